Context: an optimization exercise on an open-source flow, tuned for small area, a short achievable clock period and few clock cycles per item. The choices shown serve that exercise and are no tape-out recipe.
The RTL was checked by simulation tests, not by an equivalence proof against the original design.
Runs are listed by start time; runs that overlapped did not see each other's results, and the first one shown may already differ from the original design.
Some runs may be left out. An edit can pass the tests and still lose a function that they never use.
The flow treats the clock pin as an ideal source, which a real chip does not have.
Power figures rest on the tool's default switching activity, not on a simulated workload.

[design/flow/design.v]
module lz78_enc (
    input  wire        clk,
    input  wire        rst,
    input  wire        in_valid,
    output wire        in_ready,
    input  wire [7:0]  in_sym,
    input  wire        in_last,
    output wire        out_valid,
    input  wire        out_ready,
    output wire [1:0]  out_type,
    output wire [15:0] out_code,
    output wire [7:0]  out_sym
);
    localparam MAX_ENTRIES = 256;
    localparam T_PAIR = 2'd0;
    localparam T_SENT = 2'd1;
    localparam T_END  = 2'd2;
    localparam T_ERR  = 2'd3;
    localparam S_IN     = 2'd0;
    localparam S_SEARCH = 2'd1;
    localparam S_OUT    = 2'd2;
    localparam S_DRAIN  = 2'd3;
    reg [7:0] dict_par [0:MAX_ENTRIES-1];
    reg [7:0] dict_sym [0:MAX_ENTRIES-1];
    reg [1:0]  state;
    reg [8:0]  dsz;         
    reg [7:0]  cur;         
    reg [8:0]  j;           
    reg [7:0]  s;           
    reg        last_r;      
    reg [15:0] nsym;        
    reg [15:0] idx;         
    reg [1:0]  otype;
    reg [15:0] ocode;
    reg [7:0]  osym;
    reg        end_pend;    
    reg        drain;       
    wire hit = (dict_par[j[7:0]] == cur) && (dict_sym[j[7:0]] == s);
    assign in_ready  = (state == S_IN) || (state == S_DRAIN);
    assign out_valid = (state == S_OUT);
    assign out_type  = otype;
    assign out_code  = ocode;
    assign out_sym   = osym;
    always @(posedge clk) begin
        if (state == S_SEARCH && j == dsz && dsz != MAX_ENTRIES) begin
            dict_par[dsz[7:0]] <= cur;
            dict_sym[dsz[7:0]] <= s;
        end
    end
    always @(posedge clk) begin
        if (rst) begin
            state    <= S_IN;
            dsz      <= 9'd1;
            cur      <= 8'd0;
            j        <= 9'd1;
            s        <= 8'd0;
            last_r   <= 1'b0;
            nsym     <= 16'd0;
            idx      <= 16'd0;
            otype    <= T_PAIR;
            ocode    <= 16'd0;
            osym     <= 8'd0;
            end_pend <= 1'b0;
            drain    <= 1'b0;
        end else begin
            case (state)
                S_IN: begin
                    if (in_valid) begin
                        s      <= in_sym;
                        last_r <= in_last;
                        idx    <= nsym;
                        nsym   <= nsym + 16'd1;
                        j      <= 9'd1;
                        state  <= S_SEARCH;
                    end
                end
                S_SEARCH: begin
                    if (j == dsz) begin
                        if (dsz == MAX_ENTRIES) begin
                            otype    <= T_ERR;
                            ocode    <= idx;
                            osym     <= 8'd0;
                            end_pend <= 1'b0;
                            drain    <= !last_r;
                        end else begin
                            otype    <= T_PAIR;
                            ocode    <= {8'd0, cur};
                            osym     <= s;
                            end_pend <= last_r;
                            drain    <= 1'b0;
                            dsz      <= dsz + 9'd1;
                            cur      <= 8'd0;
                        end
                        state <= S_OUT;
                    end else if (hit) begin
                        cur <= j[7:0];
                        if (last_r) begin
                            otype    <= T_SENT;
                            ocode    <= {7'd0, j};
                            osym     <= 8'd0;
                            end_pend <= 1'b1;
                            drain    <= 1'b0;
                            state    <= S_OUT;
                        end else begin
                            state <= S_IN;
                        end
                    end else begin
                        j <= j + 9'd1;
                    end
                end
                S_OUT: begin
                    if (out_ready) begin
                        if (end_pend) begin
                            otype    <= T_END;
                            ocode    <= {7'd0, dsz};
                            osym     <= 8'd0;
                            end_pend <= 1'b0;
                        end else if (otype == T_END || otype == T_ERR) begin
                            dsz   <= 9'd1;
                            cur   <= 8'd0;
                            nsym  <= 16'd0;
                            state <= drain ? S_DRAIN : S_IN;
                        end else begin
                            state <= S_IN;
                        end
                    end
                end
                S_DRAIN: begin
                    if (in_valid && in_last)
                        state <= S_IN;
                end
            endcase
        end
    end
endmodule
[design/flow/run.sh]
#!/bin/bash
# synth_recipe.tcl (not shown) runs the flow's synth.tcl, then flattens the netlist and writes it again
# the make line also repeats each setting of config.mk as NAME=value (left out here)
make -C /OpenROAD-flow-scripts/flow DESIGN_CONFIG=/design/flow/config.mk WORK_HOME=/design/flow/orfs CLKGATE_MAP_FILE= SYNTH_SCRIPT=/design/flow/synth_recipe.tcl finish
[design/flow/config.mk]
export PLATFORM = sky130hd
export DESIGN_NAME = lz78_enc
export DESIGN_NICKNAME = lz78_enc
export VERILOG_FILES = /design/flow/design.v
export SDC_FILE = /design/flow/constraint.sdc
export NUM_CORES = 4
export LEC_CHECK = 0
export CAP_MARGIN = 20
export CORE_MARGIN = 2
export CORE_UTILIZATION = 40
export SLEW_MARGIN = 20
[design/flow/constraint.sdc]
create_clock -name core_clock -period 8.0 [get_ports {clk}]
set_input_delay 1.6000 -clock core_clock [delete_from_list [all_inputs] [get_ports {clk}]]
set_output_delay 1.6000 -clock core_clock [all_outputs]
set_load 0.01 [all_outputs]
==> results of run 1 <==
## synthesized netlist by cell type, drive strengths merged, types with 66 or more instances
master	n
edfxtp	4096
mux4	721
mux2i	718
nor2	375
nand2	346
buf	323
a22oi	277
a21oi	236
clkbuf	163
nand3	106
dfxtp	105
o22ai	99
o21ai	66
## worst paths after layout
| check | slack [ns] | to | startpoint |
|---|---|---|---|
| max reg2reg | 0.72 | otype[1] | flip-flop |
| min reg2reg | 0.46 | idx[2] | idx[2] |
| max | 0.72 | otype[1] | flip-flop |
| min | 0.46 | idx[2] | idx[2] |
## report_power, final
part | internal, W | switching [W]
clock network | 0.0113 | 0.00843
logic | 0.00260 | 0.00456
registers | 0.0246 | 0.000284
total | 0.0385 | 0.0133
## logic make-up (layout without fill, tap and decap cells)
kind of cell,after synthesis,count (layout),synth area share
compound gates,933,933,0.03895
xor+xnor,34,34,0.001816
fa+ha+maj,10,10,0.0007629
buf+inv,511,1316,0.02196
flops,4201,4201,0.7628
mux,1469,1469,0.1451
other cells,0,9,0
simple gates,1048,1048,0.02869
## state kept, by name, summed over array words and instances (netlist names), 2 cells and up, named ones only
signal and flops:
nsym 16, dict_par 2048, idx 16, s 8
dict_sym 2048, osym 8, otype 2, state 2
j 9, cur 8, dsz 9, ocode 16
## worst register-to-register path, cell delays in order (launching register included)
cell and delay, ns:
dfxtp_4 0.93, buf_12 0.50, buf_4 0.58, mux2i_1 0.16
a22oi_1 0.20, a21oi_1 0.11, o41ai_1 1.01, buf_4 0.33
nand4_1 0.62, o31a_1 0.52, or4b_1 0.55, nand4b_1 0.26
nor4_4 0.39, buf_4 0.27, a41oi_4 0.12, buf_4 0.30
nor2b_1 0.20, nor3_1 0.15
## metrics by stage
step / power [W] / hold slack, ns / instances / utilization
floorplan: 0.03036 / 0.4357 / 8206 / -
finish: 0.05174 / 0.4586 / 14470 / 0.4559
detailed placement: 0.03243 / 0.4515 / 13700 / 0.4224
global route: 0.05303 / 0.4876 / 14470 / 0.4559
global placement: 0.03232 / 0.4493 / 13700 / 0.4219
CTS: 0.05183 / 0.4607 / 14460 / 0.4557
## cell type report
cell class | instances | area share
diodes | 9 | 0.0001208
multi-input cells | 3494 | 0.1939
inverters | 21 | 0.0004898
clock buffers | 500 | 0.05843
clock inverters | 259 | 0.01466
repair buffers | 536 | 0.02448
flip-flops and latches | 4201 | 0.6713
well taps | 5451 | 0.03658
## per-layer routing
layer	routed length [um]	global-route usage
met1	195000	0.3294
met2	227500	0.3637
met3	55390	0.05299
met4	23430	0.09389
met5	155	0
==> summary.txt, run 1 <==
- Hold buffer count at CTS: 0
- CTS buffer count: 417
- DR vias: 88010
- Primary FF master, synth: edfxtp_1
- Slowest CP cell: o41ai_1
- Row count: 235
- Fin Setup TNS: 0 ns
- Placement Cell Area: 172700 um2
- Vias in the first global route: 85340
- Worst-path maximum fanout: 60
- Worst IR Drop VDD: 218.0 uV
- Hold Crit Depth: 2
- Routed Antenna Nets: 0
- Critical Path Stages: 17
- Relative slew slack: 0.1704
- Worst-Skew Late Latency: 0.99 ns
- Fin area: 186500 um2
- Max cap viols: 0
- Fin. Hold Viols: 0
- Worst Path Required: 8.89 ns
- Clock period minus worst slack: 7.280 ns
- Num ports: 41
- CORE AREA: 409000 um2
- Syn avg cell area: 19.99 um2
- Grt ovf: 0
- DR iter-0 viols: 13550
- Die X: 644.3 um
- WP buf/inv: 5
- Gate count after technology mapping: 8206
- TritonRoute pass-1 iters: 7
- Worst Max-Slew Pin Slew: 1.234 ns
- Dpl hpwl: 305400 um
- Area occupied by multi-input gates: 36160 um2
- Unique cell type count in the Yosys netlist: 95
- P&R area growth vs syn: 13.69%
- Fillers: 34010
- WL/cell: 34.66 um
- Fmax: 137.4 MHz
- Postcts setup bufs: 0
- Area leader, netlist: edfxtp_1
- IO buf count: 40
- Initial antenna violation count: 33
- # setup viols final: 0
- Resize count post-CTS: 0
- CTS tree: done
- Final WL: 501500 um
- Yosys reg bits: 4201
- Initial Util: 0.4010
- Pins Over Slew Limit: 0
- Worst R2R Path Depth: 17
- GRT Total Usage: 0.2369
- EDFF count, synth: 4096
- Nets: 8694
- Yosys warning count: 1
- Register area: 125200 um2
- Critical Path AT: 8.17 ns
- Share of cells above drive strength 1: 0.2329
- Synth top area share: 0.7499
- Die Ht: 644.3 um
- Lkg Pwr: 58.94 nW
- Global-route wire length before repair: 691800 um
- Vias/cell: 6.082
- RSZ-0062 raised after global routing: false
- Crit Path Class: reg2reg
- CTS H-Tree Depth: 5
- CP max stage delay: 1.01 ns
- Cell family contributing the most delay on the critical path: simple AND/OR/NAND/NOR gates
- Final RePlAce weighted congestion: 0.9584
- FFs w/ async S/R, synth: 0
- Area of the die: 415200 um2
- Most used cell, CP: buf_4
- Area contributors post-synth: edfxtp_1 (75%), mux4_2 (9.8%), mux2i_1 (4.4%)
- Mapped Area: 164000 um2
- Largest net degree at the start of global routing: 193
- Hold Path Class: reg2reg
- Synthesized Nets: 8229
- Setup crit end kind: flip-flop
- Most common cell after layout, fill and taps aside: edfxtp_1
- Outcome: timing/DRC/antenna clean
- Power Dens Cells: 277.5 nW/um2
- Reg clk slew, reported paths: 0.06 ns
- Dpl ws: 0.7355 ns
- Worst path cell trace: buf_12 > buf_4 > mux2i_1 > a22oi_1 > a21oi_1 > o41ai_1 > buf_4 > nand4_1 > o31a_1 > or4b_1 > nand4b_1 > nor4_4 > buf_4 > a41oi_4 > buf_4 > nor2b_1 > nor3_1
- DRC errors left: 0
- Crit share post-route: 0.9100
- Most frequent cells in the layout: edfxtp_1 (4096), mux2i_1 (717), mux4_2 (713)
- Final worst slack: 0.7204 ns
- CP Launch Type: flip-flop
- Clock sink count: 4201
- CTS Buffer Depth: 4
- Worst Clk Skew: 0.06985 ns
- Sequential fraction of the synthesis area: 0.7628
- Clock root buffer master: clkbuf_16
Testbench counts, summed over its fixed seeds: cycles 514,468, items 22,920.
==> run 2, diff against run 1 <==
==> design/flow/design.v (replaced) <==
module lz78_enc (
    input  wire        clk,
    input  wire        rst,
    input  wire        in_valid,
    output wire        in_ready,
    input  wire [7:0]  in_sym,
    input  wire        in_last,
    output wire        out_valid,
    input  wire        out_ready,
    output wire [1:0]  out_type,
    output wire [15:0] out_code,
    output wire [7:0]  out_sym
);
    localparam T_PAIR = 2'd0;
    localparam T_SENT = 2'd1;
    localparam T_END  = 2'd2;
    localparam T_ERR  = 2'd3;
    localparam QN = 3;           
    reg        v_r;              
    reg  [7:0] s_r;
    reg        l_r;
    reg  [7:0] cur;              
    reg  [8:0] dsz;              
    reg [15:0] idx;              
    reg        drain;            
    reg  [1:0] q_t [0:QN-1];
    reg  [7:0] q_a [0:QN-1];
    reg  [7:0] q_b [0:QN-1];
    reg        q_e [0:QN-1];     
    reg  [1:0] q_wp, q_rp;
    reg  [1:0] q_n;
    reg        ov;
    reg  [1:0] ot;
    reg [15:0] oc;
    reg  [7:0] os;
    reg        oe;               
    reg  [8:0] end_d;            
    reg        end_p;            
    wire stall = (q_n == QN) || (l_r && end_p);
    wire adv   = v_r && !stall;          
    wire go    = adv && !drain;          
    assign in_ready = !v_r || !stall;
    wire [3:0] d_hi = dsz[7:4];
    wire [3:0] d_lo = dsz[3:0];
    wire [255:0] match;
    assign match[0] = 1'b0;
    genvar k;
    generate
        for (k = 1; k < 256; k = k + 1) begin : ent
            reg [7:0] par;
            reg [7:0] sym;
            wire vld = dsz[8] || (d_hi > (k >> 4)) || ((d_hi == (k >> 4)) && (d_lo > (k & 15)));
            wire we  = go && !dsz[8] && (dsz[7:0] == k);
            always @(posedge clk) begin
                if (we) begin
                    par <= cur;
                    sym <= s_r;
                end
            end
            assign match[k] = vld && (par == cur) && (sym == s_r);
        end
    endgenerate
    reg [7:0] j;
    integer m;
    always @(*) begin
        j = 8'd0;
        for (m = 1; m < 256; m = m + 1)
            j = j | (match[m] ? m[7:0] : 8'd0);
    end
    wire hit  = |match;
    wire full = dsz[8];
    reg  [1:0] r_t;
    reg  [7:0] r_a, r_b;
    reg        r_e;
    always @(*) begin
        if (hit) begin
            r_t = T_SENT; r_a = j;        r_b = 8'd0;      r_e = 1'b1;
        end else if (full) begin
            r_t = T_ERR;  r_a = idx[7:0]; r_b = idx[15:8]; r_e = 1'b0;
        end else begin
            r_t = T_PAIR; r_a = cur;      r_b = s_r;       r_e = l_r;
        end
    end
    wire push = go && (!hit || l_r);
    wire o_ld    = !ov || out_ready;
    wire o_end   = ov && oe;             
    wire pop     = o_ld && !o_end && (q_n != 2'd0);
    always @(posedge clk) begin
        if (push) begin
            q_t[q_wp] <= r_t;
            q_a[q_wp] <= r_a;
            q_b[q_wp] <= r_b;
            q_e[q_wp] <= r_e;
        end
    end
    always @(posedge clk) begin
        if (rst) begin
            v_r   <= 1'b0;
            cur   <= 8'd0;
            dsz   <= 9'd1;
            idx   <= 16'd0;
            drain <= 1'b0;
            q_wp  <= 2'd0;
            q_rp  <= 2'd0;
            q_n   <= 2'd0;
            ov    <= 1'b0;
            oe    <= 1'b0;
            end_p <= 1'b0;
        end else begin
            v_r <= (in_valid && in_ready) || (v_r && stall);
            if (go) begin
                if (l_r || (!hit && full)) begin
                    cur   <= 8'd0;
                    dsz   <= 9'd1;
                    idx   <= 16'd0;
                    drain <= !hit && full && !l_r;
                end else begin
                    cur <= j;
                    dsz <= dsz + {8'd0, !hit};
                    idx <= idx + 16'd1;
                end
            end else if (adv && l_r) begin
                drain <= 1'b0;
            end
            if (push)
                q_wp <= (q_wp == QN - 1) ? 2'd0 : q_wp + 2'd1;
            if (pop)
                q_rp <= (q_rp == QN - 1) ? 2'd0 : q_rp + 2'd1;
            q_n <= q_n + {1'b0, push} - {1'b0, pop};
            if (push && r_e)
                end_p <= 1'b1;
            else if (o_ld && o_end)
                end_p <= 1'b0;
            if (o_ld) begin
                ov <= o_end || (q_n != 2'd0);
                oe <= !o_end && q_e[q_rp];
            end
        end
    end
    always @(posedge clk) begin
        if (in_ready) begin
            s_r <= in_sym;
            l_r <= in_last;
        end
        if (push && r_e)
            end_d <= dsz + {8'd0, !hit};
        if (o_ld) begin
            if (o_end) begin
                ot <= T_END;
                oc <= {7'd0, end_d};
                os <= 8'd0;
            end else begin
                ot <= q_t[q_rp];
                oc <= (q_t[q_rp] == T_ERR) ? {q_b[q_rp], q_a[q_rp]} : {8'd0, q_a[q_rp]};
                os <= (q_t[q_rp] == T_PAIR) ? q_b[q_rp] : 8'd0;
            end
        end
    end
    assign out_valid = ov;
    assign out_type  = ot;
    assign out_code  = oc;
    assign out_sym   = os;
endmodule
==> run 2 against run 1 <==
Net effect: still clean on timing, DRC and antenna; global-route usage shrank 1.3 points; first-iteration DRC count shrank 26%; wire length grew 5.1%; setup slack lost 0.20 ns; clock-buffer cell count grew 27; cell area grew 11%.
==> summary.txt, run 2 <==
- Worst-path maximum fanout: 21
- Crit share post-route: 0.9356
- Fin Setup TNS: 0 ns
- Primary FF master, synth: edfxtp_1
- Vias/cell: 5.391
- Hold buffer count at CTS: 0
- Count leader, synth: edfxtp_1
- Worst path cell trace: buf_12 > buf_4 > buf_4 > xor2_1 > nor4_1 > nand4_1 > o22ai_1 > nor4_1 > nand4_1 > or3_1 > buf_4 > nor2_2 > ha_1 > ha_1 > nand2_1 > nor2_1 > nand2_1 > o21ai_0 > a21oi_1 > o21a_1
- Setup crit end kind: flip-flop
- Most used cell, CP: buf_4
- Pins Over Slew Limit: 0
- Die X: 676.8 um
- Clock period minus worst slack: 7.485 ns
- Synthesized-area fraction occupied by xor and xnor cells: 0.1983
- Lkg Pwr: 62.97 nW
- Yosys warning count: 1
- Nets: 12280
- Synthesized Nets: 11640
- Worst Max-Slew Pin Slew: 1.289 ns
- CTS Buffer Depth: 4
- Dpl hpwl: 343300 um
- P&R area growth vs syn: 14.67%
- Relative slew slack: 0.1343
- Power Dens Cells: 225.7 nW/um2
- Area contributors post-synth: edfxtp_1 (69%), xor2_1 (17%), nor4_1 (3.3%)
- Sequential fraction of the synthesis area: 0.6984
- CTS buffer count: 438
- DR vias: 100300
- Mux cell area share after synthesis: 0.001983
- Final RePlAce weighted congestion: 0.9831
- Die Ht: 676.8 um
- Commonest cells post-synth: edfxtp_1 (4181), xor2_1 (3425), nor4_1 (950)
- CP Launch Type: flip-flop
- Reg clk slew, reported paths: 0.06 ns
- Area fraction in compound gates after synthesis: 0.01486
- Syn avg cell area: 15.58 um2
- Max cap viols: 0
- Grt ovf: 0
- Critical Path AT: 8.35 ns
- Worst Clk Skew: 0.1337 ns
- Row count: 247
- Resize count post-CTS: 0
- Area of the die: 458100 um2
- GRT Total Usage: 0.2243
- Clock root buffer master: clkbuf_16
- Global-route wire length before repair: 750700 um
- # setup viols final: 0
- Share of cells above drive strength 1: 0.1217
- CTS tree: done
- Slowest CP cell: edfxtp_1
- EDFF count, synth: 4181
- Largest net degree at the start of global routing: 80
- Dpl ws: 0.8298 ns
- Outcome: timing/DRC/antenna clean
- Most common cell after layout, fill and taps aside: edfxtp_1
- FFs w/ async S/R, synth: 0
- Area leader, netlist: edfxtp_1
- RSZ-0062 raised after global routing: false
- Yosys reg bits: 4227
- Final worst slack: 0.5154 ns
- Fmax: 133.6 MHz
- DR iter-0 viols: 10080
- Most frequent cells in the layout: edfxtp_1 (4181), xor2_1 (3425), nor4_1 (926)
- Fin util: 0.4596
- CTS H-Tree Depth: 5
- Final WL: 527000 um
- Mapped Area: 181100 um2
- WL/cell: 28.32 um
- Gate count after technology mapping: 11630
- Worst IR Drop VDD: 196.4 uV
- Clock sink count: 4227
- CORE AREA: 451800 um2
- Worst-Skew Late Latency: 1.05 ns
- Largest family of logic cells by synthesized area: XOR/XNOR gates
- Crit Path Class: reg2reg
- Hold Path Class: reg2reg
- Postcts setup bufs: 0
- Unique cell type count in the Yosys netlist: 66
- TritonRoute pass-1 iters: 6
- Fraction of the mapped netlist area in adder cells: 0.0003455
- CP max stage delay: 1.11 ns
- Num ports: 41
- Fin. Hold Viols: 0
- Simple-Gate Fraction of Synth Area: 0.06658
- Initial antenna violation count: 27
- Vias in the first global route: 99530
- DRC errors left: 0
- Routed Antenna Nets: 0
- Initial Util: 0.4008
- Worst Path Required: 8.86 ns
- IO buf count: 40
- Synth top area share: 0.6933
run 2: cells by family (layout without fill, tap and decap cells):
| group | Yosys count | after routing |
|---|---|---|
| multiplexers | 35 | 35 |
| other | 0 | 10 |
| AND/OR/NAND/NOR | 2196 | 2196 |
| AO/OA/AOI/OAI | 442 | 442 |
| adder cells (fa/ha/maj) | 5 | 5 |
| buffers and inverters | 620 | 1617 |
| XOR/XNOR | 4101 | 4101 |
| flip-flops | 4227 | 4227 |
run 2: power breakdown:
part / internal, W / leakage, nW / switching, W
Sequential: 0.0243 / 34.2 / 0.0000594
Clock: 0.0117 / 6.96 / 0.00866
Combinational: 0.000712 / 21.8 / 0.00142
Total: 0.0367 / 63.0 / 0.0101
run 2: worst paths after layout:
check	start	end	slack, ns	depth (start not counted)
setup / recovery	s_r[5]	dsz[8]	0.52	20
hold / removal	q_wp[1]	q_wp[1]	0.50	2
setup reg to reg	s_r[5]	dsz[8]	0.52	20
hold reg to reg	q_wp[1]	q_wp[1]	0.50	2
run 2: per-layer routing:
| layer | up-vias | track usage | wire length, um |
|---|---|---|---|
| met5 | - | 0 | 102 |
| met4 | 14 | 0.07992 | 21480 |
| met3 | 887 | 0.04136 | 34890 |
| met2 | 3393 | 0.3563 | 242500 |
| met1 | 52090 | 0.3092 | 228000 |
| li1 | 43940 | - | - |
run 2: stage by stage:
step	std cells	instance area [um2]	total power, W	hold WS (ns)
after floorplan	11630	181100	0.02616	0.4368
after global placement	17780	192900	0.02698	0.4734
after detailed placement	17790	193300	0.02702	0.4989
after CTS	18600	207600	0.04724	0.5074
after global routing	18600	207600	0.04825	0.5237
final	18610	207700	0.04687	0.5044
run 2: layout make-up:
type | count | area (um2)
flip-flops and latches | 4227 | 126500
clock inverters | 278 | 2930
fillers | 38790 | 244200
well taps | 5976 | 7477
repair buffers | 794 | 7686
inverters | 18 | 67.56
multi-input cells | 6779 | 51610
clock buffers | 527 | 11360
diodes | 10 | 25.02
run 2: worst max-delay path, delay by kind of cell (launching register included):
family                     cells  cell delay, ns
DFF                            1            1.11
AOI/OAI and AO/OA              4            0.77
xor gates and xnor gates       1            0.17
and+or+nand+nor                9            3.42
buffers and inverters          4            1.23
adders and majority gates      2            0.58
Testbench counts for the RTL of run 2, summed over its fixed seeds: cycles 22,944, items 22,920.
==> run 3, diff against run 2 <==
==> design/flow/design.v (replaced) <==
module lz78_enc (
    input  wire        clk,
    input  wire        rst,
    input  wire        in_valid,
    output wire        in_ready,
    input  wire [7:0]  in_sym,
    input  wire        in_last,
    output wire        out_valid,
    input  wire        out_ready,
    output wire [1:0]  out_type,
    output wire [15:0] out_code,
    output wire [7:0]  out_sym
);
    localparam T_PAIR = 2'd0;
    localparam T_SENT = 2'd1;
    localparam T_END  = 2'd2;
    localparam T_ERR  = 2'd3;
    localparam QN = 3;           
    reg        in_rdy;           
    reg        v_r;              
    reg  [7:0] s_r;
    reg        l_r;
    reg  [7:0] s_b, s_w;
    reg  [7:0] cur_b, cur_w;
    reg  [7:0] cur;              
    reg  [8:0] dsz;              
    reg [15:0] wsel_h;           
    reg [15:0] wsel_l;           
    reg [15:0] vth_h;            
    reg [15:0] vth_l;            
    reg [15:0] idx;              
    reg        drain;            
    reg  [1:0] q_t [0:QN-1];
    reg  [7:0] q_a [0:QN-1];
    reg  [7:0] q_b [0:QN-1];
    reg        q_e [0:QN-1];     
    reg  [1:0] q_wp, q_rp;
    reg  [2:0] q_n;              
    reg        ov;
    reg  [1:0] ot;
    reg [15:0] oc;
    reg  [7:0] os;
    reg        oe;               
    reg  [8:0] end_d;            
    reg        end_p;            
    wire stall = q_n[2] || (l_r && end_p);
    wire adv   = v_r && !stall;          
    wire go    = adv && !drain;          
    wire full  = dsz[8];
    assign in_ready = in_rdy;
    wire [3:0] d_hi = dsz[7:4];
    wire [3:0] d_lo = dsz[3:0];
    wire [255:0] match;
    assign match[0] = 1'b0;
    genvar k;
    generate
        for (k = 1; k < 256; k = k + 1) begin : ent
            localparam PW = (k > 128) ? 8 : (k > 64) ? 7 : (k > 32) ? 6 : (k > 16) ? 5 :
                            (k > 8) ? 4 : (k > 4) ? 3 : (k > 2) ? 2 : (k > 1) ? 1 : 0;
            reg [7:0] sym;
            wire vld = vth_h[k >> 4] || (wsel_h[k >> 4] && vth_l[k & 15]);
            wire we  = wsel_h[k >> 4] && wsel_l[k & 15];
            wire [7:0] cc = (k < 128) ? cur : cur_b;
            wire [7:0] sc = (k < 128) ? s_r : s_b;
            wire pmatch;
            if (PW == 0) begin : p0
                assign pmatch = (cc == 8'd0);
            end else if (PW == 8) begin : p8
                reg [7:0] par;
                always @(posedge clk)
                    if (we) par <= cur_w;
                assign pmatch = (par == cc);
            end else begin : pn
                reg [PW-1:0] par;
                always @(posedge clk)
                    if (we) par <= cur_w[PW-1:0];
                assign pmatch = (par == cc[PW-1:0]) && (cc[7:PW] == 0);
            end
            always @(posedge clk)
                if (we) sym <= s_w;
            assign match[k] = vld && pmatch && (sym == sc);
        end
    endgenerate
    reg [7:0] j;
    integer m;
    always @(*) begin
        j = 8'd0;
        for (m = 1; m < 256; m = m + 1)
            j = j | (match[m] ? m[7:0] : 8'd0);
    end
    wire hit = |match;
    reg  [1:0] r_t;
    reg  [7:0] r_a, r_b;
    reg        r_e;
    always @(*) begin
        if (hit) begin
            r_t = T_SENT; r_a = j;        r_b = 8'd0;      r_e = 1'b1;
        end else if (full) begin
            r_t = T_ERR;  r_a = idx[7:0]; r_b = idx[15:8]; r_e = 1'b0;
        end else begin
            r_t = T_PAIR; r_a = cur;      r_b = s_r;       r_e = l_r;
        end
    end
    wire push = go && (!hit || l_r);
    wire grow = !hit && !full;           
    wire [8:0] dsz_p1 = dsz + 9'd1;
    wire [8:0] dsz_nx = grow ? dsz_p1 : dsz;
    wire [15:0] wsel_l_p1 = {wsel_l[14:0], wsel_l[15]};
    wire [15:0] wsel_h_p1 = wsel_l[15] ? {wsel_h[14:0], 1'b0} : wsel_h;
    wire [15:0] vth_l_p1  = wsel_l[15] ? 16'd0 : {vth_l[14:0], 1'b1};
    wire [15:0] vth_h_p1  = wsel_l[15] ? {vth_h[14:0], 1'b1} : vth_h;
    wire o_ld    = !ov || out_ready;
    wire o_end   = ov && oe;             
    wire pop     = o_ld && !o_end && q_n[0];
    wire [2:0] q_n_p1 = {q_n[1:0], 1'b1};
    wire [2:0] q_n_m1 = {1'b0, q_n[2:1]};
    wire v_nx     = (in_valid && in_rdy) || (v_r && stall);
    wire l_nx     = in_rdy ? in_last : l_r;
    wire qfull_nx = (go && !pop) ? q_n[1] : (go || !pop) && q_n[2];
    wire endp_nx  = end_p || (go && l_r);
    always @(posedge clk) begin
        if (go) begin
            q_t[q_wp] <= r_t;
            q_a[q_wp] <= r_a;
            q_b[q_wp] <= r_b;
            q_e[q_wp] <= r_e;
        end
    end
    always @(posedge clk) begin
        if (rst) begin
            in_rdy <= 1'b0;
            v_r    <= 1'b0;
            s_b    <= 8'd0;
            cur    <= 8'd0;
            dsz    <= 9'd1;
            wsel_h <= 16'd1;
            wsel_l <= 16'd2;
            vth_h  <= 16'd0;
            vth_l  <= 16'd1;
            idx    <= 16'd0;
            drain  <= 1'b0;
            q_wp   <= 2'd0;
            q_rp   <= 2'd0;
            q_n    <= 3'd0;
            ov     <= 1'b0;
            oe     <= 1'b0;
            end_p  <= 1'b0;
        end else begin
            v_r    <= v_nx;
            if (in_rdy)
                s_b <= in_sym;
            in_rdy <= !v_nx || !(qfull_nx || (l_nx && endp_nx));
            if (go) begin
                cur <= l_r ? 8'd0 : j;
                idx <= l_r ? 16'd0 : idx + 16'd1;
                if (l_r) begin
                    dsz    <= 9'd1;
                    wsel_h <= 16'd1;
                    wsel_l <= 16'd2;
                    vth_h  <= 16'd0;
                    vth_l  <= 16'd1;
                end else if (grow) begin
                    dsz    <= dsz_p1;
                    wsel_h <= wsel_h_p1;
                    wsel_l <= wsel_l_p1;
                    vth_h  <= vth_h_p1;
                    vth_l  <= vth_l_p1;
                end
                drain <= !hit && full && !l_r;
            end else if (adv && l_r) begin
                idx    <= 16'd0;
                dsz    <= 9'd1;
                wsel_h <= 16'd1;
                wsel_l <= 16'd2;
                vth_h  <= 16'd0;
                vth_l  <= 16'd1;
                drain  <= 1'b0;
            end
            if (push)
                q_wp <= (q_wp == QN - 1) ? 2'd0 : q_wp + 2'd1;
            if (pop)
                q_rp <= (q_rp == QN - 1) ? 2'd0 : q_rp + 2'd1;
            if (push && !pop)
                q_n <= q_n_p1;
            else if (!push && pop)
                q_n <= q_n_m1;
            if (go && l_r && (hit || !full))
                end_p <= 1'b1;
            else if (o_ld && o_end)
                end_p <= 1'b0;
            if (o_ld) begin
                ov <= o_end || q_n[0];
                oe <= !o_end && q_e[q_rp];
            end
        end
    end
    always @(posedge clk) begin
        if (in_rdy) begin
            s_r <= in_sym;
            l_r <= in_last;
        end
        if (in_rdy && in_valid)
            s_w <= in_sym;
        if (go) begin
            cur_b <= l_r ? 8'd0 : j;
            cur_w <= j;
        end
        if (go && l_r)
            end_d <= dsz_nx;
        if (o_ld) begin
            if (o_end) begin
                ot <= T_END;
                oc <= {7'd0, end_d};
                os <= 8'd0;
            end else begin
                ot <= q_t[q_rp];
                oc <= (q_t[q_rp] == T_ERR) ? {q_b[q_rp], q_a[q_rp]} : {8'd0, q_a[q_rp]};
                os <= (q_t[q_rp] == T_PAIR) ? q_b[q_rp] : 8'd0;
            end
        end
    end
    assign out_valid = ov;
    assign out_type  = ot;
    assign out_code  = oc;
    assign out_sym   = os;
endmodule
==> design/flow/flow/run.sh (new file) <==
#!/bin/bash
# Layout flow: the standard ORFS flow, run stage by stage, with
#  - port buffers of a regular buffer cell (buf_4) instead of the default pick,
#  - timing repair aimed below the clock period only from CTS on (the
#    floorplan-stage sizing, before any net is buffered, gets no margin).
# Each stage's full output goes to its own log in this folder.
set -euo pipefail
source flow/vars.sh
bash standard.sh synth > log_1_synth.txt 2>&1
bash standard.sh floorplan > log_2_floorplan.txt 2>&1
bash standard.sh "BUFFER_PORTS_ARGS=-buffer_cell sky130_fd_sc_hd__buf_4" place > log_3_place.txt 2>&1
bash standard.sh "${LATE_VARS[@]}" cts > log_4_cts.txt 2>&1
bash standard.sh "${LATE_VARS[@]}" route > log_5_route.txt 2>&1
bash standard.sh "${LATE_VARS[@]}" finish > log_6_finish.txt 2>&1
==> design/flow/flow/vars.sh (new file) <==
# make variables for the stages from CTS on
LATE_VARS=(SETUP_SLACK_MARGIN=4.7 TNS_END_PERCENT=20)
==> design/flow/standard.sh (new file) <==
#!/bin/bash
# synth_recipe.tcl (not shown) runs the flow's synth.tcl, then flattens the netlist and writes it again
# the make line also repeats each setting of config.mk as NAME=value (left out here)
make -C /OpenROAD-flow-scripts/flow DESIGN_CONFIG=/design/flow/config.mk WORK_HOME=/design/flow/orfs CLKGATE_MAP_FILE= SYNTH_SCRIPT=/design/flow/synth_recipe.tcl "${@:-finish}"
--- a/design/flow/config.mk
+++ b/design/flow/config.mk
@@ -8,4 +8,4 @@
 export CAP_MARGIN = 20
 export CORE_MARGIN = 2
-export CORE_UTILIZATION = 40
+export CORE_UTILIZATION = 55
 export SLEW_MARGIN = 20
removed: design/flow/run.sh
==> run 3 against run 2 <==
Net effect: largest power group unchanged; non-clock buffer count grew 187; total power shrank 4.9%; die area shrank 29%; hold slack lost 0.017 ns; sequential power shrank 5%; first-iteration DRC count grew 70%; combinational power shrank 3%; now fails the layout checks on slew limit; critical path type unchanged.
==> summary.txt, run 3 <==
- Yosys reg bits: 4070
- Worst R2R Path Depth: 12
- CTS tree: done
- IO buf count: 40
- Syn avg cell area: 15.37 um2
- Vias in the first global route: 102000
- Reg-to-Reg Start: cur[1]
- Fin. Hold Viols: 0
- Worst min-delay path endpoint: wsel_l[5]
- Gate count after technology mapping: 11450
- Largest net degree at the start of global routing: 133
- Yosys warning count: 1
- Global-route wire length before repair: 863500 um
- CTS H-Tree Depth: 5
- Worst Path Required: 8.75 ns
- Hold Crit Depth: 2
- WHS: 0.4869 ns
- Worst-path maximum fanout: 12
- Vias/cell: 6.474
- Clock root buffer master: clkbuf_16
- Num ports: 41
- DRC errors left: 0
- Hold Path Class: reg2reg
- Grt ovf: 0
- Worst Max-Slew Pin Slew: 1.533 ns
- Worst IR Drop VDD: 190.3 uV
- Worst Clk Skew: 0.04121 ns
- CP Launch Type: flip-flop
- Crit share post-route: 0.5334
- Initial antenna violation count: 57
- Initial Util: 0.5532
- DR iter-0 viols: 17170
- Most frequent cells in the layout: edfxtp_1 (3949), xor2_1 (2797), xnor2_1 (1015)
- Outcome: failed layout checks
- WL/cell: 38.85 um
- Max reg flops: 2040
- P&R area growth vs syn: 16.47%
- Power Dens Cells: 217.4 nW/um2
- CTS buffer count: 427
- Nets: 12240
- Final RePlAce weighted congestion: 0.9009
- Mapped Area: 175900 um2
- Most common cell after layout, fill and taps aside: edfxtp_1
- Reg clk slew, reported paths: 0.07 ns
- Primary FF master, synth: edfxtp_1
- Violated checks: slew limit
- TritonRoute pass-1 iters: 8
- Row count: 207
- R2R Setup Slk: 3.73 ns
- Worst-Skew Late Latency: 1.02 ns
- Count leader, synth: edfxtp_1
- GRT Total Usage: 0.3897
- Fin Setup TNS: 0 ns
- # setup viols final: 0
- Crit Path Class: reg2reg
- Final WL: 654500 um
- Commonest cells post-synth: edfxtp_1 (3949), xor2_1 (2814), xnor2_1 (1020)
- Die X: 569.6 um
- Sequential fraction of the synthesis area: 0.6878
- Fmax: 234.3 MHz
- Area contributors post-synth: edfxtp_1 (67%), xor2_1 (14%), xnor2_1 (5.1%)
- Setup crit end kind: flip-flop
- DR vias: 109100
- Unique cell type count in the Yosys netlist: 75
- Pins Over Slew Limit: 29
- Lkg Pwr: 72.09 nW
- Routed Antenna Nets: 0
- Dpl hpwl: 333300 um
- EDFF count, synth: 3949
- CORE AREA: 318100 um2
- Clock period minus worst slack: 4.268 ns
- Synthesized Nets: 11470
- Worst R2R End: q_a[0][1]
- CTS Buffer Depth: 4
- Area of the die: 324400 um2
- Share of cells above drive strength 1: 0.1530
- Synth top area share: 0.6740
- FFs w/ async S/R, synth: 0
- Area leader, netlist: edfxtp_1
- RSZ-0062 raised after global routing: true
- Hold buffer count at CTS: 0
- Critical Path AT: 5.02 ns
- Top reg by flops: ent.sym
- Worst Hold Launch: wsel_l[5]
- Relative slew slack: -0.02214
- Max cap viols: 0
- Fillers: 22850
- Clock sink count: 4070
- Die Ht: 569.6 um
run 3: changes by cell type after synthesis, sizes merged, moves of 67 or more:
cell	change
nand3	+191
xnor2	+344
nor3	+67
a21oi	+78
dfxtp	+75
nor4	-247
edfxtp	-232
xor2	-611
nor2	-213
clkbuf	+88
nand4	-85
and2	+266
run 3: cell type report:
class | count | area [um2] | share of cell area
Sequential cell | 4070 | 121200 | 0.5913
Multi-Input combinational cell | 6722 | 53040 | 0.2588
Timing Repair Buffer | 981 | 11930 | 0.05821
Clock buffer | 560 | 11490 | 0.05608
Tap cell | 4180 | 5230 | 0.02552
Clock inverter | 210 | 1733 | 0.008457
Antenna cell | 106 | 265.3 | 0.001295
Inverter | 18 | 67.56 | 0.0003297
run 3: report_power, final:
| part | switching, W | internal [W] | leakage, nW |
|---|---|---|---|
| clock network | 0.00831 | 0.0109 | 6.49 |
| registers | 0.0000319 | 0.0232 | 37.3 |
| logic | 0.00138 | 0.000675 | 28.3 |
| total | 0.00973 | 0.0348 | 72.1 |
run 3: repair_timing:
action	CTS	global route
resized for setup	335	305
pin swaps	59	109
setup buffers	210	224
endpoints found under the setup margin	172	179
gates cloned	31	40
run 3: stage by stage:
stage	area, um2	utilization	setup WS, ns	std cells	power (W)
after detailed placement	181800	0.5716	1.545	15470	0.02537
after global routing	204700	0.6436	3.763	16760	0.04548
after floorplan	175900	-	3.968	11450	0.02475
after CTS	200000	0.6290	3.810	16480	0.04440
final	204900	0.6442	3.732	16850	0.04456
after global placement	181500	0.5706	0.9749	15450	0.02536
run 3: worst max-delay path: stages (launching register included):
cell	delay (ns)
dfxtp_4	0.39
buf_12	0.17
buf_12	0.17
buf_4	0.36
xor2_1	0.18
nor4_1	0.06
nand2_1	0.38
o22ai_1	0.43
nor3_1	0.48
nand4_1	0.15
nor4_1	0.57
nand4_1	0.35
o21bai_1	0.29
run 3: how the worst max path moves through the flow:
stage                        start              end  cells after the start
after floorplan             s_w[0]  ent[100].sym[0]                      0
after detailed placement  cur_b[4]        vth_l[14]                     13
after global placement      s_b[2]         vth_l[3]                     11
after CTS                   s_b[4]         vth_h[4]                     19
after global routing        s_r[3]         vth_l[8]                     20
final                       cur[1]        q_a[0][1]                     12
run 3: per-layer routing:
layer | global-route usage | up-vias | part of all wire
li1 | - | 43540 | -
met1 | 0.5132 | 56290 | 0.36
met2 | 0.6101 | 7505 | 0.46
met3 | 0.07855 | 1723 | 0.11
met4 | 0.2137 | 18 | 0.067
met5 | 0 | - | 0.00019
run 3: logic make-up after synthesis:
family	count (synthesis)	share of synthesized area
compound gates	562	0.01969
mux	62	0.003535
simple gates	2261	0.07254
flops	4070	0.6878
fa+ha+maj	3	0.0002134
xor+xnor	3834	0.1909
buf+inv	658	0.02536
Testbench counts for the RTL of run 3, summed over its fixed seeds: cycles 22,950, items 22,920.
==> run 4, diff against run 3 <==
--- a/design/flow/design.v
+++ b/design/flow/design.v
@@ -21,7 +21,7 @@
     reg  [7:0] s_r;
     reg        l_r;
-    reg  [7:0] s_b, s_w;
-    reg  [7:0] cur_b, cur_w;
     reg  [7:0] cur;              
+    reg  [7:0] cur_1, cur_2, cur_3;
+    reg  [7:0] s_1, s_2, s_3;
     reg  [8:0] dsz;              
     reg [15:0] wsel_h;           
@@ -29,4 +29,8 @@
     reg [15:0] vth_h;            
     reg [15:0] vth_l;            
+    reg        miss_r;           
+    reg  [7:0] p_par;            
+    reg  [7:0] p_sym;
+    reg        p_z;              
     reg [15:0] idx;              
     reg        drain;            
@@ -47,8 +51,6 @@
     wire adv   = v_r && !stall;          
     wire go    = adv && !drain;          
-    wire full  = dsz[8];
+    wire full  = dsz[8] || (miss_r && wsel_h[15] && wsel_l[15]);
     assign in_ready = in_rdy;
-    wire [3:0] d_hi = dsz[7:4];
-    wire [3:0] d_lo = dsz[3:0];
     wire [255:0] match;
     assign match[0] = 1'b0;
@@ -60,7 +62,7 @@
             reg [7:0] sym;
             wire vld = vth_h[k >> 4] || (wsel_h[k >> 4] && vth_l[k & 15]);
-            wire we  = wsel_h[k >> 4] && wsel_l[k & 15];
-            wire [7:0] cc = (k < 128) ? cur : cur_b;
-            wire [7:0] sc = (k < 128) ? s_r : s_b;
+            wire we  = miss_r && wsel_h[k >> 4] && wsel_l[k & 15];
+            wire [7:0] cc = (k < 64) ? cur : (k < 128) ? cur_1 : (k < 192) ? cur_2 : cur_3;
+            wire [7:0] sc = (k < 64) ? s_r : (k < 128) ? s_1   : (k < 192) ? s_2   : s_3;
             wire pmatch;
             if (PW == 0) begin : p0
@@ -69,25 +71,26 @@
                 reg [7:0] par;
                 always @(posedge clk)
-                    if (we) par <= cur_w;
+                    if (we) par <= p_par;
                 assign pmatch = (par == cc);
             end else begin : pn
                 reg [PW-1:0] par;
                 always @(posedge clk)
-                    if (we) par <= cur_w[PW-1:0];
+                    if (we) par <= p_par[PW-1:0];
                 assign pmatch = (par == cc[PW-1:0]) && (cc[7:PW] == 0);
             end
             always @(posedge clk)
-                if (we) sym <= s_w;
+                if (we) sym <= p_sym;
             assign match[k] = vld && pmatch && (sym == sc);
         end
     endgenerate
+    wire bp = miss_r && p_z && (p_sym == s_r);
     reg [7:0] j;
     integer m;
     always @(*) begin
-        j = 8'd0;
+        j = bp ? dsz[7:0] : 8'd0;
         for (m = 1; m < 256; m = m + 1)
             j = j | (match[m] ? m[7:0] : 8'd0);
     end
-    wire hit = |match;
+    wire hit = bp || (|match);
     reg  [1:0] r_t;
     reg  [7:0] r_a, r_b;
@@ -105,5 +108,7 @@
     wire grow = !hit && !full;           
     wire [8:0] dsz_p1 = dsz + 9'd1;
-    wire [8:0] dsz_nx = grow ? dsz_p1 : dsz;
+    wire [8:0] dsz_p2 = dsz + 9'd2;
+    wire [8:0] d_now  = miss_r ? dsz_p1 : dsz;       
+    wire [8:0] d_nx1  = miss_r ? dsz_p2 : dsz_p1;    
     wire [15:0] wsel_l_p1 = {wsel_l[14:0], wsel_l[15]};
     wire [15:0] wsel_h_p1 = wsel_l[15] ? {wsel_h[14:0], 1'b0} : wsel_h;
@@ -115,8 +120,12 @@
     wire [2:0] q_n_p1 = {q_n[1:0], 1'b1};
     wire [2:0] q_n_m1 = {1'b0, q_n[2:1]};
+    wire [2:0] q_n_psh = pop ? q_n : q_n_p1;
+    wire [2:0] q_n_nop = pop ? q_n_m1 : q_n;
+    wire [1:0] q_wp_p1 = (q_wp == QN - 1) ? 2'd0 : q_wp + 2'd1;
     wire v_nx     = (in_valid && in_rdy) || (v_r && stall);
     wire l_nx     = in_rdy ? in_last : l_r;
     wire qfull_nx = (go && !pop) ? q_n[1] : (go || !pop) && q_n[2];
     wire endp_nx  = end_p || (go && l_r);
+    wire msg_end = adv && l_r;
     always @(posedge clk) begin
         if (go) begin
@@ -128,9 +137,22 @@
     end
     always @(posedge clk) begin
+        p_par <= cur;
+        p_sym <= s_r;
+        p_z   <= (cur == 8'd0);
+        if (go) begin
+            cur_1 <= l_r ? 8'd0 : j;
+            cur_2 <= j;
+        end
+        if (in_rdy && in_valid)
+            s_2 <= in_sym;
+    end
+    always @(posedge clk) begin
         if (rst) begin
             in_rdy <= 1'b0;
             v_r    <= 1'b0;
-            s_b    <= 8'd0;
             cur    <= 8'd0;
+            cur_3  <= 8'd0;
+            s_1    <= 8'd0;
+            s_3    <= 8'd0;
             dsz    <= 9'd1;
             wsel_h <= 16'd1;
@@ -138,4 +160,5 @@
             vth_h  <= 16'd0;
             vth_l  <= 16'd1;
+            miss_r <= 1'b0;
             idx    <= 16'd0;
             drain  <= 1'b0;
@@ -148,26 +171,20 @@
         end else begin
             v_r    <= v_nx;
+            in_rdy <= !v_nx || !(qfull_nx || (l_nx && endp_nx));
             if (in_rdy)
-                s_b <= in_sym;
-            in_rdy <= !v_nx || !(qfull_nx || (l_nx && endp_nx));
+                s_1 <= in_sym;
+            if (in_rdy && in_valid)
+                s_3 <= in_sym;
+            miss_r <= go && grow && !l_r;
             if (go) begin
-                cur <= l_r ? 8'd0 : j;
-                idx <= l_r ? 16'd0 : idx + 16'd1;
-                if (l_r) begin
-                    dsz    <= 9'd1;
-                    wsel_h <= 16'd1;
-                    wsel_l <= 16'd2;
-                    vth_h  <= 16'd0;
-                    vth_l  <= 16'd1;
-                end else if (grow) begin
-                    dsz    <= dsz_p1;
-                    wsel_h <= wsel_h_p1;
-                    wsel_l <= wsel_l_p1;
-                    vth_h  <= vth_h_p1;
-                    vth_l  <= vth_l_p1;
-                end
+                cur   <= l_r ? 8'd0 : j;
+                cur_3 <= j;
+                idx   <= l_r ? 16'd0 : idx + 16'd1;
                 drain <= !hit && full && !l_r;
-            end else if (adv && l_r) begin
-                idx    <= 16'd0;
+            end else if (msg_end) begin
+                idx   <= 16'd0;
+                drain <= 1'b0;
+            end
+            if (msg_end) begin
                 dsz    <= 9'd1;
                 wsel_h <= 16'd1;
@@ -175,14 +192,15 @@
                 vth_h  <= 16'd0;
                 vth_l  <= 16'd1;
-                drain  <= 1'b0;
-            end
-            if (push)
-                q_wp <= (q_wp == QN - 1) ? 2'd0 : q_wp + 2'd1;
+            end else if (miss_r) begin
+                dsz    <= dsz_p1;
+                wsel_h <= wsel_h_p1;
+                wsel_l <= wsel_l_p1;
+                vth_h  <= vth_h_p1;
+                vth_l  <= vth_l_p1;
+            end
+            q_wp <= push ? q_wp_p1 : q_wp;
             if (pop)
                 q_rp <= (q_rp == QN - 1) ? 2'd0 : q_rp + 2'd1;
-            if (push && !pop)
-                q_n <= q_n_p1;
-            else if (!push && pop)
-                q_n <= q_n_m1;
+            q_n <= push ? q_n_psh : q_n_nop;
             if (go && l_r && (hit || !full))
                 end_p <= 1'b1;
@@ -200,12 +218,6 @@
             l_r <= in_last;
         end
-        if (in_rdy && in_valid)
-            s_w <= in_sym;
-        if (go) begin
-            cur_b <= l_r ? 8'd0 : j;
-            cur_w <= j;
-        end
         if (go && l_r)
-            end_d <= dsz_nx;
+            end_d <= grow ? d_nx1 : d_now;
         if (o_ld) begin
             if (o_end) begin
==> design/flow/flow/vars.sh (replaced) <==
# make variables for the stages from CTS on
LATE_VARS=(SETUP_SLACK_MARGIN=4.7 TNS_END_PERCENT=20 SKIP_BUFFER_REMOVAL=1)
--- a/design/flow/config.mk
+++ b/design/flow/config.mk
@@ -6,6 +6,6 @@
 export NUM_CORES = 4
 export LEC_CHECK = 0
-export CAP_MARGIN = 20
+export CAP_MARGIN = 30
 export CORE_MARGIN = 2
 export CORE_UTILIZATION = 55
-export SLEW_MARGIN = 20
+export SLEW_MARGIN = 40
==> run 4 against run 3 <==
Net effect: now clean on timing, DRC and antenna; sequential power hardly changed; total power is 1.4% higher; die area is 0.80% higher; non-clock buffer count is 81 higher; first-iteration DRC count is 5.9% higher; synthesized cell count is 1.1% higher; maximum frequency is 3.4% higher; critical path type unchanged; critical endpoint is now end_d[2].
==> summary.txt, run 4 <==
- Clock period minus worst slack: 4.128 ns
- Max reg flops: 2040
- Syn avg cell area: 15.31 um2
- Critical Path AT: 4.84 ns
- RSZ-0062 raised after global routing: true
- R2R Setup Slk: 3.87 ns
- Row count: 208
- Num ports: 41
- Synthesized Nets: 11600
- WL/cell: 39.06 um
- Outcome: timing/DRC/antenna clean
- Max cap viols: 0
- Gate count after technology mapping: 11580
- Most common cell after layout, fill and taps aside: edfxtp_1
- Unique cell type count in the Yosys netlist: 81
- Pins Over Slew Limit: 0
- EDFF count, synth: 3949
- # setup viols final: 0
- Worst R2R Path Depth: 16
- Vias in the first global route: 104300
- WHS: 0.4322 ns
- Reg clk slew, reported paths: 0.06 ns
- Area contributors post-synth: edfxtp_1 (67%), xor2_1 (15%), xnor2_1 (4.0%)
- Lkg Pwr: 75.03 nW
- CP Launch Type: flip-flop
- Clock sink count: 4104
- Synth top area share: 0.6687
- Placement Cell Area: 183500 um2
- Mapped Area: 177300 um2
- Primary FF master, synth: edfxtp_1
- Clock root buffer master: clkbuf_16
- Worst R2R End: end_d[2]
- TritonRoute pass-1 iters: 8
- Top reg by flops: ent.sym
- Hold buffer count at CTS: 0
- DR vias: 112300
- Grt ovf: 0
- Most frequent cells in the layout: edfxtp_1 (3949), xor2_1 (3018), xnor2_1 (802)
- Share of cells above drive strength 1: 0.1671
- P&R area growth vs syn: 17.58%
- Die X: 571.8 um
- Final WL: 671600 um
- Fin area: 208500 um2
- Yosys reg bits: 4104
- Die Ht: 571.8 um
- Critical Path Source: cur_1[5]
- CTS Buffer Depth: 4
- Area leader, netlist: edfxtp_1
- Initial antenna violation count: 62
- CTS buffer count: 430
- Vias/cell: 6.529
- Power Dens Cells: 216.7 nW/um2
- DRC errors left: 0
- IO buf count: 40
- Crit Path Class: reg2reg
- GRT met2 Usage: 0.6092
- Commonest cells post-synth: edfxtp_1 (3949), xor2_1 (3042), xnor2_1 (803)
- Area of the die: 327000 um2
- CORE AREA: 320900 um2
- GR Util met1: 0.5509
- Fin Setup TNS: 0 ns
- CTS tree: done
- Count leader, synth: edfxtp_1
- Largest net degree at the start of global routing: 110
- Dpl hpwl: 350000 um
- Crit share post-route: 0.5159
- Worst Clk Skew: 0.05822 ns
- Worst setup endpoint: end_d[2]
- FFs w/ async S/R, synth: 0
- GRT Total Usage: 0.4063
- GRT met3 Usage: 0.09333
- Worst-Skew Late Latency: 1.01 ns
- Worst IR Drop VDD: 213.5 uV
- Worst Max-Slew Pin Slew: 1.018 ns
- CTS H-Tree Depth: 5
- Final RePlAce weighted congestion: 0.9507
- Reg-to-Reg Start: cur_1[5]
- Sequential fraction of the synthesis area: 0.6862
- Worst-path maximum fanout: 16
- DR iter-0 viols: 18180
- Global-route wire length before repair: 899600 um
- Worst Path Required: 8.71 ns
- Yosys warning count: 1
- Fin. Hold Viols: 0
- Fmax: 242.3 MHz
- Nets: 12440
- Setup crit end kind: flip-flop
- Initial Util: 0.5527
- Routed Antenna Nets: 0
- Relative slew slack: 0.3216
- GRT Max-Usage Layer: met2
- Hold Path Class: reg2reg
run 4: cell count changes after synthesis, sizes merged, moves of 65 or more:
cell   change
and2     -264
and3     +244
nand3     -65
nor4      +66
xnor2    -217
xor2     +228
run 4: worst min path at each step:
stage          cells after the start   start       end  slack, ns
2_1_floorplan                      0  cur[3]  p_par[3]       0.33
3_3_place_gp                       0  cur[7]  p_par[7]       0.41
3_5_place_dp                       0  cur[7]  p_par[7]       0.41
4_1_cts                            0  cur[7]  p_par[7]       0.42
5_1_grt                            0  cur[7]  p_par[7]       0.45
6_report                           0  cur[7]  p_par[7]       0.43
run 4: critical path, stage by stage (launching register included):
cell	delay, ns
edfxtp_1	0.39
buf_4	0.21
bufbuf_16	0.42
xor2_1	0.18
nor4_1	0.08
nand3_1	0.21
o22ai_1	0.18
nor4_2	0.40
nand4_1	0.25
nor4_4	0.34
nand4_4	0.20
buf_12	0.19
nor3_4	0.15
buf_6	0.15
buf_6	0.12
mux2i_2	0.22
a211oi_2	0.10
run 4: cells by family after synthesis:
group | share of synthesized area
flip-flops | 0.6862
XOR/XNOR | 0.1899
AND/OR/NAND/NOR | 0.07398
buffers and inverters | 0.02846
AO/OA/AOI/OAI | 0.01745
multiplexers | 0.003732
adder cells (fa/ha/maj) | 0.0003246
run 4: cell type report:
type,count,area (um2)
multi-input cells,6798,53680
inverters,30,118.9
repair buffers,1062,13400
diodes,92,230.2
well taps,4305,5386
flip-flops and latches,4104,122000
clock inverters,236,2012
fillers,22820,112400
clock buffers,569,11740
run 4: power breakdown:
part	internal, W	switching [W]	total (W)	leakage, nW
clock network	0.0113	0.00850	0.0198	6.72
logic	0.000618	0.00130	0.00192	30.4
registers	0.0234	0.0000648	0.0235	37.9
total	0.0353	0.00987	0.0452	75.0
run 4: stage by stage:
stage / power [W] / utilization / std cells / worst slack [ns]
2_1_floorplan: 0.02485 / - / 11580 / 2.276
4_1_cts: 0.04514 / 0.6442 / 17030 / 4.025
6_report: 0.04518 / 0.6499 / 17200 / 3.872
3_3_place_gp: 0.02539 / 0.5686 / 15680 / 1.442
5_1_grt: 0.04606 / 0.6492 / 17120 / 3.803
3_5_place_dp: 0.02542 / 0.5720 / 15720 / 2.001
run 4: timing repair:
| item | CTS | global route |
|---|---|---|
| endpoints found under the setup margin | 626 | 645 |
| setup buffers | 435 | 74 |
| cloned | 68 | 2 |
| pin swaps | 156 | 60 |
| resized for setup | 608 | 171 |
run 4: layer usage:
layer  vias up  share of wire
met5         -        0.00012
met4        12          0.062
met3      1702           0.13
met2      8332           0.45
met1     58010           0.36
li1      44220              -
Testbench counts for the RTL of run 4, summed over its fixed seeds: cycles 22,950, items 22,920.
==> run 5, diff against run 4 <==
--- a/design/flow/config.mk
+++ b/design/flow/config.mk
@@ -8,4 +8,4 @@
 export CAP_MARGIN = 30
 export CORE_MARGIN = 2
-export CORE_UTILIZATION = 55
+export CORE_UTILIZATION = 45
 export SLEW_MARGIN = 40
==> run 5 against run 4 <==
Net effect: still clean; synthesized cell count stayed put; via count is 0.60% lower; non-clock buffer count is 51 lower; total power is 1.4% higher; cell area is 0.56% higher; sequential share of layout area is 0.33 points lower; flip-flop and latch count stayed put; utilization is 12 points lower; first-iteration DRC count is 1.1% higher; maximum frequency is 2.7% lower; clock skew is 0.0091 ns lower; sequential power hardly changed; critical path type unchanged; critical endpoint is now cur[3]; largest cell class unchanged.
==> summary.txt, run 5 <==
- Outcome: timing/DRC/antenna clean
- DRC errors left: 0
- Die Ht: 631.8 um
- Grt ovf: 0
- Cell internal pwr: 0.03569 W
- Mapped Area: 177300 um2
- Commonest cells post-synth: edfxtp_1 (3949), xor2_1 (3042), xnor2_1 (803)
- WHS: 0.4347 ns
- Primary FF master, synth: edfxtp_1
- Die X: 631.8 um
- DR iter-0 viols: 18380
- Clock root buffer master: clkbuf_16
- Placement Cell Area: 184800 um2
- Share of cells above drive strength 1: 0.1672
- IO buf count: 40
- Synthesized-area fraction occupied by xor and xnor cells: 0.1899
- Area leader, netlist: edfxtp_1
- Area of the die: 399100 um2
- Area contributors post-synth: edfxtp_1 (67%), xor2_1 (15%), xnor2_1 (4.0%)
- Worst-Skew Late Latency: 1.06 ns
- Final WL: 672900 um
- Num ports: 41
- EDFF count, synth: 3949
- Power share of the sequential group: 0.512
- GRT Total Usage: 0.3290
- Worst Clk Skew: 0.04913 ns
- Comb power frac: 0.043
- Crit Path Class: reg2reg
- Largest net degree at the start of global routing: 106
- Worst Max-Slew Pin Slew: 1.021 ns
- Row count: 230
- TritonRoute pass-1 iters: 8
- Yosys reg bits: 4104
- Fillers: 31500
- Vias in the first global route: 105100
- Simple-Gate Fraction of Synth Area: 0.07398
- Crit share post-route: 0.5300
- Fin. Hold Viols: 0
- Unique cell type count in the Yosys netlist: 81
- FFs w/ async S/R, synth: 0
- Most frequent cells in the layout: edfxtp_1 (3949), xor2_1 (3019), xnor2_1 (802)
- Reg clk slew, reported paths: 0.06 ns
- Hold Path Class: reg2reg
- Area occupied by multi-input gates: 54070 um2
- Worst R2R Path Depth: 16
- Count leader, synth: edfxtp_1
- Switching Share: 0.2210
- Top reg by flops: ent.sym
- Nets: 12400
- Clock period minus worst slack: 4.240 ns
- Register area: 121900 um2
- Fin Setup TNS: 0 ns
- Fmax: 235.8 MHz
- Routed Antenna Nets: 0
- Clock sink count: 4104
- Critical Path AT: 5.17 ns
- Hold Crit Depth: 0
- Gate count after technology mapping: 11580
- CTS buffer count: 437
- WL/cell: 37.26 um
- Syn avg cell area: 15.31 um2
- Setup crit end kind: flip-flop
- CTS H-Tree Depth: 5
- CORE AREA: 392500 um2
- Synthesized Nets: 11600
- Final RePlAce weighted congestion: 0.9805
- Worst-path maximum fanout: 7
- Initial Util: 0.4518
- DR vias: 111600
- CP Launch Type: flip-flop
- Yosys warning count: 1
- CTS Buffer Depth: 4
- Pins Over Slew Limit: 0
- Fin area: 209700 um2
- Synth top area share: 0.6687
- RSZ-0062 raised after global routing: true
- Max reg flops: 2040
- Lkg Pwr: 75.02 nW
- Worst Path Required: 8.93 ns
- Vias/cell: 6.180
- Max cap viols: 0
- Most common cell after layout, fill and taps aside: edfxtp_1
- Worst IR Drop VDD: 196.8 uV
- Fraction of the mapped netlist area in adder cells: 0.0003245
- Global-route wire length before repair: 902200 um
- Net Switching: 0.01012 W
- Clock power share: 0.445
- P&R area growth vs syn: 18.24%
- CTS tree: done
- Initial antenna violation count: 74
- Largest family of logic cells by synthesized area: XOR/XNOR gates
- # setup viols final: 0
- Area fraction in compound gates after synthesis: 0.01745
- Relative slew slack: 0.3192
- Dpl hpwl: 352600 um
- Power Dens Cells: 218.5 nW/um2
- Mux cell area share after synthesis: 0.003732
- Sequential fraction of the synthesis area: 0.6862
[run 5: timing repair]
action	in CTS	in global routing
pin swaps	152	30
setup endpoints to repair	2131	154
setup buffers	447	40
hold buffers	0	0
gates cloned	58	8
resized for setup	672	69
[run 5: through the flow]
stage / util / cells / power, W / setup slack (ns)
final: 0.5342 / 18060 / 0.04581 / 3.760
after global routing: 0.5339 / 18000 / 0.04672 / 3.759
after CTS: 0.5314 / 17930 / 0.04578 / 4.008
after detailed placement: 0.4708 / 16610 / 0.02545 / 1.973
after global placement: 0.4673 / 16570 / 0.02542 / 1.169
after floorplan: - / 11580 / 0.02485 / 2.276
[run 5: area by class of cell]
cell class                      instances  share of cell area
Antenna cell                           75           0.0008950
Clock buffer                          562             0.05629
Clock inverter                        255             0.01168
Inverter                               30           0.0005549
Multi-Input combinational cell       6801              0.2579
Sequential cell                      4104              0.5816
Tap cell                             5220             0.03115
Timing Repair Buffer                 1011             0.05999
[run 5: logic make-up (layout without fill, tap and decap cells)]
family	count (synthesis)	in the layout
other	0	75
buffers and inverters	678	1858
flip-flops	4104	4104
XOR/XNOR	3845	3845
adder cells (fa/ha/maj)	5	5
AO/OA/AOI/OAI	544	544
AND/OR/NAND/NOR	2338	2341
multiplexers	66	66
[run 5: power groups by stage]
stage,Sequential (W),Combinational [W],Clock [W]
CTS,0.0235,0.00188,0.0204
floorplan,0.0240,0.000851,0
finish,0.0235,0.00195,0.0204
detailed placement,0.0240,0.00146,0
global placement,0.0240,0.00140,0
global route,0.0234,0.00198,0.0213
[run 5: layer usage]
layer / vias up / global-route usage / share of wire
met5: - / 0 / 0.00015
met4: 16 / 0.1676 / 0.059
met3: 1671 / 0.08384 / 0.13
met2: 8157 / 0.4974 / 0.44
met1: 57620 / 0.4402 / 0.37
li1: 44140 / - / -
[run 5: worst max-delay path, cell delays in order, from the launching register on]
cell,delay [ns]
edfxtp_1,0.41
buf_12,0.17
buf_12,0.15
buf_16,0.16
xor2_2,0.23
nor4_2,0.08
nand4_1,0.11
buf_6,0.14
o22ai_4,0.16
or3_4,0.50
or4_4,0.47
or3_4,0.43
nor3_4,0.17
nand4_1,0.14
or2_4,0.37
nor3b_1,0.16
o21ba_1,0.20
[run 5: path summary, 6_finish.rpt]
path	start	end	slack, ns
setup / recovery	cur_2[5]	cur[3]	3.76
hold reg to reg	cur[6]	p_par[6]	0.43
setup reg to reg	cur_2[5]	cur[3]	3.76
hold / removal	cur[6]	p_par[6]	0.43
==> run 6, diff against run 5 <==
--- a/design/flow/design.v
+++ b/design/flow/design.v
@@ -47,4 +47,5 @@
     reg        oe;               
     reg  [8:0] end_d;            
+    reg        end_i;            
     reg        end_p;            
     wire stall = q_n[2] || (l_r && end_p);
@@ -108,11 +109,10 @@
     wire grow = !hit && !full;           
     wire [8:0] dsz_p1 = dsz + 9'd1;
-    wire [8:0] dsz_p2 = dsz + 9'd2;
     wire [8:0] d_now  = miss_r ? dsz_p1 : dsz;       
-    wire [8:0] d_nx1  = miss_r ? dsz_p2 : dsz_p1;    
     wire [15:0] wsel_l_p1 = {wsel_l[14:0], wsel_l[15]};
     wire [15:0] wsel_h_p1 = wsel_l[15] ? {wsel_h[14:0], 1'b0} : wsel_h;
     wire [15:0] vth_l_p1  = wsel_l[15] ? 16'd0 : {vth_l[14:0], 1'b1};
     wire [15:0] vth_h_p1  = wsel_l[15] ? {vth_h[14:0], 1'b1} : vth_h;
+    wire [8:0] end_d_p1 = end_d + 9'd1;
     wire o_ld    = !ov || out_ready;
     wire o_end   = ov && oe;             
@@ -218,10 +218,12 @@
             l_r <= in_last;
         end
-        if (go && l_r)
-            end_d <= grow ? d_nx1 : d_now;
+        if (go && l_r) begin
+            end_d <= d_now;
+            end_i <= grow;
+        end
         if (o_ld) begin
             if (o_end) begin
                 ot <= T_END;
-                oc <= {7'd0, end_d};
+                oc <= {7'd0, end_i ? end_d_p1 : end_d};
                 os <= 8'd0;
             end else begin
--- a/design/flow/config.mk
+++ b/design/flow/config.mk
@@ -8,4 +8,4 @@
 export CAP_MARGIN = 30
 export CORE_MARGIN = 2
-export CORE_UTILIZATION = 45
+export CORE_UTILIZATION = 55
 export SLEW_MARGIN = 40
==> run 6 against run 5 <==
Net effect: non-clock buffer count is 68 lower; die area is 18% lower; synthesized cell count is 0.45% lower; hold slack worse by 0.0015 ns; combinational power is 3% higher; cell count is 5.7% lower; via count is 0.39% lower; maximum frequency is 0.47% lower; clock power is 3% lower; total power is 1.2% lower; cell area is 1.5% lower; critical path depth is 3 lower.
==> summary.txt, run 6 <==
- Outcome: timing/DRC/antenna clean
- CTS Buffer Depth: 4
- Area leader, netlist: edfxtp_1
- Die X: 571.7 um
- DR vias: 111200
- Slowest CP cell: or4_4
- Vias in the first global route: 102300
- Fin Setup TNS: 0 ns
- Hold Path Class: reg2reg
- Mapped Area: 177200 um2
- Area of the die: 326800 um2
- # setup viols final: 0
- Commonest cells post-synth: edfxtp_1 (3950), xor2_1 (2819), xnor2_1 (1028)
- Hold buffer count at CTS: 0
- Worst Clk Skew: 0.03996 ns
- RSZ-0062 raised after global routing: true
- Fin area: 206500 um2
- Worst-path maximum fanout: 10
- Initial Util: 0.5523
- Crit share post-route: 0.5325
- Reg clk slew, reported paths: 0.06 ns
- Relative slew slack: 0.3613
- Dpl hpwl: 338300 um
- Placement Cell Area: 183200 um2
- Count leader, synth: edfxtp_1
- Final worst slack: 3.740 ns
- CTS H-Tree Depth: 5
- CP Launch Type: flip-flop
- Synthesized Nets: 11540
- Fin. Hold Viols: 0
- Crit Path Class: reg2reg
- WP buf/inv: 2
- Max reg flops: 2040
- Synth top area share: 0.6692
- Gate count after technology mapping: 11530
- Dpl ws: 2.746 ns
- Clock period minus worst slack: 4.260 ns
- Unique cell type count in the Yosys netlist: 76
- Yosys reg bits: 4105
- Global-route wire length before repair: 887100 um
- Vias/cell: 6.526
- Clock sink count: 4105
- Nets: 12270
- Fillers: 22930
- TritonRoute pass-1 iters: 6
- Max cap viols: 0
- Critical Path AT: 5.19 ns
- P&R area growth vs syn: 16.49%
- Share of cells above drive strength 1: 0.1569
- CTS buffer count: 427
- GRT Total Usage: 0.4021
- Num ports: 41
- Pins Over Slew Limit: 0
- Most used cell, CP: nand4_1
- Worst Path Required: 8.93 ns
- CTS tree: done
- Fmax: 234.7 MHz
- Sequential fraction of the synthesis area: 0.6867
- Power Dens Cells: 219.3 nW/um2
- Primary FF master, synth: edfxtp_1
- FFs w/ async S/R, synth: 0
- Clock root buffer master: clkbuf_16
- IO buf count: 40
- Final RePlAce weighted congestion: 0.9221
- Worst path cell trace: buf_8 > xor2_1 > nor4_1 > nand4_1 > o32ai_4 > and4bb_1 > nand4_1 > or4_4 > nor4_4 > buf_6 > a21oi_4 > or4b_4 > a21oi_2
- CORE AREA: 320900 um2
- Setup crit end kind: flip-flop
- Die Ht: 571.7 um
- EDFF count, synth: 3950
- Row count: 208
- Worst-Skew Late Latency: 1.00 ns
- Routed Antenna Nets: 0
- DRC errors left: 0
- Worst IR Drop VDD: 188.0 uV
- Grt ovf: 0
- WL/cell: 39.52 um
- Final WL: 673200 um
- WHS: 0.4332 ns
- Yosys warning count: 1
- Initial antenna violation count: 75
- Most common cell after layout, fill and taps aside: edfxtp_1
- Largest net degree at the start of global routing: 106
- Lkg Pwr: 72.41 nW
- Cell family contributing the most delay on the critical path: simple AND/OR/NAND/NOR gates
- Area contributors post-synth: edfxtp_1 (67%), xor2_1 (14%), xnor2_1 (5.1%)
- Top reg by flops: ent.sym
- Worst Max-Slew Pin Slew: 0.9580 ns
- CP max stage delay: 0.74 ns
- DR iter-0 viols: 18730
- Syn avg cell area: 15.37 um2
- Most frequent cells in the layout: edfxtp_1 (3950), xor2_1 (2788), xnor2_1 (1026)
-- run 6: power by group --
| part | internal [W] | switching, W | total (W) |
|---|---|---|---|
| sequential | 0.0234 | 0.0000706 | 0.0235 |
| clock | 0.0113 | 0.00847 | 0.0198 |
| combinational | 0.000635 | 0.00136 | 0.00200 |
| total | 0.0354 | 0.00990 | 0.0453 |
-- run 6: logic make-up (layout without fill, tap and decap cells) --
logic type      Yosys count  in the layout  synth area share
xor+xnor               3849           3849            0.1903
fa+ha+maj                 3              3         0.0002118
buf+inv                 679           1769           0.02893
flops                  4105           4105            0.6867
other cells               0            109                 0
simple gates           2321           2322           0.07402
mux                      59             59          0.003389
compound gates          512            512           0.01643
-- run 6: path summary, 6_finish.rpt --
path              slack, ns  cells past startpoint  startpoint  endpoint
setup reg to reg       3.74                     13      s_2[0]   q_wp[1]
hold / removal         0.43                      0      cur[6]  p_par[6]
hold reg to reg        0.43                      0      cur[6]  p_par[6]
setup / recovery       3.74                     13      s_2[0]   q_wp[1]
-- run 6: area by class of cell --
type                            instances  area, um2  share of cell area
Antenna cell                          109      272.8            0.001321
Clock buffer                          542      11500             0.05570
Clock inverter                        249       2188             0.01060
Inverter                               35      131.4           0.0006363
Multi-Input combinational cell       6745      53140              0.2574
Sequential cell                      4105     122000              0.5908
Tap cell                             4305       5386             0.02609
Timing Repair Buffer                  943      11860             0.05746
-- run 6: layer usage --
metal / up-vias / share of wire / global-route usage
met5: - / 0.00063 / 0
met4: 50 / 0.061 / 0.2167
met3: 1733 / 0.13 / 0.1056
met2: 8507 / 0.44 / 0.5945
met1: 57050 / 0.37 / 0.5457
li1: 43820 / - / -
-- run 6: stage by stage --
step                instances    util  power (W)
floorplan               11530       -    0.02490
finish                  17030  0.6434    0.04527
detailed placement      15620  0.5710    0.02547
CTS                     16760  0.6330    0.04515
global route            16940  0.6427    0.04614
global placement        15580  0.5670    0.02545
-- run 6: repair_timing --
| item | CTS | global route |
|---|---|---|
| pin swaps | 66 | 94 |
| cloned | 59 | 23 |
| endpoints found under the setup margin | 216 | 218 |
| setup buffers | 285 | 141 |
| resized for setup | 301 | 225 |
Testbench counts for the RTL of run 6, summed over its fixed seeds: cycles 22,950, items 22,920.
==> run 7, diff against run 6 <==
--- a/design/flow/config.mk
+++ b/design/flow/config.mk
@@ -9,3 +9,5 @@
 export CORE_MARGIN = 2
 export CORE_UTILIZATION = 55
+export CTS_CLUSTER_DIAMETER = 60
+export CTS_CLUSTER_SIZE = 30
 export SLEW_MARGIN = 40
==> run 7 against run 6 <==
Net effect: utilization fell by 1.3 points; clock-buffer cell count fell by 212; flip-flop and latch count did not move; still clean; critical path depth rose by 1; synthesized area did not move; largest cell class unchanged.
==> summary.txt, run 7 <==
- Outcome: timing/DRC/antenna clean
- RSZ-0062 raised after global routing: true
- Synth top area share: 0.6692
- Area contributors post-synth: edfxtp_1 (67%), xor2_1 (14%), xnor2_1 (5.1%)
- Final total power: 0.04193 W
- Register area: 122000 um2
- WL met3: 89130 um
- Slowest CP cell: or4_4
- FFs w/ async S/R, synth: 0
- Area of the die: 326800 um2
- Worst Max-Slew Pin Slew: 1.150 ns
- Die X: 571.7 um
- Dpl hpwl: 338300 um
- Worst Clk Skew: 0.04659 ns
- Placement Cell Area: 183200 um2
- WHS: 0.4693 ns
- DR iter-0 viols: 19120
- Pins Over Slew Limit: 0
- Primary FF master, synth: edfxtp_1
- Area leader, netlist: edfxtp_1
- Fin area: 202300 um2
- Worst path cell trace: buf_4 > buf_4 > xor2_2 > nor4_1 > nand4_1 > o32ai_4 > and4bb_1 > nand4_1 > or4_4 > nor4_4 > buf_6 > a21oi_4 > or4b_4 > a21oi_2
- P&R area growth vs syn: 14.14%
- CP Launch Type: flip-flop
- Unique cell type count in the Yosys netlist: 76
- Largest net degree at the start of global routing: 106
- Max layer used: met5
- Fillers: 23210
- Worst-Skew Late Latency: 0.96 ns
- WP buf/inv: 3
- DR vias: 110000
- Crit Path Class: reg2reg
- R2R Setup Slk: 3.71 ns
- Gate count after technology mapping: 11530
- CTS tree: done
- Most frequent cells in the layout: edfxtp_1 (3950), xor2_1 (2801), xnor2_1 (1027)
- Initial antenna violation count: 73
- Hold buffer count at CTS: 0
- DRC errors left: 0
- Num ports: 41
- Worst IR Drop VDD: 190.5 uV
- Hold Path Class: reg2reg
- Most common cell after layout, fill and taps aside: edfxtp_1
- TritonRoute pass-1 iters: 6
- Count leader, synth: edfxtp_1
- Met2 WL: 294600 um
- Clock sink count: 4105
- Commonest cells post-synth: edfxtp_1 (3950), xor2_1 (2819), xnor2_1 (1028)
- Worst Path Required: 8.88 ns
- Crit share post-route: 0.5363
- # setup viols final: 0
- Final RePlAce weighted congestion: 0.9221
- Mapped Area: 177200 um2
- Max reg flops: 2040
- WL/cell: 39.99 um
- Sequential fraction of the synthesis area: 0.6867
- Final WL: 668900 um
- Yosys reg bits: 4105
- Lkg Pwr: 70.39 nW
- Grt ovf: 0
- Reg clk slew, reported paths: 0.08 ns
- Synthesized Nets: 11540
- GRT Total Usage: 0.3993
- IO buf count: 40
- Power Dens Cells: 207.2 nW/um2
- Syn avg cell area: 15.37 um2
- CORE AREA: 320900 um2
- Relative slew slack: 0.2335
- Worst-path maximum fanout: 6
- Yosys warning count: 1
- CTS buffer count: 298
- Fin Setup TNS: 0 ns
- Clock root buffer master: clkbuf_16
- Critical Path AT: 5.17 ns
- Max cap viols: 0
- Top reg by flops: ent.sym
- Setup crit end kind: flip-flop
- Initial Util: 0.5523
- Fmax: 233.1 MHz
- Vias/cell: 6.577
- CTS Buffer Depth: 4
- Die Ht: 571.7 um
- Fin. Hold Viols: 0
- Vias in the first global route: 101000
- Routed Antenna Nets: 0
- Clock period minus worst slack: 4.290 ns
- EDFF count, synth: 3950
- Global-route wire length before repair: 880300 um
- Share of cells above drive strength 1: 0.1479
- Cell family contributing the most delay on the critical path: simple AND/OR/NAND/NOR gates
- CP max stage delay: 0.72 ns
- CTS H-Tree Depth: 5
- Met1 wire length: 245700 um
- Area occupied by multi-input gates: 52870 um2
- Row count: 208
- Nets: 12120
[run 7: cell counts after synthesis]
Identical to the previous run, type by type.
[run 7: worst reg2reg max path: stages, from the launching register on]
cell and delay (ns):
edfxtp_1 0.42, buf_4 0.19, buf_4 0.16, xor2_2 0.20, nor4_1 0.09, nand4_1 0.20, o32ai_4 0.20, and4bb_1 0.29
nand4_1 0.50, or4_4 0.73, nor4_4 0.31, buf_6 0.18, a21oi_4 0.07, or4b_4 0.54, a21oi_2 0.14
[run 7: path summary, 6_finish.rpt]
check / start / cells past startpoint / end
worst max-delay path: s_2[6] / 14 / q_wp[1]
worst min-delay path: cur[7] / 0 / p_par[7]
worst max register to register: s_2[6] / 14 / q_wp[1]
worst min register to register: cur[7] / 0 / p_par[7]
[run 7: logic make-up (layout without fill, tap and decap cells)]
group,after synthesis,count (layout),synth area share
xor+xnor,3849,3849,0.1903
buf+inv,679,1497,0.02893
other cells,0,74,0
flops,4105,4105,0.6867
simple gates,2321,2322,0.07402
compound gates,512,512,0.01643
fa+ha+maj,3,3,0.0002118
mux,59,59,0.003389
[run 7: report_power, final]
| part | leakage (nW) | internal [W] | switching, W |
|---|---|---|---|
| clock network | 5.02 | 0.00827 | 0.00825 |
| registers | 37.4 | 0.0234 | 0.0000703 |
| logic | 28.0 | 0.000618 | 0.00136 |
| total | 70.4 | 0.0322 | 0.00968 |
[run 7: cell type report]
type | count | share of cell area
clock buffer | 330 | 0.03882
clock inverter | 216 | 0.01254
timing repair buffer | 916 | 0.05612
inverter | 35 | 0.0006494
multi-input combinational | 6745 | 0.2614
sequential | 4105 | 0.6030
antenna | 74 | 0.0009153
tap | 4305 | 0.02663
[run 7: repair_timing]
item	in CTS	in global routing
pin swaps	59	43
cloned	53	20
setup buffers	277	131
setup endpoints to repair	208	219
gates resized for setup	304	175
[run 7: per-layer routing]
| metal | track usage | vias to the layer above |
|---|---|---|
| met5 | 0 | - |
| met4 | 0.1948 | 30 |
| met3 | 0.1029 | 1544 |
| met2 | 0.5984 | 8221 |
| met1 | 0.5444 | 56830 |
| li1 | - | 43380 |
[run 7: through the flow]
stage	util	std cells	setup WS (ns)
after floorplan	-	11530	2.149
after global placement	0.5670	15580	1.367
after detailed placement	0.5710	15620	2.746
after CTS	0.6222	16500	4.011
after global routing	0.6300	16660	3.780
final	0.6305	16730	3.710

static timing again, ports no longer ideal:
How much do the figures lean on ideal ports? The routed layouts below were timed once more, with nothing changed but the port constraints.
Step 1 sets driving cells, clkbuf_16 on the clock port and buf_2 on the other inputs (assumed; they add their load-dependent delay and slew).
Step 2 moves the port delays by t, midway between the first and last clock arrival at a register: inputs arrive t later, outputs are due t later. That takes back most of the time a late clock gives input paths.
a / b / c = ideal ports / drivers / drivers and shift; a / b = the first two.
run	t, ns	setup slack, ns	worst setup path at the end	clock arrival spread, ns	worst register clock-pin slew, ns
run 1	1.069	0.720 / 0.720 / 0.720	register to register	0.083 / 0.084	0.07 / 0.07
run 2	1.101	0.515 / 0.515 / 0.515	register to register	0.135 / 0.134	0.07 / 0.07
run 3	1.088	3.732 / 3.732 / 3.732	register to register	0.041 / 0.042	0.07 / 0.07
run 4	1.107	3.872 / 3.872 / 3.729	input to register	0.063 / 0.062	0.07 / 0.07
run 5	1.139	3.760 / 3.760 / 3.760	register to register	0.053 / 0.053	0.07 / 0.07
run 6	1.096	3.740 / 3.740 / 3.740	register to register	0.040 / 0.040	0.07 / 0.07
run 7	1.052	3.710 / 3.710 / 3.710	register to register	0.057 / 0.058	0.10 / 0.10
For run 4, which loses most, drivers alone change the setup slack by 0.000 ns; drivers and shift together by -0.143 ns.
